Background: an optimization exercise with open tools, aiming at small area, a short achievable clock period and few clock cycles per item. Do not read the settings as production practice. At most, simulation tests tie the RTL to the original design; equivalence was not proved. Runs are listed by start time; runs that overlapped did not see each other's results, and the first one shown may already differ from the original design. Some runs may be left out. An edit can pass the tests and still lose a function that they never use. Only the layout flow was run in runs 1 to 4, 6 and 13; the RTL was not checked for function there.

<file path="flow/run.sh">
#!/bin/bash
# synth_recipe.tcl (not shown) runs the flow's synth.tcl, then flattens the netlist and writes it again
# the make line also repeats each setting of config.mk as NAME=value (left out here)
make -C /OpenROAD-flow-scripts/flow DESIGN_CONFIG=/design/flow/config.mk WORK_HOME=/design/flow/orfs CLKGATE_MAP_FILE= SYNTH_SCRIPT=/design/flow/synth_recipe.tcl finish
</file>
<file path="flow/config.mk">
export PLATFORM = sky130hd
export DESIGN_NAME = spuc_correlator
export DESIGN_NICKNAME = spuc_correlator
export VERILOG_FILES = /design/flow/design.v
export SDC_FILE = /design/flow/constraint.sdc
export NUM_CORES = 8
export LEC_CHECK = 0
export CAP_MARGIN = 20
export CORE_MARGIN = 2
export CORE_UTILIZATION = 30
export SLEW_MARGIN = 20
</file>
<file path="flow/constraint.sdc">
create_clock -name core_clock -period 66.0 [get_ports {clk}]
set_input_delay 13.2000 -clock core_clock [delete_from_list [all_inputs] [get_ports {clk}]]
set_output_delay 13.2000 -clock core_clock [all_outputs]
set_load 0.01 [all_outputs]
</file>
<file path="flow/design.v">
module spuc_fmul (
    input  wire [63:0] a,
    input  wire [63:0] b,
    output reg  [63:0] y
);
    localparam [63:0] QNAN = 64'h7FF8000000000000;
    wire        sa = a[63];
    wire        sb = b[63];
    wire [10:0] ea = a[62:52];
    wire [10:0] eb = b[62:52];
    wire [51:0] fa = a[51:0];
    wire [51:0] fb = b[51:0];
    wire a_nan  = (ea == 11'h7FF) && (fa != 0);
    wire b_nan  = (eb == 11'h7FF) && (fb != 0);
    wire a_inf  = (ea == 11'h7FF) && (fa == 0);
    wire b_inf  = (eb == 11'h7FF) && (fb == 0);
    wire a_zero = (ea == 0) && (fa == 0);
    wire b_zero = (eb == 0) && (fb == 0);
    wire        sy = sa ^ sb;
    wire [52:0] ma = {(ea != 0), fa};
    wire [52:0] mb = {(eb != 0), fb};
    wire [12:0] xa = (ea == 0) ? 13'd1 : {2'b00, ea};
    wire [12:0] xb = (eb == 0) ? 13'd1 : {2'b00, eb};
    wire [105:0] prod = ma * mb;
    reg  [6:0]   lz;
    reg  [105:0] pn;
    reg  signed [13:0] e;        
    reg  [12:0]  rsh;            
    reg  [213:0] wide;           
    reg  [106:0] ps;             
    reg  [52:0]  mant;
    reg          g, st, rnd;
    reg  [63:0]  res;
    integer      i;
    always @* begin
        lz = 7'd0;
        for (i = 0; i <= 105; i = i + 1)
            if (prod[i]) lz = 7'd105 - i[6:0];
        pn = prod << lz;
        e  = $signed({1'b0, xa}) + $signed({1'b0, xb}) - 14'sd1022 - $signed({7'b0, lz});
        if (e < 14'sd1) rsh = 13'd1 - e[12:0];
        else            rsh = 13'd0;
        if (rsh > 13'd127) rsh = 13'd127;
        wide = {pn, 108'd0} >> rsh[6:0];
        ps   = {wide[213:108], |wide[107:0]};
        mant = ps[106:54];
        g    = ps[53];
        st   = |ps[52:0];
        rnd  = g & (st | mant[0]);
        if (e < 14'sd1)
            res = {1'b0, 11'd0, mant[51:0]} + {63'd0, rnd};
        else
            res = {1'b0, e[10:0], mant[51:0]} + {63'd0, rnd};
        if (a_nan || b_nan || (a_inf && b_zero) || (a_zero && b_inf))
            y = QNAN;
        else if (a_inf || b_inf)
            y = {sy, 11'h7FF, 52'd0};
        else if (a_zero || b_zero)
            y = {sy, 63'd0};
        else if (e > 14'sd2046)
            y = {sy, 11'h7FF, 52'd0};
        else
            y = {sy, res[62:0]};
    end
endmodule
module spuc_fadd (
    input  wire [63:0] a,
    input  wire [63:0] b,
    output reg  [63:0] y
);
    localparam [63:0] QNAN = 64'h7FF8000000000000;
    wire a_nan = (a[62:52] == 11'h7FF) && (a[51:0] != 0);
    wire b_nan = (b[62:52] == 11'h7FF) && (b[51:0] != 0);
    wire a_inf = (a[62:52] == 11'h7FF) && (a[51:0] == 0);
    wire b_inf = (b[62:52] == 11'h7FF) && (b[51:0] == 0);
    wire        swap = b[62:0] > a[62:0];
    wire [63:0] p    = swap ? b : a;
    wire [63:0] q    = swap ? a : b;
    wire        sp = p[63];
    wire        sq = q[63];
    wire [10:0] ep = (p[62:52] == 0) ? 11'd1 : p[62:52];
    wire [10:0] eq = (q[62:52] == 0) ? 11'd1 : q[62:52];
    wire [52:0] mp = {(p[62:52] != 0), p[51:0]};
    wire [52:0] mq = {(q[62:52] != 0), q[51:0]};
    wire        sub = sp ^ sq;
    wire [10:0] d   = ep - eq;
    reg  [6:0]   dc;
    reg  [120:0] qw;            
    reg  [56:0]  pal, qal, sum;
    reg  [5:0]   lz;
    reg  [56:0]  sn;
    reg  signed [12:0] e;
    reg  [11:0]  rsh;
    reg  [120:0] wide;
    reg  [57:0]  ss;            
    reg  [52:0]  mant;
    reg          g, st, rnd;
    reg  [63:0]  res;
    integer      i;
    always @* begin
        dc    = (d > 11'd63) ? 7'd63 : d[6:0];
        pal   = {1'b0, mp, 3'b000};
        qw    = {1'b0, mq, 3'b000, 64'd0} >> dc;
        qal = {qw[120:65], qw[64] | (|qw[63:0])};
        sum   = sub ? (pal - qal) : (pal + qal);
        lz = 6'd0;
        for (i = 0; i <= 56; i = i + 1)
            if (sum[i]) lz = 6'd56 - i[5:0];
        sn = sum << lz;
        e  = $signed({2'b00, ep}) + 13'sd1 - $signed({7'b0, lz});
        if (e < 13'sd1) rsh = 12'd1 - e[11:0];
        else            rsh = 12'd0;
        if (rsh > 12'd63) rsh = 12'd63;
        wide = {sn, 64'd0} >> rsh[5:0];
        ss   = {wide[120:64], |wide[63:0]};
        mant = ss[57:5];
        g    = ss[4];
        st   = |ss[3:0];
        rnd  = g & (st | mant[0]);
        if (e < 13'sd1)
            res = {1'b0, 11'd0, mant[51:0]} + {63'd0, rnd};
        else
            res = {1'b0, e[10:0], mant[51:0]} + {63'd0, rnd};
        if (a_nan || b_nan || (a_inf && b_inf && (a[63] != b[63])))
            y = QNAN;
        else if (a_inf)
            y = a;
        else if (b_inf)
            y = b;
        else if (sum == 0)
            y = {sub ? 1'b0 : sp, 63'd0};
        else if (e > 13'sd2046)
            y = {sp, 11'h7FF, 52'd0};
        else
            y = {sp, res[62:0]};
    end
endmodule
module spuc_correlator (
    input  wire        clk,
    input  wire        rst,
    input  wire        in_valid,
    output wire        in_ready,
    input  wire [63:0] in_ref,
    input  wire [63:0] in_x,
    input  wire        in_neg,
    input  wire        in_last,
    output reg         out_valid,
    input  wire        out_ready,
    output reg  [63:0] out_corr,
    output reg         out_bit
);
    reg  [63:0] acc;
    wire [63:0] desp = {in_x[63] ^ in_neg, in_x[62:0]};
    wire [63:0] prod;
    wire [63:0] sum;
    spuc_fmul u_mul (.a(in_ref), .b(desp), .y(prod));
    spuc_fadd u_add (.a(acc),    .b(prod), .y(sum));
    wire sum_nan = (sum[62:52] == 11'h7FF) && (sum[51:0] != 0);
    wire sum_gt0 = !sum[63] && (sum[62:0] != 0) && !sum_nan;
    assign in_ready = !out_valid || out_ready;
    wire accept = in_valid && in_ready;
    always @(posedge clk) begin
        if (rst) begin
            acc       <= 64'd0;
            out_valid <= 1'b0;
            out_corr  <= 64'd0;
            out_bit   <= 1'b0;
        end else begin
            if (out_valid && out_ready)
                out_valid <= 1'b0;
            if (accept) begin
                if (in_last) begin
                    acc       <= 64'd0;
                    out_valid <= 1'b1;
                    out_corr  <= sum;
                    out_bit   <= sum_gt0;
                end else begin
                    acc <= sum;
                end
            end
        end
    end
endmodule
</file>
==> results of run 1 <==
## through the flow
step,cells,utilization (%)
after detailed placement,29562,34.8
after global routing,29604,35.0
after floorplan,21000,-
final,29657,35.0
after CTS,29594,34.9
after global placement,29554,34.8
## layer usage
metal	track usage, %	wire length (um)	vias up
met1	48.5	416000	92377
met2	49.9	397000	11770
met5	0.131	415	-
li1	-	-	74826
met3	9.93	116000	2372
met4	14.9	53500	46
## area by class of cell
type / instances / area (um^2)
well taps: 7208 / 9020
diodes: 59 / 148
clock inverters: 15 / 144
repair buffers: 2827 / 21700
flip-flops and latches: 130 / 2600
fillers: 57664 / 351000
multi-input cells: 16639 / 144000
clock buffers: 17 / 425
inverters: 2762 / 10400
## path summary, 6_finish.rpt
check | slack, ns | to | cells after the start | start
max | 2.42 | out_bit | 199 | in_ref[56]
min | 0.46 | out_corr[23] | 2 | out_corr[23]
max reg2reg | 38.49 | out_bit | 141 | acc[1]
min reg2reg | 0.46 | out_corr[23] | 2 | out_corr[23]
## cell usage after synthesis, drive strengths merged, types with 81 or more instances
| cell | number | area share (%) |
|---|---|---|
| and2 | 2837 | 11 |
| inv | 2756 | 6.4 |
| fa | 2613 | 32 |
| nand2 | 1289 | 3.0 |
| nor2 | 1233 | 2.9 |
| clkbuf | 1192 | 2.8 |
| a21oi | 995 | 3.1 |
| o21ai | 819 | 2.5 |
| ha | 703 | 5.4 |
| nand3 | 616 | 1.9 |
| nor3 | 539 | 1.7 |
| a211oi | 281 | 1.3 |
| o211ai | 278 | 1.3 |
| buf | 277 | 0.94 |
| nand4 | 274 | 1.1 |
| nor4 | 252 | 0.99 |
| a31oi | 217 | 0.85 |
| mux2i | 201 | 1.2 |
| xnor2 | 199 | 1.1 |
| a21o | 193 | 0.89 |
| a22oi | 166 | 0.77 |
| o22ai | 160 | 0.62 |
| and3 | 149 | 0.57 |
| or3 | 144 | 0.56 |
| o2111ai | 140 | 0.76 |
| a221oi | 138 | 0.76 |
| dfxtp | 130 | 1.6 |
| o31ai | 123 | 0.58 |
| or2 | 116 | 0.45 |
| a2111oi | 103 | 0.62 |
| nand2b | 98 | 0.38 |
| o221ai | 96 | 0.52 |
| o21a | 90 | 0.42 |
| xor2 | 88 | 0.47 |
| a32oi | 81 | 0.44 |
## flip-flops by register name, summed over array words and instances, names as in the netlist
name	flops
out_corr	64
out_valid	1
acc	64
out_bit	1
## worst register-to-register path: cells and delay by family, from the launching register on
family	cells	cell delay (ns)
muxes	5	0.85
AOI/OAI and AO/OA	69	13.14
and+or+nand+nor	36	7.59
buffers and inverters	23	3.88
DFF	1	0.32
adders and majority gates	5	1.20
xor gates and xnor gates	3	0.46
## cell usage in the layout, fill, tap and decap left out, types with 199 or more instances in the layout
master / instances
a211oi_1: 263
nor4_1: 231
nor2_1: 1193
inv_1: 2747
nand4_1: 273
nand3_1: 611
o21ai_0: 667
nor3_1: 513
nand2_1: 1281
ha_1: 701
fa_1: 2613
a31oi_1: 213
and2_1: 2824
mux2i_1: 199
a21oi_1: 987
buf_4: 2585
o211ai_1: 275
## cell families after synthesis
family                     after synthesis  share of synthesized area [%]
adders and majority gates             3316                           37.7
and+or+nand+nor                       7856                           25.9
AOI/OAI and AO/OA                     4904                           21.3
DFF                                    130                           1.60
buffers and inverters                 4231                           10.1
muxes                                  276                           1.89
xor gates and xnor gates               287                           1.55
==> qor.csv, run 1 <==
metric;value;unit
track_usage;34.8;%
grt_max_degree;165;
cts_num_sinks;130;
cp.arrival;63.94;ns
hpwl;808000;um
final.period_utilization;96.3;%
outcome;timing/DRC/antenna clean;
htreeDepth;4;
crit_fanout;27;
first_global_vias;178626;
drv_cap;0;
io_buffers;200;
grt_pass1_wl;1390000;um
drcViolationCount;0;
ys_types;127;
cts_resized;0;
wl;983000;um
cts_buffers;17;
fin_crit;63.58;ns
crit_required;66.36;ns
dieArea;0.547;mm^2
worstSkewPairLatency;0.44;ns
syn_to_final_growth;16.4;%
end_kind;register;
slew_headroom;7.10;%
cp-start-kind;input pin;
hold_path_class;register to register;
crit_family;compound AO/OA/AOI/OAI gates;
core_area;0.540;mm^2
postLayoutCellArea;0.189;mm^2
die_w;739;um
worst_path_most_repeated_cell;buf_4;
clk_pin_slew_worst_paths;0.07;ns
fin_nets;25827;
grt_antenna_before_repair;80;
gp_congestion;1.13;
post_cts_buffers;0;
ios;201;
setup_viol;0;
placed_cell_area;0.188;mm^2
netlist_area;0.162;mm^2
hold_ws;0.455;ns
place_ws;3.76;ns
die_h;739;um
setup_ws;2.42;ns
synth_area_per_cell;7.73;um^2
skew;0.0133;ns
cts_buffer_depth;2;
synth_ff_type;dfxtp_1;
drive_above_1_share;14.6;%
synth_edf_count;0;
yosysWarnings;3;
critPathKind;input pin to register;
rows;270;
ys_seq_area_share;1.60;%
maxSlewViolCount;0;
via_per_inst;6.12;
ant_nets;0;
synth_cells;21000;
cts_tree;built;
num_vias;181391;
hold_viol;0;
crit_path_top_delay_cell;nor4_2;
synth-seq-cells;130;
fin_tns_setup;0;ns
initial_core_util;30.1;%
path_buf_inv;30;
drt-initial-drc-count;25575;
dr.pass1.iters;8;
slowest_delay;1.03;ns
max_freq;15.7;MHz
wl_per_cell;33.2;um
postCtsHoldBufs;0;
cts-root-buf;clkbuf_16;
max_slew.worst_pin.slew;1.39;ns
synth_async_sr_flop_share;0;%
overflow;0;
synth_fp_nets;24450;
rsz0062_at_grt;false;
Power of run 1 is left out: the tool's default activity adds up to more than one toggle a clock period on the data nets, which glitch-free logic cannot reach.
--- run 2: outline of the changes from run 1 ---
flow/design.v: 183 -> 4579 lines; modules unchanged: 0
  spuc_mul53: new, 4378 lines, shown in part
  spuc_fmul: edited, 65 -> 67 lines
  spuc_fadd: edited, 72 -> 61 lines
  spuc_correlator: edited, 46 -> 73 lines
==> module spuc_mul53 as of run 2, first 34 of 4378 lines <==
module spuc_mul53 (
    input  wire [52:0]  a,
    input  wire [52:0]  b,
    output wire [105:0] p
);
    wire one0 = b[0] ^ 1'b0;
    wire two0 = (b[1] & ~b[0] & ~1'b0) | (~b[1] & b[0] & 1'b0);
    wire neg0 = b[1];
    wire pp0_0 = ((one0 & a[0]) | (two0 & 1'b0)) ^ neg0;
    wire pp0_1 = ((one0 & a[1]) | (two0 & a[0])) ^ neg0;
    wire pp0_2 = ((one0 & a[2]) | (two0 & a[1])) ^ neg0;
    wire pp0_3 = ((one0 & a[3]) | (two0 & a[2])) ^ neg0;
    wire pp0_4 = ((one0 & a[4]) | (two0 & a[3])) ^ neg0;
    wire pp0_5 = ((one0 & a[5]) | (two0 & a[4])) ^ neg0;
    wire pp0_6 = ((one0 & a[6]) | (two0 & a[5])) ^ neg0;
    wire pp0_7 = ((one0 & a[7]) | (two0 & a[6])) ^ neg0;
    wire pp0_8 = ((one0 & a[8]) | (two0 & a[7])) ^ neg0;
    wire pp0_9 = ((one0 & a[9]) | (two0 & a[8])) ^ neg0;
    wire pp0_10 = ((one0 & a[10]) | (two0 & a[9])) ^ neg0;
    wire pp0_11 = ((one0 & a[11]) | (two0 & a[10])) ^ neg0;
    wire pp0_12 = ((one0 & a[12]) | (two0 & a[11])) ^ neg0;
    wire pp0_13 = ((one0 & a[13]) | (two0 & a[12])) ^ neg0;
    wire pp0_14 = ((one0 & a[14]) | (two0 & a[13])) ^ neg0;
    wire pp0_15 = ((one0 & a[15]) | (two0 & a[14])) ^ neg0;
    wire pp0_16 = ((one0 & a[16]) | (two0 & a[15])) ^ neg0;
    wire pp0_17 = ((one0 & a[17]) | (two0 & a[16])) ^ neg0;
    wire pp0_18 = ((one0 & a[18]) | (two0 & a[17])) ^ neg0;
    wire pp0_19 = ((one0 & a[19]) | (two0 & a[18])) ^ neg0;
    wire pp0_20 = ((one0 & a[20]) | (two0 & a[19])) ^ neg0;
    wire pp0_21 = ((one0 & a[21]) | (two0 & a[20])) ^ neg0;
    wire pp0_22 = ((one0 & a[22]) | (two0 & a[21])) ^ neg0;
    wire pp0_23 = ((one0 & a[23]) | (two0 & a[22])) ^ neg0;
    wire pp0_24 = ((one0 & a[24]) | (two0 & a[23])) ^ neg0;
    wire pp0_25 = ((one0 & a[25]) | (two0 & a[24])) ^ neg0;
==> module spuc_fmul as of run 2 <==
module spuc_fmul (
    input  wire [63:0] a,
    input  wire [63:0] b,
    output reg  [63:0] y
);
    localparam [63:0] QNAN = 64'h7FF8000000000000;
    wire        sy = a[63] ^ b[63];
    wire [10:0] ea = a[62:52];
    wire [10:0] eb = b[62:52];
    wire        za = (ea == 11'd0);
    wire        zb = (eb == 11'd0);
    wire        fa0 = (a[51:0] == 52'd0);
    wire        fb0 = (b[51:0] == 52'd0);
    wire        a_nan  = (&ea) & !fa0;
    wire        b_nan  = (&eb) & !fb0;
    wire        a_inf  = (&ea) & fa0;
    wire        b_inf  = (&eb) & fb0;
    wire        a_zero = za & fa0;
    wire        b_zero = zb & fb0;
    wire [52:0] ma = {!za, a[51:0]};
    wire [52:0] mb = {!zb, b[51:0]};
    wire [105:0] prod;
    spuc_mul53 u_mul (.a(ma), .b(mb), .p(prod));
    reg  [5:0] lza, lzb, tza, tzb;
    integer i;
    always @* begin
        lza = 6'd0; lzb = 6'd0; tza = 6'd0; tzb = 6'd0;
        for (i = 0; i <= 52; i = i + 1) begin
            if (ma[i]) lza = 6'd52 - i[5:0];
            if (mb[i]) lzb = 6'd52 - i[5:0];
        end
        for (i = 52; i >= 0; i = i - 1) begin
            if (ma[i]) tza = i[5:0];
            if (mb[i]) tzb = i[5:0];
        end
    end
    wire [6:0]  lzs = {1'b0, lza} + {1'b0, lzb};
    wire [6:0]  tzs = {1'b0, tza} + {1'b0, tzb};
    wire [11:0] xs = {1'b0, za ? 11'd1 : ea} + {1'b0, zb ? 11'd1 : eb};
    wire signed [13:0] t  = $signed({2'b00, xs}) - $signed({7'd0, lzs});
    wire        uf = (t < 14'sd1024);                  
    wire signed [13:0] e0 = t - 14'sd1023;             
    wire [11:0] u  = 12'd1076 - xs;                    
    wire [6:0]  l0 = uf ? ((u > 12'd127) ? 7'd127 : u[6:0]) : (7'd52 - lzs);
    wire [106:0] pw  = {prod, 1'b0} >> l0;
    wire [54:0]  w   = pw[54:0];
    wire         sh1 = !uf & w[54];
    wire [52:0]  mant = sh1 ? w[54:2] : w[53:1];
    wire         g    = sh1 ? w[1] : w[0];
    wire         st0  = ({1'b0, tzs} + 8'd1) < {1'b0, l0};
    wire         st   = st0 | (sh1 & w[0]);
    wire         rnd  = g & (st | mant[0]);
    wire signed [13:0] e1 = e0 + {13'd0, sh1};
    wire         ovf  = !uf & (e1 > 14'sd2046);
    wire [62:0]  pk = uf ? {10'd0, mant} : {e1[10:0], mant[51:0]};
    wire [62:0]  res = pk + {62'd0, rnd};
    always @* begin
        if (a_nan || b_nan || (a_inf && b_zero) || (a_zero && b_inf))
            y = QNAN;
        else if (a_inf || b_inf || ovf)
            y = {sy, 11'h7FF, 52'd0};
        else if (a_zero || b_zero)
            y = {sy, 63'd0};
        else
            y = {sy, res};
    end
endmodule
==> module spuc_fadd as of run 2 <==
module spuc_fadd (
    input  wire [63:0] a,
    input  wire [63:0] b,
    output reg  [63:0] y
);
    localparam [63:0] QNAN = 64'h7FF8000000000000;
    wire a_nan = (&a[62:52]) && (a[51:0] != 0);
    wire b_nan = (&b[62:52]) && (b[51:0] != 0);
    wire a_inf = (&a[62:52]) && (a[51:0] == 0);
    wire b_inf = (&b[62:52]) && (b[51:0] == 0);
    wire        swap = b[62:0] > a[62:0];
    wire [63:0] p    = swap ? b : a;
    wire [63:0] q    = swap ? a : b;
    wire        sp = p[63];
    wire        pz = (p[62:52] == 11'd0);
    wire        qz = (q[62:52] == 11'd0);
    wire [10:0] ep = pz ? 11'd1 : p[62:52];
    wire [10:0] eq = qz ? 11'd1 : q[62:52];
    wire        sub = p[63] ^ q[63];
    wire [10:0] d   = ep - eq;
    wire [5:0]  dc  = (d[10:6] != 5'd0) ? 6'd63 : d[5:0];
    reg  [56:0] qal;
    integer k;
    always @* begin
        qal = {1'b0, !qz, q[51:0], 3'b000};
        for (k = 0; k < 6; k = k + 1)
            if (dc[k])
                qal = (qal >> (1 << k)) | {56'd0, |(qal & ((57'd1 << (1 << k)) - 57'd1))};
    end
    wire [56:0] pal = {1'b0, !pz, p[51:0], 3'b000};
    wire [56:0] sum = sub ? (pal - qal) : (pal + qal);
    reg  [5:0] lz;
    integer i;
    always @* begin
        lz = 6'd57;
        for (i = 0; i <= 56; i = i + 1)
            if (sum[i]) lz = 6'd56 - i[5:0];
    end
    wire [5:0]  sh  = ({5'd0, ep} < {5'd0, lz}) ? ep[5:0] : lz;
    wire [56:0] sn  = sum << sh;
    wire [11:0] fld = {1'b0, ep} - {6'd0, sh} + {11'd0, sn[56]};
    wire [52:0] mant = sn[56:4];
    wire        g    = sn[3];
    wire        st   = |sn[2:0];
    wire        rnd  = g & (st | mant[0]);
    wire [62:0] res  = {fld[10:0], mant[51:0]} + {62'd0, rnd};
    always @* begin
        if (a_nan || b_nan || (a_inf && b_inf && (a[63] != b[63])))
            y = QNAN;
        else if (a_inf)
            y = a;
        else if (b_inf)
            y = b;
        else if (sum == 57'd0)
            y = {sub ? 1'b0 : sp, 63'd0};
        else if (fld[10:0] == 11'h7FF)
            y = {sp, 11'h7FF, 52'd0};
        else
            y = {sp, res};
    end
endmodule
==> module spuc_correlator as of run 2 <==
module spuc_correlator (
    input  wire        clk,
    input  wire        rst,
    input  wire        in_valid,
    output reg         in_ready,
    input  wire [63:0] in_ref,
    input  wire [63:0] in_x,
    input  wire        in_neg,
    input  wire        in_last,
    output reg         out_valid,
    input  wire        out_ready,
    output reg  [63:0] out_corr,
    output reg         out_bit
);
    wire accept = in_valid && in_ready;
    wire take   = out_valid && out_ready;
    reg        s0_v, s0_last;
    reg [63:0] s0_a, s0_b;
    always @(posedge clk) begin
        s0_a    <= in_ref;
        s0_b    <= {in_x[63] ^ in_neg, in_x[62:0]};
        s0_last <= in_last;
        s0_v    <= accept && !rst;
    end
    wire [63:0] prod;
    spuc_fmul u_mul (.a(s0_a), .b(s0_b), .y(prod));
    reg        s1_v, s1_last;
    reg [63:0] s1_p;
    always @(posedge clk) begin
        s1_p    <= prod;
        s1_last <= s0_last;
        s1_v    <= s0_v && !rst;
    end
    reg  [63:0] acc;
    reg         fresh, done;
    wire [63:0] sum;
    spuc_fadd u_add (.a(fresh ? 64'd0 : acc), .b(s1_p), .y(sum));
    wire move = done && !out_valid;
    wire acc_nan = (&acc[62:52]) && (acc[51:0] != 0);
    wire acc_gt0 = !acc[63] && (acc[62:0] != 0) && !acc_nan;
    always @(posedge clk) begin
        if (s1_v)
            acc <= sum;
        if (move) begin
            out_corr <= acc;
            out_bit  <= acc_gt0;
        end
        if (rst) begin
            fresh     <= 1'b1;
            done      <= 1'b0;
            out_valid <= 1'b0;
        end else begin
            if (s1_v)
                fresh <= s1_last;
            if (s1_v && s1_last)
                done <= 1'b1;
            else if (move)
                done <= 1'b0;
            out_valid <= move || (out_valid && !out_ready);
        end
    end
    reg  [1:0] nres;
    wire [1:0] nres_next = nres + {1'b0, accept && in_last} - {1'b0, take};
    always @(posedge clk) begin
        if (rst) begin
            nres     <= 2'd0;
            in_ready <= 1'b1;
        end else begin
            nres     <= nres_next;
            in_ready <= (nres_next != 2'd2);
        end
    end
endmodule
--- a/flow/config.mk
+++ b/flow/config.mk
@@ -7,2 +7,3 @@
 export LEC_CHECK = 0
+export ABC_AREA = 1
 export CAP_MARGIN = 20
==> run 2 against run 1 <==
  * Die area is 34% lower
  * Highest routed layer unchanged
  * Via count is 38% lower
  * Still clean
  * Critical endpoint is now acc[4]
  * Sequential cell count is 201 higher
  * Fmax grew to 2.7 times the previous value
  * First-iteration DRC count is 39% lower
  * Final area is 39% lower
  * Global-route usage is 3.9 points lower
  * Synthesized area is 34% lower
  * Utilization is 2.6 points lower
  * Final cell count is 35% lower
  * Synthesized cell count is 28% lower
  * Clock skew is 0.078 ns higher
==> qor.csv, run 2 <==
metric;value;unit;change
worst_path_most_repeated_cell;nand2_1;;was buf_4
cts_buffer_depth;3;;was 2
htreeDepth;2;;was 4
io_buffers;200;;unchanged
end_kind;register;;unchanged
post_cts_buffers;0;;unchanged
drt-initial-drc-count;15543;;was 25575
synth_fp_nets;16966;;was 24450
crit_start;fresh;;was in_ref[56]
fin_crit;23.54;ns;was 63.58 ns
placed_cell_area;0.113;mm^2;was 0.188 mm^2
wl_per_cell;29.7;um;was 33.2 um
overflow;0;;unchanged
die_w;600;um;was 739 um
wl;574000;um;was 983000 um
synth_cells;15081;;was 21000
multi_input_area;0.0853;mm^2;was 0.144 mm^2
synth_area_per_cell;7.07;um^2;was 7.73 um^2
synth_ff_type;dfxtp_1;;unchanged
synth-seq-cells;331;;was 130
slew_headroom;14.4;%;was 7.10%
dieArea;0.360;mm^2;was 0.547 mm^2
grt_pass1_wl;806000;um;was 1390000 um
fin_nets;16409;;was 25827
maxSlewViolCount;0;;unchanged
cts_buffers;47;;was 17
ys_seq_area_share;7.42;%;was 1.60%
nFillCells;38392;;was 57664
clk_pin_slew_worst_paths;0.07;ns;about the same
gp_congestion;1.05;;was 1.13
max_slew.worst_pin.slew;1.28;ns;was 1.39 ns
netlist_area;0.107;mm^2;was 0.162 mm^2
drcViolationCount;0;;unchanged
outcome;timing/DRC/antenna clean;;unchanged
cts_resized;0;;unchanged
crit_required;66.49;ns;was 66.36 ns
final_cell_mix;2306 x nand2_1, 2294 x inv_1, 1534 x xor2_1;;was 2824 x and2_1, 2747 x inv_1, 2613 x fa_1
track_usage;30.9;%;was 34.8%
cp.arrival;24.03;ns;was 63.94 ns
setup_viol;0;;unchanged
rows;218;;was 270
crit_fanout;93;;was 27
synth_common_cells;2321 x inv_1, 2309 x nand2_1, 1534 x xor2_1, 1374 x o22ai_1, 1294 x fa_1;;was 2826 x and2_1, 2747 x inv_1, 2613 x fa_1, 1287 x nand2_1, 1229 x nor2_1
drv_cap;0;;unchanged
max_freq;42.5;MHz;was 15.7 MHz
synthTopCellsByArea;fa_1 24%, xor2_1 13%, inv_1 8.2%;;was fa_1 32%, and2_1 11%, inv_1 6.4%
dr.pass1.iters;9;;was 8
cp-start-kind;register;;was input pin
cts_tree;built;;unchanged
num_vias;113285;;was 181391
core_area;0.353;mm^2;was 0.540 mm^2
slowest_delay;0.92;ns;was 1.03 ns
rsz0062_at_grt;false;;unchanged
synth_edf_count;129;;was 0
final.period_utilization;35.7;%;was 96.3%
r2r-start;fresh;;was acc[1]
ios;201;;unchanged
mostFrequentLayoutCell;nand2_1;;was and2_1
postCtsHoldBufs;0;;unchanged
synth_async_sr_flop_share;0;%;unchanged
cp-endpoint;acc[4];;was out_bit
final-seq-area;0.00794;mm^2;was 0.00260 mm^2
yosysMostFrequentCell;inv_1;;was and2_1
grt_max_degree;105;;was 165
via_per_inst;5.86;;was 6.12
hpwl;426000;um;was 808000 um
worstSkewPairLatency;0.79;ns;was 0.44 ns
r2r-end;acc[4];;was out_bit
fin_tns_setup;0;ns;unchanged
crit_path_top_delay_cell;clkinv_2;;was nor4_2
skew;0.0914;ns;was 0.0133 ns
die_h;600;um;was 739 um
grt_antenna_before_repair;47;;was 80
yosysWarnings;3;;unchanged
hold_ws;0.330;ns;was 0.455 ns
rr_worst_depth;111;;was 141
ys_types;91;;was 127
ant_nets;0;;unchanged
synth_top_area_cell;fa_1;;unchanged
syn_to_final_growth;7.25;%;was 16.4%
first_global_vias;109572;;was 178626
postLayoutCellArea;0.114;mm^2;was 0.189 mm^2
hold_viol;0;;unchanged
hold_path_class;register to register;;unchanged
cts_num_sinks;331;;was 130
critPathKind;register to register;;was input pin to register
drive_above_1_share;5.12;%;was 14.6%
rrSetupSlack;42.46;ns;was 38.49 ns
synth_top_area_share;24.3;%;was 32.2%
initial_core_util;30.2;%;was 30.1%
cts-root-buf;clkbuf_16;;unchanged
run 2: changes by cell type in the layout (fill, tap and decap cells not counted), sizes merged, moves of 238 or more:
cell,change
a211oi,-273
o211ai,-238
nor2,-421
and2,-2828
inv,-334
a21oi,-457
o22ai,+1214
ha,-246
nand3,+465
xor2,+1452
fa,-1319
nor3,-457
nand2,+1052
buf,-2423
run 2: worst max-delay path: cells and delay by family, from the launching register on:
kind                     cells  cell delay [ns]
AND/OR/NAND/NOR             60            11.02
buffers and inverters       21             4.92
AO/OA/AOI/OAI               21             4.02
adder cells (fa/ha/maj)      7             2.00
flip-flops                   1             0.63
XOR/XNOR                     2             0.46
run 2: layout make-up:
type / instances / area share [%]
clock buffer: 54 / 1.10
inverter: 2443 / 8.03
sequential: 331 / 6.94
tap: 4730 / 5.17
antenna: 47 / 0.103
clock inverter: 33 / 0.348
multi-input combinational: 11195 / 74.5
timing repair buffer: 506 / 3.78
run 2: stage by stage:
step	utilization [%]	instances	setup slack (ns)
2_1_floorplan	-	15081	50.16
3_3_place_gp	31.9	19204	42.95
3_5_place_dp	31.9	19205	42.90
4_1_cts	32.4	19292	42.77
5_1_grt	32.4	19322	40.68
6_report	32.4	19339	42.46
run 2: how the worst min path moves through the flow:
stage,slack [ns],start,endpoint,depth (start not counted)
detailed placement,0.31,s0_last,s1_last,0
floorplan,0.31,s0_last,s1_last,0
global route,0.33,s0_last,s1_last,0
CTS,0.33,s0_last,s1_last,0
finish,0.33,s0_last,s1_last,0
global placement,0.32,s0_last,s1_last,0
run 2: kinds of logic after synthesis:
| logic type | synth area share (%) |
|---|---|
| AO/OA/AOI/OAI | 17.3 |
| flip-flops | 7.42 |
| AND/OR/NAND/NOR | 18.8 |
| XOR/XNOR | 13.2 |
| adder cells (fa/ha/maj) | 29.7 |
| buffers and inverters | 13.0 |
| multiplexers | 0.563 |
run 2: layer usage:
| layer | share of wire [%] | wire length, um | up-vias | global-route usage (%) |
|---|---|---|---|---|
| li1 | - | - | 48134 | - |
| met1 | 36 | 208000 | 54185 | 36.4 |
| met2 | 41 | 235000 | 8480 | 45.6 |
| met3 | 13 | 76600 | 2448 | 11.8 |
| met4 | 9.3 | 53500 | 38 | 22.8 |
| met5 | 0.17 | 976 | - | 1.51 |
Power of run 2 is left out for the same reason.
==> run 3, diff against run 2 <==
--- a/flow/design.v
+++ b/flow/design.v
@@ -4376,11 +4376,18 @@
     wire [105:0] r1 = {t2803, t2801, t2799, t2797, t2795, t2793, t2791, t2789, t2787, t2785, t2783, t2781, t2779, t2777, t2775, t2773, t2771, t2769, t2767, t2765, t2763, t2761, t2759, t2757, t2755, t2753, t2751, t2749, t2747, t2745, t2743, t2741, t2739, t2737, t2735, t2733, t2731, t2729, t2727, t2725, t2723, t2721, t2719, t2717, t2715, t2713, t2711, t2709, t2707, t2705, t2703, t2701, t2699, t2697, t2695, t2693, t2691, t2689, t2687, t2685, t2683, t2681, t2679, t2677, t2675, t2673, t2671, t2669, t2667, t2665, t2663, t2661, t2659, t2657, t2655, t2653, t2651, t2649, t2647, t2645, t2643, t2641, t2639, t2637, t2635, t2633, t2631, t2629, t2627, t2625, t2623, t2621, t2619, t2617, t2615, t2613, t2611, t2609, t2607, t2605, t2603, t2601, t2599, neg1, 1'b0, neg0};
-    assign p = r0 + r1;
+    wire co;
+    spuc_add #(106) u_add (.a(r0), .b(r1), .ci(1'b0), .s(p), .co(co));
 endmodule
-module spuc_fmul (
-    input  wire [63:0] a,
-    input  wire [63:0] b,
-    output reg  [63:0] y
+module spuc_fmul_a (
+    input  wire [63:0]  a,
+    input  wire [63:0]  b,
+    output wire [105:0] prod,
+    output wire         sy,
+    output wire [1:0]   cls,      
+    output wire         uf,       
+    output wire [6:0]   l0,       
+    output wire         st0,      
+    output wire [10:0]  ef,       
+    output wire         ovf0,     
+    output wire         ovf1      
 );
-    localparam [63:0] QNAN = 64'h7FF8000000000000;
-    wire        sy = a[63] ^ b[63];
     wire [10:0] ea = a[62:52];
@@ -4397,5 +4404,8 @@
     wire        b_zero = zb & fb0;
+    assign sy  = a[63] ^ b[63];
+    assign cls = (a_nan || b_nan || (a_inf && b_zero) || (a_zero && b_inf)) ? 2'd3 :
+                 (a_inf || b_inf) ? 2'd2 :
+                 (a_zero || b_zero) ? 2'd1 : 2'd0;
     wire [52:0] ma = {!za, a[51:0]};
     wire [52:0] mb = {!zb, b[51:0]};
-    wire [105:0] prod;
     spuc_mul53 u_mul (.a(ma), .b(mb), .p(prod));
@@ -4418,6 +4428,24 @@
     wire signed [13:0] t  = $signed({2'b00, xs}) - $signed({7'd0, lzs});
-    wire        uf = (t < 14'sd1024);                  
-    wire signed [13:0] e0 = t - 14'sd1023;             
-    wire [11:0] u  = 12'd1076 - xs;                    
-    wire [6:0]  l0 = uf ? ((u > 12'd127) ? 7'd127 : u[6:0]) : (7'd52 - lzs);
+    wire signed [13:0] e0 = t - 14'sd1023;
+    wire [11:0] u  = 12'd1076 - xs;
+    assign uf   = (t < 14'sd1024);
+    assign l0   = uf ? ((u > 12'd127) ? 7'd127 : u[6:0]) : (7'd52 - lzs);
+    assign st0  = ({1'b0, tzs} + 8'd1) < {1'b0, l0};
+    assign ef   = e0[10:0];
+    assign ovf0 = (e0 > 14'sd2046);
+    assign ovf1 = (e0 > 14'sd2045);
+endmodule
+module spuc_fmul_b (
+    input  wire [105:0] prod,
+    input  wire         sy,
+    input  wire [1:0]   cls,
+    input  wire         uf,
+    input  wire [6:0]   l0,
+    input  wire         st0,
+    input  wire [10:0]  ef,
+    input  wire         ovf0,
+    input  wire         ovf1,
+    output reg  [63:0]  y
+);
+    localparam [63:0] QNAN = 64'h7FF8000000000000;
     wire [106:0] pw  = {prod, 1'b0} >> l0;
@@ -4427,16 +4455,19 @@
     wire         g    = sh1 ? w[1] : w[0];
-    wire         st0  = ({1'b0, tzs} + 8'd1) < {1'b0, l0};
     wire         st   = st0 | (sh1 & w[0]);
     wire         rnd  = g & (st | mant[0]);
-    wire signed [13:0] e1 = e0 + {13'd0, sh1};
-    wire         ovf  = !uf & (e1 > 14'sd2046);
-    wire [62:0]  pk = uf ? {10'd0, mant} : {e1[10:0], mant[51:0]};
-    wire [62:0]  res = pk + {62'd0, rnd};
+    wire         ovf  = !uf & (sh1 ? ovf1 : ovf0);
+    wire [10:0]  e1   = ef + {10'd0, sh1};
+    wire [62:0]  pk   = uf ? {10'd0, mant} : {e1, mant[51:0]};
+    wire [62:0]  res;
+    wire         res_co;
+    spuc_add #(63) u_rnd (.a(pk), .b(63'd0), .ci(rnd), .s(res), .co(res_co));
     always @* begin
-        if (a_nan || b_nan || (a_inf && b_zero) || (a_zero && b_inf))
+        if (cls == 2'd3)
             y = QNAN;
-        else if (a_inf || b_inf || ovf)
+        else if (cls == 2'd2)
             y = {sy, 11'h7FF, 52'd0};
-        else if (a_zero || b_zero)
+        else if (cls == 2'd1)
             y = {sy, 63'd0};
+        else if (ovf)
+            y = {sy, 11'h7FF, 52'd0};
         else
@@ -4455,3 +4486,6 @@
     wire b_inf = (&b[62:52]) && (b[51:0] == 0);
-    wire        swap = b[62:0] > a[62:0];
+    wire [62:0] cmp_s;
+    wire        a_ge_b;
+    spuc_add #(63) u_cmp (.a(a[62:0]), .b(~b[62:0]), .ci(1'b1), .s(cmp_s), .co(a_ge_b));
+    wire        swap = !a_ge_b;
     wire [63:0] p    = swap ? b : a;
@@ -4462,5 +4496,8 @@
     wire [10:0] ep = pz ? 11'd1 : p[62:52];
-    wire [10:0] eq = qz ? 11'd1 : q[62:52];
-    wire        sub = p[63] ^ q[63];
-    wire [10:0] d   = ep - eq;
+    wire        sub = a[63] ^ b[63];
+    wire [10:0] xa  = (a[62:52] == 11'd0) ? 11'd1 : a[62:52];
+    wire [10:0] xb  = (b[62:52] == 11'd0) ? 11'd1 : b[62:52];
+    wire [10:0] dab = xa - xb;
+    wire [10:0] dba = xb - xa;
+    wire [10:0] d   = swap ? dba : dab;
     wire [5:0]  dc  = (d[10:6] != 5'd0) ? 6'd63 : d[5:0];
@@ -4475,13 +4512,12 @@
     wire [56:0] pal = {1'b0, !pz, p[51:0], 3'b000};
-    wire [56:0] sum = sub ? (pal - qal) : (pal + qal);
-    reg  [5:0] lz;
-    integer i;
-    always @* begin
-        lz = 6'd57;
-        for (i = 0; i <= 56; i = i + 1)
-            if (sum[i]) lz = 6'd56 - i[5:0];
-    end
-    wire [5:0]  sh  = ({5'd0, ep} < {5'd0, lz}) ? ep[5:0] : lz;
+    wire [56:0] sum;
+    wire        sum_co;
+    spuc_add #(57) u_sum (.a(pal), .b(qal ^ {57{sub}}), .ci(sub), .s(sum), .co(sum_co));
+    wire [6:0]  lz;
+    spuc_lzc64 u_lz (.x({sum, 7'd0}), .n(lz));
+    wire        lim = ({4'd0, lz} > ep);           
+    wire [5:0]  sh  = lim ? ep[5:0] : lz[5:0];
     wire [56:0] sn  = sum << sh;
-    wire [11:0] fld = {1'b0, ep} - {6'd0, sh} + {11'd0, sn[56]};
+    wire [10:0] ep_p1 = ep + 11'd1;
+    wire [10:0] fld = lim ? 11'd0 : ep_p1 - {4'd0, lz};
     wire [52:0] mant = sn[56:4];
@@ -4490,3 +4526,5 @@
     wire        rnd  = g & (st | mant[0]);
-    wire [62:0] res  = {fld[10:0], mant[51:0]} + {62'd0, rnd};
+    wire [62:0] res;
+    wire        res_co;
+    spuc_add #(63) u_rnd (.a({fld, mant[51:0]}), .b(63'd0), .ci(rnd), .s(res), .co(res_co));
     always @* begin
@@ -4500,3 +4538,3 @@
             y = {sub ? 1'b0 : sp, 63'd0};
-        else if (fld[10:0] == 11'h7FF)
+        else if (fld == 11'h7FF)
             y = {sp, 11'h7FF, 52'd0};
@@ -4506,2 +4544,67 @@
 endmodule
+module spuc_add #(parameter W = 8) (
+    input  wire [W-1:0] a,
+    input  wire [W-1:0] b,
+    input  wire         ci,
+    output wire [W-1:0] s,
+    output wire         co
+);
+    localparam L = $clog2(W + 1);
+    wire [W:0] g0 = {a & b, ci};
+    wire [W:0] p0 = {a ^ b, 1'b0};
+    reg  [W:0] g, p;
+    integer l, i;
+    always @* begin
+        g = g0;
+        p = p0;
+        for (l = 0; l < L; l = l + 1)
+            for (i = 0; i <= W; i = i + 1)
+                if (i[l] && (((i >> l) << l) >= 1)) begin
+                    g[i] = g[i] | (p[i] & g[((i >> l) << l) - 1]);
+                    p[i] = p[i] & p[((i >> l) << l) - 1];
+                end
+    end
+    assign s  = p0[W:1] ^ g[W-1:0];
+    assign co = g[W];
+endmodule
+module spuc_lzc64 (
+    input  wire [63:0] x,
+    output wire [6:0]  n
+);
+    wire [31:0] v1;
+    wire [31:0] c1;
+    genvar j;
+    generate
+        for (j = 0; j < 32; j = j + 1) begin : l1
+            assign v1[j] = x[2*j+1] | x[2*j];
+            assign c1[j] = !x[2*j+1];
+        end
+    endgenerate
+    wire [15:0] v2;  wire [31:0] c2;
+    wire [7:0]  v3;  wire [23:0] c3;
+    wire [3:0]  v4;  wire [15:0] c4;
+    wire [1:0]  v5;  wire [9:0]  c5;
+    wire        v6;  wire [5:0]  c6;
+    generate
+        for (j = 0; j < 16; j = j + 1) begin : l2
+            assign v2[j] = v1[2*j+1] | v1[2*j];
+            assign c2[2*j+1:2*j] = v1[2*j+1] ? {1'b0, c1[2*j+1]} : {1'b1, c1[2*j]};
+        end
+        for (j = 0; j < 8; j = j + 1) begin : l3
+            assign v3[j] = v2[2*j+1] | v2[2*j];
+            assign c3[3*j+2:3*j] = v2[2*j+1] ? {1'b0, c2[4*j+3:4*j+2]} : {1'b1, c2[4*j+1:4*j]};
+        end
+        for (j = 0; j < 4; j = j + 1) begin : l4
+            assign v4[j] = v3[2*j+1] | v3[2*j];
+            assign c4[4*j+3:4*j] = v3[2*j+1] ? {1'b0, c3[6*j+5:6*j+3]} : {1'b1, c3[6*j+2:6*j]};
+        end
+        for (j = 0; j < 2; j = j + 1) begin : l5
+            assign v5[j] = v4[2*j+1] | v4[2*j];
+            assign c5[5*j+4:5*j] = v4[2*j+1] ? {1'b0, c4[8*j+7:8*j+4]} : {1'b1, c4[8*j+3:8*j]};
+        end
+    endgenerate
+    assign v6 = v5[1] | v5[0];
+    assign c6 = v5[1] ? {1'b0, c5[9:5]} : {1'b1, c5[4:0]};
+    assign n  = v6 ? {1'b0, c6} : 7'd64;
+endmodule
 module spuc_correlator (
@@ -4530,4 +4633,14 @@
     end
+    wire [105:0] m_prod;
+    wire         m_sy, m_uf, m_st0, m_ovf0, m_ovf1;
+    wire [1:0]   m_cls;
+    wire [6:0]   m_l0;
+    wire [10:0]  m_ef;
+    spuc_fmul_a u_mula (.a(s0_a), .b(s0_b), .prod(m_prod), .sy(m_sy), .cls(m_cls),
+                        .uf(m_uf), .l0(m_l0), .st0(m_st0), .ef(m_ef),
+                        .ovf0(m_ovf0), .ovf1(m_ovf1));
     wire [63:0] prod;
-    spuc_fmul u_mul (.a(s0_a), .b(s0_b), .y(prod));
+    spuc_fmul_b u_mulb (.prod(m_prod), .sy(m_sy & s0_v), .cls(s0_v ? m_cls : 2'd1),
+                        .uf(m_uf), .l0(m_l0), .st0(m_st0), .ef(m_ef),
+                        .ovf0(m_ovf0), .ovf1(m_ovf1), .y(prod));
     reg        s1_v, s1_last;
@@ -4542,3 +4655,4 @@
     wire [63:0] sum;
-    spuc_fadd u_add (.a(fresh ? 64'd0 : acc), .b(s1_p), .y(sum));
+    spuc_fadd u_add (.a(acc), .b(s1_p), .y(sum));
+    wire [63:0] first = (s1_p[62:0] == 63'd0) ? 64'd0 : s1_p;
     wire move = done && !out_valid;
@@ -4547,4 +4661,3 @@
     always @(posedge clk) begin
-        if (s1_v)
-            acc <= sum;
+        acc <= (s1_v && fresh) ? first : sum;
         if (move) begin
==> flow/flow/run.sh (new file) <==
#!/bin/bash
# Standard synthesis and layout (standard.sh), with the timing repair
# steps asked to over-fix setup: the repair keeps working on paths until they
# have SETUP_SLACK_MARGIN ns of slack at the design's clock period. The
# clock, constraints and all flow scripts are unchanged.
set -euo pipefail
export SETUP_SLACK_MARGIN=51.5
bash standard.sh synth > synth.log 2>&1
bash standard.sh floorplan > floorplan.log 2>&1
bash standard.sh place > place.log 2>&1
bash standard.sh cts > cts.log 2>&1
bash standard.sh route > route.log 2>&1
bash standard.sh finish > finish.log 2>&1
==> flow/standard.sh (new file) <==
#!/bin/bash
# synth_recipe.tcl (not shown) runs the flow's synth.tcl, then flattens the netlist and writes it again
# the make line also repeats each setting of config.mk as NAME=value (left out here)
make -C /OpenROAD-flow-scripts/flow DESIGN_CONFIG=/design/flow/config.mk WORK_HOME=/design/flow/orfs CLKGATE_MAP_FILE= SYNTH_SCRIPT=/design/flow/synth_recipe.tcl "${@:-finish}"
--- a/flow/config.mk
+++ b/flow/config.mk
@@ -10,3 +10,3 @@
 export CORE_MARGIN = 2
-export CORE_UTILIZATION = 30
+export CORE_UTILIZATION = 35
 export SLEW_MARGIN = 20
removed: flow/run.sh
==> run 3 against run 2 <==
  * Clock-buffer cell count rose by 12
  * Fmax rose by 61%
  * Clock skew shrank 0.0053 ns
  * Non-clock buffer count grew 67
  * Die area fell by 16%
  * Worst hold slack got worse by 0.0025 ns
  * First-iteration DRC count grew 0.19%
  * Global-route usage rose by 2.8 points
  * Critical path depth down 110
  * Register-to-register slack gained 9.5 ns
  * Via count is 2.5% lower
  * Final cell count is 6.3% lower
  * Critical path type is now register to output pin
  * Critical endpoint is now out_corr[10]
  * Highest routed layer unchanged
==> qor.csv, run 3 <==
metric;value;unit;change
gp_congestion;1.06;;was 1.05
overflow;0;;unchanged
crit_fanout;1;;was 93
grt_max_degree;104;;was 105
drcViolationCount;0;;unchanged
grt_antenna_before_repair;28;;was 47
cp.arrival;1.45;ns;was 24.03 ns
setup_ws;51.35;ns;was 42.46 ns
hold_viol;0;;unchanged
track_usage;33.7;%;was 30.9%
hpwl;369000;um;was 426000 um
die_w;549;um;was 600 um
synth_top_area_share;25.1;%;was 24.3%
cts-root-buf;clkbuf_16;;unchanged
rsz0062_at_grt;true;;was false
slowest_delay;0.55;ns;was 0.92 ns
netlist_area;0.104;mm^2;was 0.107 mm^2
setup_viol;0;;unchanged
synth_top_area_cell;fa_1;;unchanged
rows;199;;was 218
synth_ff_type;dfxtp_1;;unchanged
worstSkewPairLatency;0.78;ns;was 0.79 ns
final.period_utilization;22.2;%;was 35.7%
skew;0.0861;ns;was 0.0914 ns
ant_nets;0;;unchanged
grt.met3_usage;13.6;%;was 11.8%
crit_required;52.80;ns;was 66.49 ns
synth_async_sr_flop_share;0;%;unchanged
outcome;timing/DRC/antenna clean;;unchanged
wl;524000;um;was 574000 um
synth_fp_nets;16493;;was 16966
cts_tree;built;;unchanged
synth-seq-cells;331;;unchanged
hold_path_class;register to register;;unchanged
crit_path_top_delay_cell;edfxtp_1;;was clkinv_2
wl_per_cell;28.9;um;was 29.7 um
synth_cells;14625;;was 15081
use_met1;40.2;%;was 36.4%
drive_above_1_share;7.10;%;was 5.12%
synth_edf_count;129;;unchanged
place_ws;48.75;ns;was 42.90 ns
synth_common_cells;2351 x nand2_1, 2276 x inv_1, 1528 x xor2_1, 1372 x o22ai_1, 1304 x fa_1;;was 2321 x inv_1, 2309 x nand2_1, 1534 x xor2_1, 1374 x o22ai_1, 1294 x fa_1
drt-initial-drc-count;15573;;was 15543
htreeDepth;2;;unchanged
end_kind;output pin;;was register
max_slew.worst_pin.slew;1.20;ns;was 1.28 ns
via_per_inst;6.09;;was 5.86
postCtsHoldBufs;0;;unchanged
drv_cap;0;;unchanged
top_usage_layer;met2;;unchanged
cts_num_sinks;331;;unchanged
synthTopCellsByArea;fa_1 25%, xor2_1 13%, nand2_1 8.5%;;was fa_1 24%, xor2_1 13%, inv_1 8.2%
num_vias;110424;;was 113285
mostFrequentLayoutCell;nand2_1;;unchanged
cts_buffers;47;;unchanged
final_cell_mix;2337 x nand2_1, 2239 x inv_1, 1510 x xor2_1;;was 2306 x nand2_1, 2294 x inv_1, 1534 x xor2_1
crit_family;flip-flops;;was simple AND/OR/NAND/NOR gates
io_buffers;200;;unchanged
clk_pin_slew_worst_paths;0.08;ns;was 0.07 ns
path_buf_inv;1;;was 21
max_freq;68.2;MHz;was 42.5 MHz
yosysWarnings;7;;was 3
dr.pass1.iters;9;;unchanged
slew_headroom;20.3;%;was 14.4%
fin_tns_setup;0;ns;unchanged
ys_types;77;;was 91
met2_usage;48.8;%;was 45.6%
fin_crit;14.65;ns;was 23.54 ns
initial_core_util;35.3;%;was 30.2%
grt_pass1_wl;744000;um;was 806000 um
dieArea;0.301;mm^2;was 0.360 mm^2
cts_buffer_depth;3;;unchanged
synth_area_per_cell;7.10;um^2;was 7.07 um^2
path_cells;buf_6;;
fin_nets;16020;;was 16409
syn_to_final_growth;8.82;%;was 7.25%
core_area;0.295;mm^2;was 0.353 mm^2
yosysMostFrequentCell;nand2_1;;was inv_1
ys_seq_area_share;7.62;%;was 7.42%
maxSlewViolCount;0;;unchanged
ios;201;;unchanged
die_h;549;um;was 600 um
critPathKind;register to output pin;;was register to register
cp-start-kind;register;;unchanged
first_global_vias;104962;;was 109572
## run 3: changes by cell type in the layout (fill, tap and decap cells not counted), moves of 55 or more
cell,delta
nand3_1,+64
inv_1,-55
nor2_1,-191
buf_6,+57
o21ai_0,-183
a21oi_1,-143
clkdlybuf4s50_1,-67
## run 3: per-layer routing
metal	wire length, um	up-vias
met1	185000	52236
met5	424	-
met2	213000	9024
li1	-	46561
met4	49300	22
met3	75900	2581
## run 3: logic make-up after synthesis
kind of cell,synth area share [%]
DFF,7.62
muxes,0.416
xor gates and xnor gates,13.4
adders and majority gates,30.4
AOI/OAI and AO/OA,15.7
buffers and inverters,12.9
and+or+nand+nor,19.6
## run 3: path summary, 6_finish.rpt
path | from | end | slack (ns) | cells after the start
worst max-delay path | out_corr[10] | out_corr[10] | 51.35 | 1
worst min-delay path | s0_last | s1_last | 0.33 | 0
worst max register to register | s0_b[0] | s1_p[32] | 51.98 | 60
worst min register to register | s0_last | s1_last | 0.33 | 0
## run 3: cell type report
type                    count  area [um^2]
diodes                     14         35.0
repair buffers            573         5480
repair inverters            1         5.00
fillers                 31009       182000
well taps                3919         4900
multi-input cells       10812        83900
flip-flops and latches    331         7980
clock buffers              66         1340
inverters                2386         9120
clock inverters            20          233
## run 3: repair_timing
action	in CTS	in global routing
setup buffers	12	57
gates resized for setup	384	396
pin swaps	11	28
endpoints found under the setup margin	181	147
cloned	9	11
## run 3: stage by stage
step	instances	util [%]	instance area [um^2]	hold WS (ns)
after floorplan	14625	-	104000	0.310
after global placement	17930	37.0	109000	0.317
after detailed placement	17930	37.0	109000	0.316
after CTS	18037	37.6	111000	0.331
after global routing	18109	38.4	113000	0.347
final	18122	38.4	113000	0.327
Power of run 3 is left out for the same reason.
==> run 4, diff against run 3 <==
--- a/flow/design.v
+++ b/flow/design.v
@@ -4377,3 +4377,3 @@
     wire co;
-    spuc_add #(106) u_add (.a(r0), .b(r1), .ci(1'b0), .s(p), .co(co));
+    spuc_addbk #(106) u_add (.a(r0), .b(r1), .ci(1'b0), .s(p), .co(co));
 endmodule
@@ -4609,2 +4609,34 @@
 endmodule
+module spuc_addbk #(parameter W = 8) (
+    input  wire [W-1:0] a,
+    input  wire [W-1:0] b,
+    input  wire         ci,
+    output wire [W-1:0] s,
+    output wire         co
+);
+    localparam N = W + 1;
+    localparam L = $clog2(N);
+    wire [W:0] g0 = {a & b, ci};
+    wire [W:0] p0 = {a ^ b, 1'b0};
+    reg  [W:0] g, p;
+    integer l, i;
+    always @* begin
+        g = g0;
+        p = p0;
+        for (l = 0; l < L; l = l + 1)
+            for (i = 0; i < N; i = i + 1)
+                if (((i + 1) % (2 << l)) == 0) begin
+                    g[i] = g[i] | (p[i] & g[i - (1 << l)]);
+                    p[i] = p[i] & p[i - (1 << l)];
+                end
+        for (l = L - 2; l >= 0; l = l - 1)
+            for (i = 0; i < N; i = i + 1)
+                if (((i + 1) % (2 << l)) == (1 << l) && i >= (2 << l)) begin
+                    g[i] = g[i] | (p[i] & g[i - (1 << l)]);
+                    p[i] = p[i] & p[i - (1 << l)];
+                end
+    end
+    assign s  = p0[W:1] ^ g[W-1:0];
+    assign co = g[W];
+endmodule
 module spuc_correlator (
==> flow/flow/run.sh (replaced) <==
#!/bin/bash
# Standard synthesis and layout (standard.sh, step by step), with two
# changes to how the layout is made; the clock, the constraints and all flow
# scripts are unchanged:
# - the port buffers that the placement step inserts are buf_4 cells;
# - the timing repair steps over-fix setup: they keep working on a path
#   until it has SETUP_SLACK_MARGIN ns of slack at the design's period.
# Each step's output goes to its own log file here.
set -euo pipefail
export SETUP_SLACK_MARGIN=51.6
export BUFFER_PORTS_ARGS="-buffer_cell sky130_fd_sc_hd__buf_4"
bash standard.sh synth > synth.log 2>&1
bash standard.sh floorplan > floorplan.log 2>&1
bash standard.sh place > place.log 2>&1
bash standard.sh cts > cts.log 2>&1
bash standard.sh route > route.log 2>&1
bash standard.sh finish > finish.log 2>&1
==> run 4 against run 3 <==
  * Synthesized cell count fell by 1.0%
  * Final cell count fell by 0.65%
  * Utilization fell by 0.18 points
  * Via count fell by 1.7%
  * Register-to-register slack improved by 0.15 ns
  * Wire length fell by 1.6%
  * Critical endpoint is now out_corr[37]
==> qor.csv, run 4 <==
metric;value;unit;change
max_freq;68.2;MHz;about the same
slew_headroom;15.3;%;was 20.3%
synth-seq-cells;331;;unchanged
die_w;549;um;about the same
cp.arrival;1.46;ns;was 1.45 ns
cts-root-buf;clkbuf_16;;unchanged
synth_cells;14472;;was 14625
yosysWarnings;7;;unchanged
crit_required;52.80;ns;about the same
hold_viol;0;;unchanged
dp_cells;17783;;was 17930
ys_types;74;;was 77
final.period_utilization;22.2;%;about the same
drive_above_1_share;8.22;%;was 7.10%
synth_common_cells;2294 x nand2_1, 2285 x inv_1, 1530 x xor2_1, 1371 x o22ai_1, 1350 x fa_1;;was 2351 x nand2_1, 2276 x inv_1, 1528 x xor2_1, 1372 x o22ai_1, 1304 x fa_1
maxSlewViolCount;0;;unchanged
path_buf_inv;1;;unchanged
dieArea;0.301;mm^2;about the same
drcViolationCount;0;;unchanged
grt_max_degree;113;;was 104
synth_edf_count;129;;unchanged
rsz0062_at_grt;true;;unchanged
hold_path_class;register to register;;unchanged
num_vias;108515;;was 110424
htreeDepth;2;;unchanged
min_to;s1_last;;unchanged
fin_crit;14.66;ns;was 14.65 ns
fin_nets;15929;;was 16020
cts_buffer_depth;3;;unchanged
crit_path_top_delay_cell;edfxtp_1;;unchanged
gp_congestion;1.04;;was 1.06
rrSetupSlack;52.13;ns;was 51.98 ns
slowest_delay;0.55;ns;about the same
hpwl;364000;um;was 369000 um
hold_ws;0.324;ns;was 0.327 ns
core_area;0.296;mm^2;was 0.295 mm^2
synth_async_sr_flop_share;0;%;unchanged
dr.pass1.iters;14;;was 9
io_buffers;200;;unchanged
max_slew.worst_pin.slew;1.26;ns;was 1.20 ns
overflow;0;;unchanged
drt-initial-drc-count;15263;;was 15573
synth_ff_type;dfxtp_1;;unchanged
wl;515000;um;was 524000 um
min_delay_path_depth;0;;unchanged
fin_cells;18005;;was 18122
mostFrequentLayoutCell;nand2_1;;unchanged
netlist_area;0.104;mm^2;about the same
clk_pin_slew_worst_paths;0.06;ns;was 0.08 ns
worstHoldStart;s0_last;;unchanged
first_global_vias;105145;;was 104962
fin_tns_setup;0;ns;unchanged
worstSkewPairLatency;0.78;ns;about the same
crit_start;out_corr[37];;was out_corr[10]
via_per_inst;6.03;;was 6.09
synth_top_area_cell;fa_1;;unchanged
synthTopCellsByArea;fa_1 26%, xor2_1 13%, nand2_1 8.3%;;was fa_1 25%, xor2_1 13%, nand2_1 8.5%
end_kind;output pin;;unchanged
yosysMostFrequentCell;nand2_1;;unchanged
postCtsHoldBufs;0;;unchanged
setup_viol;0;;unchanged
synth_area_per_cell;7.18;um^2;was 7.10 um^2
ant_nets;0;;unchanged
final_cell_mix;2275 x nand2_1, 2254 x inv_1, 1524 x xor2_1;;was 2337 x nand2_1, 2239 x inv_1, 1510 x xor2_1
drv_cap;0;;unchanged
syn_to_final_growth;8.81;%;was 8.82%
outcome;timing/DRC/antenna clean;;unchanged
wl_per_cell;28.6;um;was 28.9 um
cts_tree;built;;unchanged
ios;201;;unchanged
skew;0.0929;ns;was 0.0861 ns
r2r-end;s1_p[33];;was s1_p[32]
path_cells;buf_6;;unchanged
cts_buffers;48;;was 47
die_h;549;um;about the same
grt_pass1_wl;729000;um;was 744000 um
track_usage;32.9;%;was 33.7%
crit_fanout;1;;unchanged
cts_num_sinks;331;;unchanged
critPathKind;register to output pin;;unchanged
initial_core_util;35.1;%;was 35.3%
synth_top_area_share;26.0;%;was 25.1%
r2r-start;s0_b[31];;was s0_b[0]
cp-start-kind;register;;unchanged
ys_seq_area_share;7.62;%;about the same
rows;200;;was 199
crit_family;flip-flops;;unchanged
rr_worst_depth;51;;was 60
synth_fp_nets;16386;;was 16493
grt_antenna_before_repair;22;;was 28
==> run 4: per-layer routing <==
| metal | global-route usage [%] | vias up | routed length [um] |
|---|---|---|---|
| met1 | 37.6 | 51609 | 177000 |
| met2 | 49.1 | 8216 | 214000 |
| li1 | - | 46061 | - |
| met5 | 0.997 | - | 1140 |
| met4 | 25.2 | 46 | 51100 |
| met3 | 12.9 | 2583 | 71800 |
==> run 4: layout make-up <==
| class | instances | area, um^2 |
|---|---|---|
| fillers | 31303 | 183000 |
| clock buffers | 64 | 1400 |
| repair inverters | 1 | 6.26 |
| inverters | 2403 | 9130 |
| well taps | 3939 | 4930 |
| repair buffers | 588 | 5540 |
| clock inverters | 23 | 290 |
| diodes | 14 | 35.0 |
| flip-flops and latches | 331 | 7970 |
| multi-input cells | 10642 | 83800 |
==> run 4: worst max-delay path by stage <==
stage | cells after the start | to | slack, ns
floorplan | 8 | in_ready | 51.84
global placement | 81 | acc[32] | 47.45
detailed placement | 83 | acc[32] | 47.51
CTS | 1 | out_corr[37] | 51.28
global route | 1 | out_corr[37] | 51.33
finish | 1 | out_corr[37] | 51.34
==> run 4: repair_timing <==
item	in CTS	in global routing
pin swaps	17	30
gates resized for setup	163	316
endpoints found under the hold margin	0	0
setup endpoints to repair	186	193
setup buffers	31	53
cloned	19	18
==> run 4: kinds of logic (layout without fill, tap and decap cells) <==
| family | count (synthesis) | after routing | synth area share [%] |
|---|---|---|---|
| compound gates | 2829 | 2836 | 16.1 |
| xor+xnor | 1587 | 1587 | 13.4 |
| fa+ha+maj | 1783 | 1783 | 31.2 |
| buf+inv | 3525 | 3079 | 13.0 |
| flops | 331 | 331 | 7.62 |
| mux | 18 | 18 | 0.175 |
| other cells | 0 | 14 | 0 |
| simple gates | 4399 | 4418 | 18.5 |
==> run 4: through the flow <==
stage	cell area [um^2]	util, %	setup WS, ns
2_1_floorplan	104000	-	51.84
6_report	113000	38.2	51.34
3_3_place_gp	109000	36.7	47.45
3_5_place_dp	109000	36.7	47.51
4_1_cts	111000	37.6	51.28
5_1_grt	113000	38.2	51.33
Power of run 4 is left out for the same reason.
==> run 5, diff against run 4 <==
--- a/flow/design.v
+++ b/flow/design.v
@@ -4377,3 +4377,3 @@
     wire co;
-    spuc_addbk #(106) u_add (.a(r0), .b(r1), .ci(1'b0), .s(p), .co(co));
+    spuc_add #(106) u_add (.a(r0), .b(r1), .ci(1'b0), .s(p), .co(co));
 endmodule
@@ -4551,3 +4551,3 @@
 );
-    localparam L = $clog2(W + 1);
+    localparam L = 7;                    
     wire [W:0] g0 = {a & b, ci};
@@ -4609,34 +4609,2 @@
 endmodule
-module spuc_addbk #(parameter W = 8) (
-    input  wire [W-1:0] a,
-    input  wire [W-1:0] b,
-    input  wire         ci,
-    output wire [W-1:0] s,
-    output wire         co
-);
-    localparam N = W + 1;
-    localparam L = $clog2(N);
-    wire [W:0] g0 = {a & b, ci};
-    wire [W:0] p0 = {a ^ b, 1'b0};
-    reg  [W:0] g, p;
-    integer l, i;
-    always @* begin
-        g = g0;
-        p = p0;
-        for (l = 0; l < L; l = l + 1)
-            for (i = 0; i < N; i = i + 1)
-                if (((i + 1) % (2 << l)) == 0) begin
-                    g[i] = g[i] | (p[i] & g[i - (1 << l)]);
-                    p[i] = p[i] & p[i - (1 << l)];
-                end
-        for (l = L - 2; l >= 0; l = l - 1)
-            for (i = 0; i < N; i = i + 1)
-                if (((i + 1) % (2 << l)) == (1 << l) && i >= (2 << l)) begin
-                    g[i] = g[i] | (p[i] & g[i - (1 << l)]);
-                    p[i] = p[i] & p[i - (1 << l)];
-                end
-    end
-    assign s  = p0[W:1] ^ g[W-1:0];
-    assign co = g[W];
-endmodule
 module spuc_correlator (
==> flow/flow/run.sh (replaced) <==
#!/bin/bash
# Standard synthesis and layout (standard.sh), with the timing repair
# steps asked to over-fix setup: the repair keeps working on paths until they
# have SETUP_SLACK_MARGIN ns of slack at the design's clock period. The
# clock, constraints and all flow scripts are unchanged.
set -euo pipefail
export SETUP_SLACK_MARGIN=51.5
bash standard.sh synth > synth.log 2>&1
bash standard.sh floorplan > floorplan.log 2>&1
bash standard.sh place > place.log 2>&1
bash standard.sh cts > cts.log 2>&1
bash standard.sh route > route.log 2>&1
bash standard.sh finish > finish.log 2>&1
==> run 5 against run 4 <==
  * Clock skew down 0.0068 ns
  * Final cell count up 0.65%
  * Global-route usage up 0.85 points
  * Critical path depth unchanged
  * Worst setup slack better by 0.0054 ns
  * First-iteration DRC count up 2.0%
  * Worst hold slack better by 0.0035 ns
  * Final area about the same
  * Sequential cell count unchanged
  * Register-to-register slack worse by 0.15 ns
  * Largest cell class unchanged
==> qor.csv, run 5 <==
metric;value;unit;change
outcome;timing/DRC/antenna clean;;unchanged
final.period_utilization;22.2;%;about the same
cts_tree;built;;unchanged
wl_per_cell;28.9;um;was 28.6 um
setup_viol;0;;unchanged
wl;524000;um;was 515000 um
synth_cells;14625;;was 14472
yosysMostFrequentCell;nand2_1;;unchanged
num_vias;110424;;was 108515
max_freq;68.2;MHz;about the same
drt-initial-drc-count;15573;;was 15263
synth_top_area_cell;fa_1;;unchanged
rows;199;;was 200
syn_to_final_growth;8.82;%;was 8.81%
slowest_delay;0.55;ns;about the same
ys_types;77;;was 74
synth_common_cells;2351 x nand2_1, 2276 x inv_1, 1528 x xor2_1, 1372 x o22ai_1, 1304 x fa_1;;was 2294 x nand2_1, 2285 x inv_1, 1530 x xor2_1, 1371 x o22ai_1, 1350 x fa_1
netlist_area;0.104;mm^2;about the same
crit_start;out_corr[10];;was out_corr[37]
ys_seq_area_share;7.62;%;about the same
via_per_inst;6.09;;was 6.03
grt_max_degree;104;;was 113
hold_path_class;register to register;;unchanged
grt_pass1_wl;744000;um;was 729000 um
skew;0.0861;ns;was 0.0929 ns
drcViolationCount;0;;unchanged
synth_async_sr_flop_share;0;%;unchanged
place_ws;48.75;ns;was 47.51 ns
synth_area_per_cell;7.10;um^2;was 7.18 um^2
max_slew.worst_pin.slew;1.20;ns;was 1.26 ns
overflow;0;;unchanged
critPathKind;register to output pin;;unchanged
grt_antenna_before_repair;28;;was 22
die_w;549;um;about the same
synth_fp_nets;16493;;was 16386
mostFrequentLayoutCell;nand2_1;;unchanged
cp-endpoint;out_corr[10];;was out_corr[37]
cp.arrival;1.45;ns;was 1.46 ns
synth-seq-cells;331;;unchanged
cts_num_sinks;331;;unchanged
final_cell_mix;2337 x nand2_1, 2239 x inv_1, 1510 x xor2_1;;was 2275 x nand2_1, 2254 x inv_1, 1524 x xor2_1
cts_buffers;47;;was 48
first_global_vias;104962;;was 105145
hpwl;369000;um;was 364000 um
fin_tns_setup;0;ns;unchanged
hold_viol;0;;unchanged
cp.depth;1;;unchanged
io_buffers;200;;unchanged
rsz0062_at_grt;true;;unchanged
initial_core_util;35.3;%;was 35.1%
yosysWarnings;7;;unchanged
dr.pass1.iters;9;;was 14
rr_worst_depth;60;;was 51
r2r-start;s0_b[0];;was s0_b[31]
synth_top_area_share;25.1;%;was 26.0%
crit_family;flip-flops;;unchanged
r2r-end;s1_p[32];;was s1_p[33]
synthTopCellsByArea;fa_1 25%, xor2_1 13%, nand2_1 8.5%;;was fa_1 26%, xor2_1 13%, nand2_1 8.3%
core_area;0.295;mm^2;was 0.296 mm^2
maxSlewViolCount;0;;unchanged
drive_above_1_share;7.10;%;was 8.22%
htreeDepth;2;;unchanged
fin_crit;14.65;ns;was 14.66 ns
ios;201;;unchanged
clk_pin_slew_worst_paths;0.08;ns;was 0.06 ns
fin_nets;16020;;was 15929
path_buf_inv;1;;unchanged
drv_cap;0;;unchanged
gp_congestion;1.06;;was 1.04
hold_ws;0.327;ns;was 0.324 ns
setup_ws;51.35;ns;was 51.34 ns
track_usage;33.7;%;was 32.9%
cts_buffer_depth;3;;unchanged
rrSetupSlack;51.98;ns;was 52.13 ns
cts-root-buf;clkbuf_16;;unchanged
dieArea;0.301;mm^2;about the same
cp-start-kind;register;;unchanged
worstSkewPairLatency;0.78;ns;about the same
end_kind;output pin;;unchanged
slew_headroom;20.3;%;was 15.3%
synth_edf_count;129;;unchanged
crit_fanout;1;;unchanged
synth_ff_type;dfxtp_1;;unchanged
ant_nets;0;;unchanged
path_cells;buf_6;;unchanged
die_h;549;um;about the same
utilization;38.4;%;was 38.2%
crit_path_top_delay_cell;edfxtp_1;;unchanged
crit_required;52.80;ns;about the same
==> run 5: cell count changes after synthesis, moves of 19 or more <==
cell	before	now
o21ai_1	64	31
nor3_1	87	124
nand3_1	995	1137
fa_1	1350	1304
nand4_1	181	161
or2_2	44	63
nor2_1	593	635
buf_2	81	100
nand2_1	2294	2351
a21oi_1	315	400
o21ai_0	756	680
mux2i_1	17	42
==> run 5: metrics by stage <==
step	std cells	area, um^2
final	18122	113000
after global routing	18109	113000
after CTS	18037	111000
after detailed placement	17930	109000
after global placement	17930	109000
after floorplan	14625	104000
==> run 5: per-layer routing <==
metal,vias up,routed length (um),track usage [%]
met1,52236,185000,40.2
met5,-,424,1.04
li1,46561,-,-
met2,9024,213000,48.8
met4,22,49300,24.4
met3,2581,75900,13.6
==> run 5: cell type report <==
cell class,count,area (um^2)
diodes,14,35.0
clock buffers,66,1340
clock inverters,20,233
fillers,31009,182000
inverters,2386,9120
multi-input cells,10812,83900
flip-flops and latches,331,7980
well taps,3919,4900
repair buffers,573,5480
repair inverters,1,5.00
==> run 5: logic make-up (layout without fill, tap and decap cells) <==
family | count (synthesis) | in the layout | share of synthesized area [%]
XOR/XNOR | 1585 | 1585 | 13.4
flip-flops | 331 | 331 | 7.62
buffers and inverters | 3498 | 3046 | 12.9
adder cells (fa/ha/maj) | 1739 | 1739 | 30.4
multiplexers | 43 | 43 | 0.416
AO/OA/AOI/OAI | 2774 | 2777 | 15.7
AND/OR/NAND/NOR | 4655 | 4668 | 19.6
other | 0 | 14 | 0
==> run 5: worst min-delay path by stage <==
| stage | slack, ns | end | depth (start not counted) | startpoint |
|---|---|---|---|---|
| floorplan | 0.31 | s1_last | 0 | s0_last |
| global placement | 0.32 | s1_last | 0 | s0_last |
| detailed placement | 0.32 | s1_last | 0 | s0_last |
| CTS | 0.33 | s1_last | 0 | s0_last |
| global route | 0.35 | s1_last | 0 | s0_last |
| finish | 0.33 | s1_last | 0 | s0_last |
==> run 5: timing repair <==
action | CTS | global route
endpoints found under the setup margin | 181 | 147
hold buffers | 0 | 0
gates cloned | 9 | 11
pin swaps | 11 | 28
setup buffers | 12 | 57
gates resized for setup | 384 | 396
Testbench counts for the RTL of run 5, summed over its fixed seeds: cycles 17,807, items 17,761.
Power of run 5 is left out for the same reason.
==> run 6, diff against run 5 <==
--- a/flow/design.v
+++ b/flow/design.v
@@ -4377,3 +4377,3 @@
     wire co;
-    spuc_add #(106) u_add (.a(r0), .b(r1), .ci(1'b0), .s(p), .co(co));
+    spuc_addbk #(106) u_add (.a(r0), .b(r1), .ci(1'b0), .s(p), .co(co));
 endmodule
@@ -4609,2 +4609,34 @@
 endmodule
+module spuc_addbk #(parameter W = 8) (
+    input  wire [W-1:0] a,
+    input  wire [W-1:0] b,
+    input  wire         ci,
+    output wire [W-1:0] s,
+    output wire         co
+);
+    localparam N = W + 1;
+    localparam L = 7;                    
+    wire [W:0] g0 = {a & b, ci};
+    wire [W:0] p0 = {a ^ b, 1'b0};
+    reg  [W:0] g, p;
+    integer l, i;
+    always @* begin
+        g = g0;
+        p = p0;
+        for (l = 0; l < L; l = l + 1)
+            for (i = 0; i < N; i = i + 1)
+                if (((i + 1) % (2 << l)) == 0) begin
+                    g[i] = g[i] | (p[i] & g[i - (1 << l)]);
+                    p[i] = p[i] & p[i - (1 << l)];
+                end
+        for (l = L - 2; l >= 0; l = l - 1)
+            for (i = 0; i < N; i = i + 1)
+                if (((i + 1) % (2 << l)) == (1 << l) && i >= (2 << l)) begin
+                    g[i] = g[i] | (p[i] & g[i - (1 << l)]);
+                    p[i] = p[i] & p[i - (1 << l)];
+                end
+    end
+    assign s  = p0[W:1] ^ g[W-1:0];
+    assign co = g[W];
+endmodule
 module spuc_correlator (
@@ -4662,7 +4694,5 @@
         acc <= (s1_v && fresh) ? first : sum;
-        if (move) begin
-            out_corr <= acc;
-            out_bit  <= acc_gt0;
-        end
         if (rst) begin
+            out_corr  <= 64'd0;
+            out_bit   <= 1'b0;
             fresh     <= 1'b1;
@@ -4678,2 +4708,6 @@
             out_valid <= move || (out_valid && !out_ready);
+            if (move) begin
+                out_corr <= acc;
+                out_bit  <= acc_gt0;
+            end
         end
==> flow/flow/run.sh (replaced) <==
#!/bin/bash
# Standard synthesis and layout (standard.sh, step by step), with two
# changes to how the layout is made; the clock, the constraints and all flow
# scripts are unchanged:
# - the port buffers that the placement step inserts are buf_4 cells;
# - the timing repair steps over-fix setup: they keep working on a path
#   until it has SETUP_SLACK_MARGIN ns of slack at the design's period.
# Each step's output goes to its own log file here.
set -euo pipefail
export SETUP_SLACK_MARGIN=51.6
export BUFFER_PORTS_ARGS="-buffer_cell sky130_fd_sc_hd__buf_4"
bash standard.sh synth > synth.log 2>&1
bash standard.sh floorplan > floorplan.log 2>&1
bash standard.sh place > place.log 2>&1
bash standard.sh cts > cts.log 2>&1
bash standard.sh route > route.log 2>&1
bash standard.sh finish > finish.log 2>&1
==> run 6 against run 5 <==
  * Via count rose by 1.0%
  * Synthesized cell count rose by 1.1%
  * Sequential cell count did not move
  * Wire length rose by 2.0%
  * Worst setup slack improved by 0.24 ns
  * First-iteration DRC count fell by 1.8%
==> qor.csv, run 6 <==
metric;value;unit;change
worstHoldStart;s0_last;;unchanged
drcViolationCount;0;;unchanged
final-seq-area;0.00740;mm^2;was 0.00798 mm^2
cts_num_sinks;331;;unchanged
worstSkewPairLatency;0.76;ns;was 0.78 ns
slew_headroom;14.8;%;was 20.3%
synth_cells;14784;;was 14625
grt_max_degree;134;;was 104
crit_required;52.80;ns;about the same
synth-seq-cells;331;;unchanged
end_kind;output pin;;unchanged
synth_common_cells;2379 x nand2_1, 2355 x inv_1, 1503 x xor2_1, 1353 x o22ai_1, 1350 x fa_1;;was 2351 x nand2_1, 2276 x inv_1, 1528 x xor2_1, 1372 x o22ai_1, 1304 x fa_1
drt-initial-drc-count;15294;;was 15573
synth_top_area_share;25.9;%;was 25.1%
fin_crit;14.42;ns;was 14.65 ns
track_usage;34.0;%;was 33.7%
ys_types;79;;was 77
min_delay_path_depth;0;;unchanged
outcome;timing/DRC/antenna clean;;unchanged
cts-root-buf;clkbuf_16;;unchanged
synth_async_sr_flop_share;0;%;unchanged
first_global_vias;107087;;was 104962
synthTopCellsByArea;fa_1 26%, xor2_1 13%, nand2_1 8.5%;;was fa_1 25%, xor2_1 13%, nand2_1 8.5%
die_w;550;um;was 549 um
critPathKind;register to output pin;;unchanged
synth_ff_type;dfxtp_1;;unchanged
max_freq;69.4;MHz;was 68.2 MHz
setup_viol;0;;unchanged
dieArea;0.303;mm^2;was 0.301 mm^2
postCtsHoldBufs;0;;unchanged
rrSetupSlack;52.02;ns;was 51.98 ns
multi_input_area;0.0848;mm^2;was 0.0839 mm^2
path_buf_inv;1;;unchanged
synth_area_per_cell;7.06;um^2;was 7.10 um^2
cts_buffers;47;;unchanged
synth_top_area_cell;fa_1;;unchanged
initial_core_util;35.2;%;was 35.3%
synth_edf_count;64;;was 129
synth_fp_nets;16698;;was 16493
skew;0.0401;ns;was 0.0861 ns
crit_fanout;2;;was 1
slowest_delay;0.33;ns;was 0.55 ns
hold_ws;0.329;ns;was 0.327 ns
min_to;s1_last;;unchanged
fin_tns_setup;0;ns;unchanged
dr.pass1.iters;13;;was 9
grt_antenna_before_repair;17;;was 28
io_buffers;200;;unchanged
ios;201;;unchanged
gp_congestion;1.04;;was 1.06
hpwl;375000;um;was 369000 um
wl;534000;um;was 524000 um
hold_viol;0;;unchanged
die_h;550;um;was 549 um
crit_path_top_delay_cell;dfxtp_2;;was edfxtp_1
drive_above_1_share;8.61;%;was 7.10%
cts_tree;built;;unchanged
nFillCells;31664;;was 31009
highest_layer;met5;;unchanged
hold_path_class;register to register;;unchanged
cp.arrival;1.22;ns;was 1.45 ns
rows;200;;was 199
htreeDepth;2;;unchanged
overflow;0;;unchanged
max_slew.worst_pin.slew;1.26;ns;was 1.20 ns
r2r-start;s0_b[31];;was s0_b[0]
ant_nets;0;;unchanged
fin_nets;16231;;was 16020
syn_to_final_growth;9.10;%;was 8.82%
via_per_inst;6.09;;about the same
dr_wl_met3;73300;um;was 75900 um
rsz0062_at_grt;true;;unchanged
final_cell_mix;2351 x nand2_1, 2312 x inv_1, 1501 x xor2_1;;was 2337 x nand2_1, 2239 x inv_1, 1510 x xor2_1
final.period_utilization;21.8;%;was 22.2%
maxSlewViolCount;0;;unchanged
r2r-end;s1_p[46];;was s1_p[32]
ys_seq_area_share;6.96;%;was 7.62%
path_cells;buf_6;;unchanged
mostFrequentLayoutCell;nand2_1;;unchanged
utilization;38.4;%;about the same
cts_buffer_depth;3;;unchanged
crit_family;flip-flops;;unchanged
drv_cap;0;;unchanged
wirelength_met1;186000;um;was 185000 um
netlist_area;0.104;mm^2;about the same
core_area;0.297;mm^2;was 0.295 mm^2
wl_per_cell;29.2;um;was 28.9 um
yosysWarnings;7;;unchanged
cp-start-kind;register;;unchanged
wl_met2;219000;um;was 213000 um
rr_worst_depth;50;;was 60
num_vias;111526;;was 110424
clk_pin_slew_worst_paths;0.07;ns;was 0.08 ns
yosysMostFrequentCell;nand2_1;;unchanged
grt_pass1_wl;753000;um;was 744000 um
-- run 6: cell types whose count changed in the layout (fill, tap and decap cells not counted), moves of 72 or more --
cell,before,now
clkdlybuf4s50_1,133,0
o21ai_1,46,118
nand3_1,1131,967
inv_1,2239,2312
buf_4,269,433
o21ai_0,649,814
-- run 6: layer usage --
| layer | global-route usage, % | vias up |
|---|---|---|
| met3 | 13.1 | 2749 |
| met1 | 39.2 | 53024 |
| met5 | 1.17 | - |
| met4 | 26.9 | 27 |
| met2 | 50.1 | 8752 |
| li1 | - | 46974 |
-- run 6: metrics by stage --
step	worst slack (ns)	std cells	area, um^2
after global routing	51.48	18295	114000
after CTS	51.52	18199	112000
after detailed placement	47.80	18069	109000
after floorplan	51.84	14784	104000
final	51.58	18315	114000
after global placement	48.02	18068	109000
-- run 6: what timing repair did --
action	in CTS	in global routing
setup buffers	28	77
pin swaps	15	50
gates cloned	15	16
endpoints found under the setup margin	193	170
gates resized for setup	268	342
-- run 6: area by class of cell --
class / count / share of cell area, %
inverter: 2459 / 8.25
antenna: 21 / 0.0461
clock inverter: 31 / 0.361
timing repair buffer: 607 / 4.99
sequential: 331 / 6.50
timing repair inverter: 1 / 0.00769
multi-input combinational: 10870 / 74.4
tap: 3939 / 4.33
clock buffer: 56 / 1.11
-- run 6: worst max-delay path by stage --
stage	startpoint	endpoint	slack, ns	cells past startpoint
floorplan	out_ready	in_ready	51.84	8
global placement	acc[30]	acc[32]	48.02	92
detailed placement	s1_p[53]	acc[31]	47.80	92
CTS	out_corr[60]	out_corr[60]	51.52	1
global route	acc[59]	acc[29]	51.48	102
finish	out_corr[57]	out_corr[57]	51.58	1
-- run 6: kinds of logic (layout without fill, tap and decap cells) --
family	Yosys count	in the layout	synth area share, %
XOR/XNOR	1566	1566	13.1
other	0	21	0
multiplexers	19	19	0.183
AND/OR/NAND/NOR	4465	4484	18.5
flip-flops	331	331	6.96
buffers and inverters	3603	3154	13.3
adder cells (fa/ha/maj)	1785	1785	31.1
AO/OA/AOI/OAI	3015	3016	16.8
Power of run 6 is left out for the same reason.
==> run 7, diff against run 6 <==
--- a/flow/design.v
+++ b/flow/design.v
@@ -4449,3 +4449,2 @@
 );
-    localparam [63:0] QNAN = 64'h7FF8000000000000;
     wire [106:0] pw  = {prod, 1'b0} >> l0;
@@ -4463,13 +4462,10 @@
     spuc_add #(63) u_rnd (.a(pk), .b(63'd0), .ci(rnd), .s(res), .co(res_co));
+    wire r_nan  = (cls == 2'd3);
+    wire r_inf  = (cls == 2'd2) || (cls == 2'd0 && ovf);
+    wire r_zero = (cls == 2'd1);
     always @* begin
-        if (cls == 2'd3)
-            y = QNAN;
-        else if (cls == 2'd2)
-            y = {sy, 11'h7FF, 52'd0};
-        else if (cls == 2'd1)
-            y = {sy, 63'd0};
-        else if (ovf)
-            y = {sy, 11'h7FF, 52'd0};
-        else
-            y = {sy, res};
+        y[63]    = !r_nan && sy;
+        y[62:52] = (r_nan || r_inf) ? 11'h7FF : r_zero ? 11'd0 : res[62:52];
+        y[51]    = r_nan || (!r_inf && !r_zero && res[51]);
+        y[50:0]  = (r_nan || r_inf || r_zero) ? 51'd0 : res[50:0];
     end
@@ -4481,3 +4477,2 @@
 );
-    localparam [63:0] QNAN = 64'h7FF8000000000000;
     wire a_nan = (&a[62:52]) && (a[51:0] != 0);
@@ -4529,15 +4524,11 @@
     spuc_add #(63) u_rnd (.a({fld, mant[51:0]}), .b(63'd0), .ci(rnd), .s(res), .co(res_co));
+    wire r_nan  = a_nan || b_nan || (a_inf && b_inf && sub);
+    wire r_inf  = !r_nan && (a_inf || b_inf || fld == 11'h7FF);
+    wire r_zero = !a_inf && !b_inf && (a[62:0] == b[62:0]) && (sub || a[62:0] == 63'd0);
+    wire r_sign = a_inf ? a[63] : b_inf ? b[63] : sp;
     always @* begin
-        if (a_nan || b_nan || (a_inf && b_inf && (a[63] != b[63])))
-            y = QNAN;
-        else if (a_inf)
-            y = a;
-        else if (b_inf)
-            y = b;
-        else if (sum == 57'd0)
-            y = {sub ? 1'b0 : sp, 63'd0};
-        else if (fld == 11'h7FF)
-            y = {sp, 11'h7FF, 52'd0};
-        else
-            y = {sp, res};
+        y[63]    = !r_nan && r_sign && !(r_zero && sub);
+        y[62:52] = (r_nan || r_inf) ? 11'h7FF : r_zero ? 11'd0 : res[62:52];
+        y[51]    = r_nan || (!r_inf && !r_zero && res[51]);
+        y[50:0]  = (r_nan || r_inf || r_zero) ? 51'd0 : res[50:0];
     end
@@ -4687,4 +4678,4 @@
     wire [63:0] sum;
-    spuc_fadd u_add (.a(acc), .b(s1_p), .y(sum));
-    wire [63:0] first = (s1_p[62:0] == 63'd0) ? 64'd0 : s1_p;
+    wire        start = s1_v && fresh;
+    spuc_fadd u_add (.a(acc & {64{!start}}), .b(s1_p), .y(sum));
     wire move = done && !out_valid;
@@ -4693,3 +4684,3 @@
     always @(posedge clk) begin
-        acc <= (s1_v && fresh) ? first : sum;
+        acc <= sum;
         if (rst) begin
==> run 7 against run 6 <==
  * Wire length decreased by 2.6%
  * Worst hold slack gained 0.011 ns
  * Register-to-register slack worse by 0.04 ns
  * Non-clock buffer count down 27
  * Synthesized cell count shrank 0.76%
  * Critical path type unchanged
  * Largest cell class unchanged
==> qor.csv, run 7 <==
metric;value;unit;change
drv_cap;0;;unchanged
postCtsHoldBufs;0;;unchanged
rrSetupSlack;51.98;ns;was 52.02 ns
mostFrequentLayoutCell;inv_1;;was nand2_1
wl_per_cell;28.7;um;was 29.2 um
via_per_inst;5.99;;was 6.09
hold_ws;0.339;ns;was 0.329 ns
cp-start-kind;register;;unchanged
synth_top_area_share;26.0;%;was 25.9%
ys_seq_area_share;6.38;%;was 6.96%
htreeDepth;2;;unchanged
io_buffers;200;;unchanged
cp.arrival;1.28;ns;was 1.22 ns
hold_viol;0;;unchanged
fin_nets;16132;;was 16231
cts_buffers;44;;was 47
synth_common_cells;2407 x inv_1, 2266 x nand2_1, 1515 x xor2_1, 1372 x o22ai_1, 1350 x fa_1;;was 2379 x nand2_1, 2355 x inv_1, 1503 x xor2_1, 1353 x o22ai_1, 1350 x fa_1
min_delay_path_depth;0;;unchanged
synth_area_per_cell;7.08;um^2;was 7.06 um^2
worstSkewPairLatency;0.73;ns;was 0.76 ns
crit_family;flip-flops;;unchanged
place_ws;47.75;ns;was 47.80 ns
slew_headroom;14.6;%;was 14.8%
worstHoldStart;s0_last;;unchanged
drive_above_1_share;8.45;%;was 8.61%
initial_core_util;35.3;%;was 35.2%
r2r-start;s0_b[35];;was s0_b[31]
placed_cell_area;0.108;mm^2;was 0.109 mm^2
drt-initial-drc-count;14650;;was 15294
synthTopCellsByArea;fa_1 26%, xor2_1 13%, inv_1 8.7%;;was fa_1 26%, xor2_1 13%, nand2_1 8.5%
hold_path_class;register to register;;unchanged
wl;521000;um;was 534000 um
path_buf_inv;1;;unchanged
min_to;s1_last;;unchanged
synth_async_sr_flop_share;0;%;unchanged
setup_ws;51.52;ns;was 51.58 ns
hpwl;369000;um;was 375000 um
ant_nets;0;;unchanged
skew;0.0833;ns;was 0.0401 ns
netlist_area;0.104;mm^2;about the same
track_usage;33.3;%;was 34.0%
cts_tree;built;;unchanged
cts_num_sinks;331;;unchanged
crit_required;52.80;ns;about the same
crit_fanout;2;;unchanged
fin_tns_setup;0;ns;unchanged
yosysWarnings;7;;unchanged
r2r-end;s1_p[32];;was s1_p[46]
critPathKind;register to output pin;;unchanged
dieArea;0.301;mm^2;was 0.303 mm^2
slowest_delay;0.43;ns;was 0.33 ns
maxSlewViolCount;0;;unchanged
cts_buffer_depth;3;;unchanged
clk_pin_slew_worst_paths;0.06;ns;was 0.07 ns
first_global_vias;104779;;was 107087
synth_cells;14671;;was 14784
synth_top_area_cell;fa_1;;unchanged
grt_pass1_wl;735000;um;was 753000 um
rsz0062_at_grt;true;;unchanged
grt_antenna_before_repair;26;;was 17
max_slew.worst_pin.slew;1.27;ns;was 1.26 ns
crit_start;out_bit;;was out_corr[57]
path_cells;buf_6;;unchanged
core_area;0.295;mm^2;was 0.297 mm^2
gp_congestion;1.03;;was 1.04
postLayoutCellArea;0.113;mm^2;was 0.114 mm^2
die_w;549;um;was 550 um
overflow;0;;unchanged
synth_fp_nets;16606;;was 16698
die_h;549;um;was 550 um
end_kind;output pin;;unchanged
final.period_utilization;21.9;%;was 21.8%
yosysMostFrequentCell;inv_1;;was nand2_1
dr.pass1.iters;14;;was 13
cp.depth;1;;unchanged
ios;201;;unchanged
rr_worst_depth;59;;was 50
ys_types;79;;unchanged
max_freq;69.1;MHz;was 69.4 MHz
syn_to_final_growth;8.83;%;was 9.10%
outcome;timing/DRC/antenna clean;;unchanged
fin_crit;14.48;ns;was 14.42 ns
synth_ff_type;dfxtp_1;;unchanged
synth-seq-cells;331;;unchanged
crit_path_top_delay_cell;dfxtp_4;;was dfxtp_2
grt_max_degree;114;;was 134
num_vias;108886;;was 111526
cts-root-buf;clkbuf_16;;unchanged
drcViolationCount;0;;unchanged
rows;199;;was 200
setup_viol;0;;unchanged
final_cell_mix;2366 x inv_1, 2241 x nand2_1, 1507 x xor2_1;;was 2351 x nand2_1, 2312 x inv_1, 1501 x xor2_1
synth_edf_count;0;;was 64
-- run 7: worst max-delay path by stage --
stage,endpoint
floorplan,in_ready
global placement,acc[48]
detailed placement,acc[61]
CTS,out_bit
global route,s1_p[32]
finish,out_bit
-- run 7: per-stage QoR --
stage / util, % / cells
floorplan: - / 14671
global placement: 36.7 / 17941
detailed placement: 36.7 / 17941
CTS: 37.6 / 18053
global route: 38.4 / 18154
finish: 38.4 / 18167
-- run 7: final cells by class --
class | instances | area, um^2
antenna | 17 | 42.5
clock buffer | 57 | 1220
clock inverter | 23 | 313
fill | 31291 | 182000
inverter | 2510 | 9650
multi-input combinational | 10725 | 84400
sequential | 331 | 6750
tap | 3919 | 4900
timing repair buffer | 580 | 5720
timing repair inverter | 5 | 42.5
-- run 7: what timing repair did --
| action | CTS | global route |
|---|---|---|
| setup buffers | 19 | 74 |
| endpoints found under the hold margin | 0 | 0 |
| resized for setup | 275 | 370 |
| cloned | 13 | 22 |
| endpoints found under the setup margin | 187 | 126 |
| pin swaps | 14 | 52 |
-- run 7: cell families after synthesis --
family	after synthesis	share of synthesized area (%)
XOR/XNOR	1577	13.3
flip-flops	331	6.38
AND/OR/NAND/NOR	4360	18.3
adder cells (fa/ha/maj)	1806	31.5
AO/OA/AOI/OAI	2951	16.7
buffers and inverters	3626	13.6
multiplexers	20	0.194
-- run 7: routing by layer --
layer | wire (um) | GRT usage [%] | part of all wire [%] | vias to the layer above
met2 | 216000 | 49.6 | 42 | 8212
met5 | 791 | 1.55 | 0.15 | -
met1 | 189000 | 39.8 | 36 | 51843
met3 | 70300 | 12.2 | 13 | 2347
met4 | 44800 | 22.4 | 8.6 | 42
li1 | - | - | - | 46442
Testbench counts for the RTL of run 7, summed over its fixed seeds: cycles 17,807, items 17,761.
Power of run 7 is left out for the same reason.
--- run 8: outline of the changes from run 7 ---
flow/design.v: 4717 -> 3346 lines; modules unchanged: 6
  spuc_mul53: edited, 4379 -> 2990 lines, shown in part
  spuc_correlator: edited, 85 -> 103 lines
==> module spuc_mul53 as of run 8, first 27 of 2990 lines <==
module spuc_mul53 (
    input  wire [52:0]  a,
    input  wire [52:0]  b,
    output wire [105:0] p
);
    wire [54:0] a3;
    wire        a3c;
    spuc_addbk #(55) u_a3 (.a({2'b00, a}), .b({1'b0, a, 1'b0}), .ci(1'b0), .s(a3), .co(a3c));
    wire [3:0] dg0 = {b[2], b[1], b[0], 1'b0};
    wire s1_0 = (dg0 == 4'd1) | (dg0 == 4'd2) | (dg0 == 4'd13) | (dg0 == 4'd14);
    wire s2_0 = (dg0 == 4'd3) | (dg0 == 4'd4) | (dg0 == 4'd11) | (dg0 == 4'd12);
    wire s3_0 = (dg0 == 4'd5) | (dg0 == 4'd6) | (dg0 == 4'd9) | (dg0 == 4'd10);
    wire s4_0 = (dg0 == 4'd7) | (dg0 == 4'd8);
    wire neg0 = b[2];
    wire pp0_0 = ((s1_0 & a[0]) | (s2_0 & 1'b0) | (s3_0 & a3[0]) | (s4_0 & 1'b0)) ^ neg0;
    wire pp0_1 = ((s1_0 & a[1]) | (s2_0 & a[0]) | (s3_0 & a3[1]) | (s4_0 & 1'b0)) ^ neg0;
    wire pp0_2 = ((s1_0 & a[2]) | (s2_0 & a[1]) | (s3_0 & a3[2]) | (s4_0 & a[0])) ^ neg0;
    wire pp0_3 = ((s1_0 & a[3]) | (s2_0 & a[2]) | (s3_0 & a3[3]) | (s4_0 & a[1])) ^ neg0;
    wire pp0_4 = ((s1_0 & a[4]) | (s2_0 & a[3]) | (s3_0 & a3[4]) | (s4_0 & a[2])) ^ neg0;
    wire pp0_5 = ((s1_0 & a[5]) | (s2_0 & a[4]) | (s3_0 & a3[5]) | (s4_0 & a[3])) ^ neg0;
    wire pp0_6 = ((s1_0 & a[6]) | (s2_0 & a[5]) | (s3_0 & a3[6]) | (s4_0 & a[4])) ^ neg0;
    wire pp0_7 = ((s1_0 & a[7]) | (s2_0 & a[6]) | (s3_0 & a3[7]) | (s4_0 & a[5])) ^ neg0;
    wire pp0_8 = ((s1_0 & a[8]) | (s2_0 & a[7]) | (s3_0 & a3[8]) | (s4_0 & a[6])) ^ neg0;
    wire pp0_9 = ((s1_0 & a[9]) | (s2_0 & a[8]) | (s3_0 & a3[9]) | (s4_0 & a[7])) ^ neg0;
    wire pp0_10 = ((s1_0 & a[10]) | (s2_0 & a[9]) | (s3_0 & a3[10]) | (s4_0 & a[8])) ^ neg0;
    wire pp0_11 = ((s1_0 & a[11]) | (s2_0 & a[10]) | (s3_0 & a3[11]) | (s4_0 & a[9])) ^ neg0;
    wire pp0_12 = ((s1_0 & a[12]) | (s2_0 & a[11]) | (s3_0 & a3[12]) | (s4_0 & a[10])) ^ neg0;
==> module spuc_correlator, changes in run 8 <==
@@ -32,6 +32,24 @@
                         .ovf0(m_ovf0), .ovf1(m_ovf1));
+    reg          r_v, r_last, r_sy, r_uf, r_st0, r_ovf0, r_ovf1;
+    reg  [105:0] r_prod;
+    reg  [1:0]   r_cls;
+    reg  [6:0]   r_l0;
+    reg  [10:0]  r_ef;
+    always @(posedge clk) begin
+        r_prod <= m_prod;
+        r_sy   <= m_sy;
+        r_cls  <= m_cls;
+        r_uf   <= m_uf;
+        r_l0   <= m_l0;
+        r_st0  <= m_st0;
+        r_ef   <= m_ef;
+        r_ovf0 <= m_ovf0;
+        r_ovf1 <= m_ovf1;
+        r_last <= s0_last;
+        r_v    <= s0_v && !rst;
+    end
     wire [63:0] prod;
-    spuc_fmul_b u_mulb (.prod(m_prod), .sy(m_sy & s0_v), .cls(s0_v ? m_cls : 2'd1),
-                        .uf(m_uf), .l0(m_l0), .st0(m_st0), .ef(m_ef),
-                        .ovf0(m_ovf0), .ovf1(m_ovf1), .y(prod));
+    spuc_fmul_b u_mulb (.prod(r_prod), .sy(r_sy & r_v), .cls(r_v ? r_cls : 2'd1),
+                        .uf(r_uf), .l0(r_l0), .st0(r_st0), .ef(r_ef),
+                        .ovf0(r_ovf0), .ovf1(r_ovf1), .y(prod));
     reg        s1_v, s1_last;
@@ -40,4 +58,4 @@
         s1_p    <= prod;
-        s1_last <= s0_last;
-        s1_v    <= s0_v && !rst;
+        s1_last <= r_last;
+        s1_v    <= r_v && !rst;
     end
--- a/flow/config.mk
+++ b/flow/config.mk
@@ -9,4 +9,7 @@
 export CAP_MARGIN = 20
+export CELL_PAD_IN_SITES_DETAIL_PLACEMENT = 1
+export CELL_PAD_IN_SITES_GLOBAL_PLACEMENT = 2
 export CORE_MARGIN = 2
 export CORE_UTILIZATION = 35
+export PLACE_DENSITY = 0.5
 export SLEW_MARGIN = 20
==> run 8 against run 7 <==
  * Worst setup slack improved by 0.013 ns
  * Highest routed layer unchanged
  * Synthesized cell count rose by 3.6%
  * Sequential share of layout area rose by 2.5 points
  * Critical path type unchanged
  * Largest cell class unchanged
  * Utilization increased by 0.40 points
  * Sequential cell count is 133 higher
==> qor.csv, run 8 <==
metric;value;unit;change
drcViolationCount;0;;unchanged
crit_required;52.80;ns;about the same
synth_edf_count;0;;unchanged
largest_register_ffs;106;;
r2r-start;s0_a[2];;was s0_b[35]
syn_to_final_growth;10.2;%;was 8.83%
synth_async_sr_flop_share;0;%;unchanged
drt-initial-drc-count;14370;;was 14650
synth_cells;15196;;was 14671
dr.pass1.iters;9;;was 14
yosysWarnings;8;;was 7
mostFrequentLayoutCell;nand2_1;;was inv_1
skew;0.0808;ns;was 0.0833 ns
rr_worst_depth;64;;was 59
synth_fp_nets;16767;;was 16606
rsz0062_at_grt;true;;unchanged
hold_viol;0;;unchanged
path_cells;buf_6;;unchanged
crit_fanout;2;;unchanged
wl_per_cell;36.3;um;was 28.7 um
path_buf_inv;1;;unchanged
die_w;542;um;was 549 um
synth-simple-area-share;21.5;%;was 18.3%
hold_path_class;register to register;;unchanged
multi_input_area;0.0807;mm^2;was 0.0844 mm^2
synth_fa_ha_area_share;24.4;%;was 31.5%
initial_core_util;35.2;%;was 35.3%
min_delay_path_depth;0;;unchanged
wl;677000;um;was 521000 um
final-seq-area;0.00944;mm^2;was 0.00675 mm^2
synth_mux_area_share;0.732;%;was 0.194%
synth-seq-cells;464;;was 331
fin_tns_setup;0;ns;unchanged
clk_pin_slew_worst_paths;0.06;ns;about the same
cp.arrival;1.27;ns;was 1.28 ns
gp_congestion;1.03;;about the same
htreeDepth;2;;unchanged
ys_types;75;;was 79
nFillCells;36313;;was 31291
min_to;s1_last;;unchanged
end_kind;output pin;;unchanged
core_area;0.288;mm^2;was 0.295 mm^2
max_slew.worst_pin.slew;1.29;ns;was 1.27 ns
cp-start-kind;register;;unchanged
r2r-end;r_prod[102];;was s1_p[32]
critPathKind;register to output pin;;unchanged
cts_num_sinks;464;;was 331
die_h;542;um;was 549 um
worstHoldStart;r_last;;was s0_last
synth_ff_type;dfxtp_1;;unchanged
cts_tree;built;;unchanged
grt_max_degree;128;;was 114
cts_buffer_depth;3;;unchanged
postCtsHoldBufs;0;;unchanged
drive_above_1_share;9.18;%;was 8.45%
fin_nets;16328;;was 16132
via_per_inst;6.41;;was 5.99
ios;201;;unchanged
dieArea;0.294;mm^2;was 0.301 mm^2
synth_compound_area_share;21.4;%;was 16.7%
crit_path_top_delay_cell;dfxtp_2;;was dfxtp_4
maxSlewViolCount;0;;unchanged
slew_headroom;13.7;%;was 14.6%
synth_common_cells;2998 x nand2_1, 2080 x inv_1, 1346 x o21ai_0, 1109 x xor2_1, 973 x clkbuf_1;;was 2407 x inv_1, 2266 x nand2_1, 1515 x xor2_1, 1372 x o22ai_1, 1350 x fa_1
max_freq;69.1;MHz;about the same
slowest_delay;0.35;ns;was 0.43 ns
worstSkewPairLatency;0.86;ns;was 0.73 ns
synth_xor_area_share;9.97;%;was 13.3%
cts-root-buf;clkbuf_16;;unchanged
num_vias;119509;;was 108886
drv_cap;0;;unchanged
cts_buffers;61;;was 44
synth_area_per_cell;6.66;um^2;was 7.08 um^2
grt_pass1_wl;936000;um;was 735000 um
synth_comb_area_leader;adder cells;;unchanged
rrSetupSlack;52.04;ns;was 51.98 ns
outcome;timing/DRC/antenna clean;;unchanged
netlist_area;0.101;mm^2;was 0.104 mm^2
final.period_utilization;21.9;%;about the same
track_usage;44.5;%;was 33.3%
io_buffers;200;;unchanged
rows;197;;was 199
regMostFlops;r_prod;;
fin_crit;14.47;ns;was 14.48 ns
hpwl;493000;um;was 369000 um
grt_antenna_before_repair;63;;was 26
synth_top_area_cell;fa_1;;unchanged
final_cell_mix;2966 x nand2_1, 2050 x inv_1, 1282 x o21ai_0;;was 2366 x inv_1, 2241 x nand2_1, 1507 x xor2_1
first_global_vias;120860;;was 104779
hold_ws;0.328;ns;was 0.339 ns
yosysMostFrequentCell;nand2_1;;was inv_1
ys_seq_area_share;9.17;%;was 6.38%
setup_viol;0;;unchanged
place_ws;47.34;ns;was 47.75 ns
synth_top_area_share;17.7;%;was 26.0%
ant_nets;0;;unchanged
crit_family;flip-flops;;unchanged
setup_ws;51.53;ns;was 51.52 ns
synthTopCellsByArea;fa_1 18%, nand2_1 11%, xor2_1 9.6%;;was fa_1 26%, xor2_1 13%, inv_1 8.7%
overflow;0;;unchanged
## run 8: changes by cell type in the layout (fill, tap and decap cells not counted), sizes merged, moves of 57 or more
cell and change:
buf +142, fa -455, nor2 +57, o2111ai +159, nand2 +716, o21ai +563
o22ai -884, ha +91, a221oi +450, xor2 -406, dfxtp +133, inv -384
a21oi +297
## run 8: metrics by stage
stage	util, %	cell area, um^2	std cells
2_1_floorplan	-	101000	15196
5_1_grt	38.7	112000	18596
3_3_place_gp	37.0	106000	18373
6_report	38.8	112000	18636
3_5_place_dp	37.0	106000	18374
4_1_cts	38.2	110000	18528
## run 8: kinds of logic (layout without fill, tap and decap cells)
kind of cell	Yosys count	count (layout)
other cells	0	47
fa+ha+maj	1442	1442
compound gates	3568	3568
xor+xnor	1152	1152
flops	464	464
mux	74	74
buf+inv	3364	2968
simple gates	5132	5140
## run 8: what timing repair did
action	CTS	global route
resized for setup	285	208
setup buffers	29	43
pin swaps	16	50
endpoints found under the setup margin	179	170
gates cloned	11	14
## run 8: cell type report
type	count	area share, %
Multi-Input combinational cell	11376	72.3
Sequential cell	464	8.46
Inverter	2135	7.28
Timing Repair Buffer	716	5.70
Tap cell	3781	4.24
Clock buffer	78	1.53
Clock inverter	36	0.382
Antenna cell	47	0.105
Timing Repair inverter	3	0.0224
## run 8: worst max-delay path by stage
stage                     slack, ns           end    startpoint  cells past startpoint
after global placement        47.87       acc[42]          s1_v                     90
after detailed placement      47.34       acc[57]          s1_v                     88
after global routing          51.51     out_valid     out_valid                      1
final                         51.53  out_corr[36]  out_corr[36]                      1
after floorplan               51.83  out_corr[56]           rst                      6
after CTS                     51.50  out_corr[32]  out_corr[32]                      1
## run 8: metal layers
metal  wire (um)  vias to the layer above  share of wire (%)  track usage [%]
li1            -                    49439                  -                -
met1      242000                    59230                 36             49.7
met2      292000                     7895                 43             68.0
met3       72800                     2885                 11             14.9
met4       69400                       60                 10             37.8
met5         494                        -              0.073            0.444
Testbench counts for the RTL of run 8, summed over its fixed seeds: cycles 17,833, items 17,761.
Power of run 8 is left out for the same reason.
==> run 9, diff against run 8 <==
--- a/flow/config.mk
+++ b/flow/config.mk
@@ -8,3 +8,3 @@
 export ABC_AREA = 1
-export CAP_MARGIN = 20
+export CAP_MARGIN = 10
 export CELL_PAD_IN_SITES_DETAIL_PLACEMENT = 1
@@ -13,3 +13,5 @@
 export CORE_UTILIZATION = 35
+export CTS_CLUSTER_DIAMETER = 100
+export CTS_CLUSTER_SIZE = 50
 export PLACE_DENSITY = 0.5
-export SLEW_MARGIN = 20
+export SLEW_MARGIN = 10
==> run 9 against run 8 <==
  * The layout now fails its checks (capacitance limit, slew limit)
  * Synthesized cell count unchanged
  * Clock skew increased by 0.0033 ns
  * Fmax decreased by 0.12%
  * Critical endpoint is now out_corr[32]
  * Highest routed layer unchanged
==> qor.csv, run 9 <==
metric;value;unit;change
cts-root-buf;clkbuf_16;;unchanged
overflow;0;;unchanged
via_per_inst;6.44;;was 6.41
fin_crit;14.48;ns;was 14.47 ns
regMostFlops;r_prod;;unchanged
synth_area_per_cell;6.66;um^2;unchanged
wl;676000;um;was 677000 um
drcViolationCount;0;;unchanged
die_w;542;um;unchanged
outcome;complete, but fails checks;;was timing/DRC/antenna clean
hold_ws;0.341;ns;was 0.328 ns
grt_max_degree;128;;unchanged
ys_types;75;;unchanged
synth_ff_type;dfxtp_1;;unchanged
yosysMostFrequentCell;nand2_1;;unchanged
initial_core_util;35.2;%;unchanged
cp.depth;1;;unchanged
path_cells;buf_6;;unchanged
hold_viol;0;;unchanged
ys_seq_area_share;9.17;%;unchanged
path_buf_inv;1;;unchanged
utilization;38.6;%;was 38.8%
synth_edf_count;0;;unchanged
so.violations;capacitance limit, slew limit;;
postCtsHoldBufs;0;;unchanged
crit_path_top_delay_cell;dfxtp_2;;unchanged
die_h;542;um;unchanged
ios;201;;unchanged
cts_buffers;42;;was 61
grt_pass1_wl;934000;um;was 936000 um
setup_viol;0;;unchanged
crit_family;flip-flops;;unchanged
crit_required;52.80;ns;about the same
ant_nets;0;;unchanged
core_area;0.288;mm^2;unchanged
crit_fanout;2;;unchanged
syn_to_final_growth;9.78;%;was 10.2%
cp.arrival;1.28;ns;was 1.27 ns
largest_register_ffs;106;;unchanged
synth_common_cells;2998 x nand2_1, 2080 x inv_1, 1346 x o21ai_0, 1109 x xor2_1, 973 x clkbuf_1;;unchanged
drv_cap;1;;was 0
skew;0.0841;ns;was 0.0808 ns
htreeDepth;2;;unchanged
num_vias;119839;;was 119509
synth_fp_nets;16767;;unchanged
rr_worst_depth;58;;was 64
worstSkewPairLatency;0.81;ns;was 0.86 ns
mostFrequentLayoutCell;nand2_1;;unchanged
synthTopCellsByArea;fa_1 18%, nand2_1 11%, xor2_1 9.6%;;unchanged
synth_async_sr_flop_share;0;%;unchanged
fin_tns_setup;0;ns;unchanged
synth_cells;15196;;unchanged
dieArea;0.294;mm^2;unchanged
cts_num_sinks;464;;unchanged
io_buffers;200;;unchanged
netlist_area;0.101;mm^2;unchanged
final_cell_mix;2971 x nand2_1, 2049 x inv_1, 1284 x o21ai_0;;was 2966 x nand2_1, 2050 x inv_1, 1282 x o21ai_0
critPathKind;register to output pin;;unchanged
rsz0062_at_grt;true;;unchanged
final.period_utilization;21.9;%;about the same
max_freq;69.0;MHz;was 69.1 MHz
cts_tree;built;;unchanged
multi_input_area;0.0806;mm^2;was 0.0807 mm^2
drt-initial-drc-count;13684;;was 14370
grt_antenna_before_repair;48;;was 63
slew_headroom;-2.90;%;was 13.7%
slowest_delay;0.37;ns;was 0.35 ns
min_delay_path_depth;0;;unchanged
wl_per_cell;36.3;um;about the same
rows;197;;unchanged
final-seq-area;0.00944;mm^2;about the same
hold_path_class;register to register;;unchanged
fin_nets;16303;;was 16328
synth-seq-cells;464;;unchanged
dr.pass1.iters;15;;was 9
track_usage;44.4;%;was 44.5%
hpwl;493000;um;about the same
yosysWarnings;8;;unchanged
end_kind;output pin;;unchanged
cts_buffer_depth;3;;unchanged
clk_pin_slew_worst_paths;0.12;ns;was 0.06 ns
cp-start-kind;register;;unchanged
gp_congestion;1.03;;unchanged
synth_top_area_cell;fa_1;;unchanged
first_global_vias;120438;;was 120860
maxSlewViolCount;3;;was 0
max_slew.worst_pin.slew;1.54;ns;was 1.29 ns
synth_top_area_share;17.7;%;unchanged
nFillCells;36341;;was 36313
drive_above_1_share;8.91;%;was 9.18%
run 9: cell counts after synthesis:
Identical to the previous run, type by type.
run 9: worst paths after layout:
path                                    from      endpoint  slack (ns)
worst max-delay path            out_corr[32]  out_corr[32]       51.52
worst min-delay path                  r_last       s1_last        0.34
worst max register to register       s0_a[5]    r_prod[74]       51.86
worst min register to register        r_last       s1_last        0.34
run 9: stage by stage:
step	setup slack [ns]	std cells	cell area, um^2
2_1_floorplan	51.83	15196	101000
3_3_place_gp	47.87	18373	106000
3_5_place_dp	47.40	18375	106000
4_1_cts	51.48	18489	110000
5_1_grt	51.49	18553	111000
6_report	51.52	18602	111000
run 9: repair_timing:
item                                    in CTS  in global routing
pin swaps                                   18                 43
gates cloned                                12                 10
setup buffers                               25                 46
resized for setup                          298                187
endpoints found under the setup margin     181                171
run 9: logic make-up (layout without fill, tap and decap cells):
group	Yosys count	count (layout)	share of synthesized area (%)
adders and majority gates	1442	1442	24.4
other	0	56	0
muxes	74	74	0.732
buffers and inverters	3364	2925	12.8
AOI/OAI and AO/OA	3568	3568	21.4
DFF	464	464	9.17
and+or+nand+nor	5132	5140	21.5
xor gates and xnor gates	1152	1152	9.97
run 9: metal layers:
layer  routed length (um)  up-vias  GRT usage (%)
met5                  441        -          0.526
met4                67500       34           36.3
met3                72200     2842           14.9
met2               293000     8057           68.4
met1               243000    59527           49.7
li1                     -    49379              -
run 9: worst reg2reg max path: cells and delay by family, from the launching register on:
| family | cells | cell delay, ns |
|---|---|---|
| adders and majority gates | 10 | 5.27 |
| AOI/OAI and AO/OA | 20 | 3.69 |
| and+or+nand+nor | 15 | 1.60 |
| buffers and inverters | 11 | 1.51 |
| xor gates and xnor gates | 2 | 1.40 |
| DFF | 1 | 0.44 |
run 9: area by class of cell:
class / count / area share (%)
antenna: 56 / 0.126
clock buffer: 42 / 0.945
clock inverter: 35 / 0.724
inverter: 2135 / 7.31
multi-input combinational: 11376 / 72.5
sequential: 464 / 8.50
tap: 3781 / 4.26
timing repair buffer: 712 / 5.60
timing repair inverter: 1 / 0.00788
Power of run 9 is left out for the same reason.
==> run 10, diff against run 9 <==
--- a/flow/flow/run.sh
+++ b/flow/flow/run.sh
@@ -9,3 +9,3 @@
 set -euo pipefail
-export SETUP_SLACK_MARGIN=51.6
+export SETUP_SLACK_MARGIN=51.45
 export BUFFER_PORTS_ARGS="-buffer_cell sky130_fd_sc_hd__buf_4"
--- a/flow/config.mk
+++ b/flow/config.mk
@@ -8,3 +8,3 @@
 export ABC_AREA = 1
-export CAP_MARGIN = 10
+export CAP_MARGIN = 20
 export CELL_PAD_IN_SITES_DETAIL_PLACEMENT = 1
@@ -13,5 +13,3 @@
 export CORE_UTILIZATION = 35
-export CTS_CLUSTER_DIAMETER = 100
-export CTS_CLUSTER_SIZE = 50
 export PLACE_DENSITY = 0.5
-export SLEW_MARGIN = 10
+export SLEW_MARGIN = 20
==> run 10 against run 9 <==
  * Now clean on timing, DRC and antenna
  * Non-clock buffer count shrank 6
  * First-iteration DRC count grew 3.8%
  * Die area is the same
==> qor.csv, run 10 <==
metric;value;unit;change
critPathKind;register to output pin;;unchanged
via_per_inst;6.43;;was 6.44
overflow;0;;unchanged
gp_congestion;1.03;;unchanged
regMostFlops;r_prod;;unchanged
r2r-end;r_prod[100];;was r_prod[74]
final_cell_mix;2973 x nand2_1, 2049 x inv_1, 1283 x o21ai_0;;was 2971 x nand2_1, 2049 x inv_1, 1284 x o21ai_0
worstSkewPairLatency;0.84;ns;was 0.81 ns
cp-endpoint;out_valid;;was out_corr[32]
drive_above_1_share;8.56;%;was 8.91%
final.period_utilization;22.0;%;was 21.9%
slowest_delay;0.36;ns;was 0.37 ns
path_cells;buf_4;;was buf_6
ant_nets;0;;unchanged
hpwl;493000;um;about the same
largest_register_ffs;106;;unchanged
rsz0062_at_grt;false;;was true
netlist_area;0.101;mm^2;unchanged
synth_fp_nets;16767;;unchanged
highest_layer;met5;;unchanged
drv_cap;0;;was 1
die_w;542;um;unchanged
end_kind;output pin;;unchanged
ys_types;75;;unchanged
wl_met2;291000;um;was 293000 um
die_h;542;um;unchanged
grt_pass1_wl;935000;um;was 934000 um
max_freq;68.9;MHz;was 69.0 MHz
dr.pass1.iters;8;;was 15
num_vias;119662;;was 119839
fin_nets;16318;;was 16303
initial_core_util;35.2;%;unchanged
synth_ff_type;dfxtp_1;;unchanged
cp.depth;1;;unchanged
rr_worst_depth;59;;was 58
hold_path_class;register to register;;unchanged
io_buffers;200;;unchanged
ys_seq_area_share;9.17;%;unchanged
dp_cells;18374;;was 18375
maxSlewViolCount;0;;was 3
crit_path_top_delay_cell;dfxtp_4;;was dfxtp_2
synth_top_area_share;17.7;%;unchanged
fin_tns_setup;0;ns;unchanged
cp-start-kind;register;;unchanged
dieArea;0.294;mm^2;unchanged
max_slew.worst_pin.slew;1.28;ns;was 1.54 ns
clk_pin_slew_worst_paths;0.06;ns;was 0.12 ns
r2r-start;s0_a[2];;was s0_a[5]
first_global_vias;120757;;was 120438
crit_fanout;5;;was 2
drt-initial-drc-count;14208;;was 13684
cts_buffer_depth;3;;unchanged
rrSetupSlack;51.96;ns;was 51.86 ns
mostFrequentLayoutCell;nand2_1;;unchanged
crit_required;52.80;ns;about the same
synth_area_per_cell;6.66;um^2;unchanged
synth_cells;15196;;unchanged
slew_headroom;13.9;%;was -2.90%
grt_antenna_before_repair;66;;was 48
dr_wl_met3;73100;um;was 72200 um
syn_to_final_growth;9.61;%;was 9.78%
skew;0.0605;ns;was 0.0841 ns
synth_edf_count;0;;unchanged
outcome;timing/DRC/antenna clean;;was complete, but fails checks
nFillCells;36423;;was 36341
drcViolationCount;0;;unchanged
setup_viol;0;;unchanged
synth_async_sr_flop_share;0;%;unchanged
crit_start;out_valid;;was out_corr[32]
cts_num_sinks;464;;unchanged
fin_crit;14.51;ns;was 14.48 ns
wl_per_cell;36.3;um;about the same
fin_cells;18618;;was 18602
track_usage;44.4;%;about the same
crit_family;flip-flops;;unchanged
yosysMostFrequentCell;nand2_1;;unchanged
rows;197;;unchanged
cts_buffers;61;;was 42
wl;675000;um;was 676000 um
synthTopCellsByArea;fa_1 18%, nand2_1 11%, xor2_1 9.6%;;unchanged
synth_common_cells;2998 x nand2_1, 2080 x inv_1, 1346 x o21ai_0, 1109 x xor2_1, 973 x clkbuf_1;;unchanged
htreeDepth;2;;unchanged
path_buf_inv;1;;unchanged
ios;201;;unchanged
core_area;0.288;mm^2;unchanged
wirelength_met1;241000;um;was 243000 um
cts-root-buf;clkbuf_16;;unchanged
hold_viol;0;;unchanged
cts_tree;built;;unchanged
synth_top_area_cell;fa_1;;unchanged
cp.arrival;1.31;ns;was 1.28 ns
grt_max_degree;128;;unchanged
yosysWarnings;8;;unchanged
synth-seq-cells;464;;unchanged
## run 10: repair_timing
action | 4_1_cts | 5_1_grt
gates cloned | 10 | 13
pin swaps | 14 | 43
resized for setup | 148 | 178
setup endpoints to repair | 112 | 103
hold buffers | 0 | 0
setup buffers | 22 | 44
## run 10: how the worst min path moves through the flow
| stage | slack (ns) | endpoint | cells past startpoint | start |
|---|---|---|---|---|
| finish | 0.33 | s1_last | 0 | r_last |
| global route | 0.35 | s1_last | 0 | r_last |
| CTS | 0.33 | s1_last | 0 | r_last |
| detailed placement | 0.32 | r_last | 0 | s0_last |
| global placement | 0.32 | r_last | 0 | s0_last |
| floorplan | 0.31 | r_last | 0 | s0_last |
## run 10: cell families (layout without fill, tap and decap cells)
group                    after synthesis  in the layout  synth area share (%)
flip-flops                           464            464                  9.17
AO/OA/AOI/OAI                       3568           3568                  21.4
other                                  0             39                     0
XOR/XNOR                            1152           1152                  9.97
AND/OR/NAND/NOR                     5132           5140                  21.5
multiplexers                          74             74                 0.732
buffers and inverters               3364           2958                  12.8
adder cells (fa/ha/maj)             1442           1442                  24.4
## run 10: layer usage
layer / up-vias / global-route usage, %
li1: 49418 / -
met2: 8061 / 68.1
met4: 66 / 37.4
met3: 2878 / 14.9
met5: - / 0.279
met1: 59239 / 49.7
## run 10: per-stage QoR
stage	cell area [um^2]	hold slack, ns	worst slack [ns]	utilization (%)
CTS	110000	0.330	51.45	38.0
floorplan	101000	0.310	51.83	-
finish	111000	0.328	51.49	38.6
detailed placement	106000	0.315	47.34	37.0
global route	111000	0.347	51.40	38.5
global placement	106000	0.319	47.87	37.0
## run 10: cell type report
class	count	area, um^2	share of cell area (%)
diodes	39	97.6	0.0879
clock buffers	78	1710	1.54
clock inverters	36	427	0.384
inverters	2135	8130	7.32
multi-input cells	11376	80600	72.6
flip-flops and latches	464	9360	8.43
well taps	3781	4730	4.26
repair buffers	706	5920	5.33
repair inverters	3	25.0	0.0225
Power of run 10 is left out for the same reason.
==> run 11, diff against run 10 <==
--- a/flow/flow/run.sh
+++ b/flow/flow/run.sh
@@ -9,3 +9,3 @@
 set -euo pipefail
-export SETUP_SLACK_MARGIN=51.45
+export SETUP_SLACK_MARGIN=51.6
 export BUFFER_PORTS_ARGS="-buffer_cell sky130_fd_sc_hd__buf_4"
--- a/flow/config.mk
+++ b/flow/config.mk
@@ -13,2 +13,4 @@
 export CORE_UTILIZATION = 35
+export CTS_CLUSTER_DIAMETER = 80
+export CTS_CLUSTER_SIZE = 40
 export PLACE_DENSITY = 0.5
==> run 11 against run 10 <==
  * Clock-buffer cell count down 30
  * Fmax up 0.33%
  * Critical path depth unchanged
  * Utilization up 0.15 points
  * Sequential share of layout area about the same
  * Synthesized area unchanged
  * Via count about the same
  * Critical endpoint is now out_corr[36]
==> qor.csv, run 11 <==
metric;value;unit;change
outcome;timing/DRC/antenna clean;;unchanged
wl;676000;um;was 675000 um
yosysWarnings;8;;unchanged
drcViolationCount;0;;unchanged
dieArea;0.294;mm^2;unchanged
ys_seq_area_share;9.17;%;unchanged
crit_fanout;2;;was 5
first_global_vias;120604;;was 120757
crit_required;52.80;ns;about the same
nFillCells;36314;;was 36423
final.period_utilization;21.9;%;was 22.0%
synth_common_cells;2998 x nand2_1, 2080 x inv_1, 1346 x o21ai_0, 1109 x xor2_1, 973 x clkbuf_1;;unchanged
setup_viol;0;;unchanged
drt-initial-drc-count;14048;;was 14208
max_freq;69.2;MHz;was 68.9 MHz
multi_input_area;0.0807;mm^2;was 0.0806 mm^2
rr_worst_depth;60;;was 59
largest_register_ffs;106;;unchanged
fin_crit;14.46;ns;was 14.51 ns
mostFrequentLayoutCell;nand2_1;;unchanged
end_kind;output pin;;unchanged
slew_headroom;8.59;%;was 13.9%
grt_antenna_before_repair;61;;was 66
final_cell_mix;2969 x nand2_1, 2049 x inv_1, 1281 x o21ai_0;;was 2973 x nand2_1, 2049 x inv_1, 1283 x o21ai_0
rows;197;;unchanged
io_buffers;200;;unchanged
worstHoldStart;r_last;;unchanged
path_cells;buf_6;;was buf_4
critPathKind;register to output pin;;unchanged
synth_edf_count;0;;unchanged
num_vias;119680;;was 119662
hold_viol;0;;unchanged
grt_pass1_wl;937000;um;was 935000 um
syn_to_final_growth;10.0;%;was 9.61%
crit_path_top_delay_cell;dfxtp_2;;was dfxtp_4
initial_core_util;35.2;%;unchanged
rrSetupSlack;51.93;ns;was 51.96 ns
final-seq-area;0.00944;mm^2;was 0.00936 mm^2
cts_num_sinks;464;;unchanged
r2r-start;s0_a[5];;was s0_a[2]
synthTopCellsByArea;fa_1 18%, nand2_1 11%, xor2_1 9.6%;;unchanged
die_w;542;um;unchanged
synth_ff_type;dfxtp_1;;unchanged
synth_async_sr_flop_share;0;%;unchanged
slowest_delay;0.36;ns;about the same
drv_cap;0;;unchanged
max_slew.worst_pin.slew;1.37;ns;was 1.28 ns
crit_family;flip-flops;;unchanged
core_area;0.288;mm^2;unchanged
synth_fp_nets;16767;;unchanged
wirelength_met1;241000;um;about the same
wl_met2;293000;um;was 291000 um
hold_path_class;register to register;;unchanged
worstSkewPairLatency;0.82;ns;was 0.84 ns
cp.arrival;1.26;ns;was 1.31 ns
ys_types;75;;unchanged
cts_buffers;47;;was 61
via_per_inst;6.43;;about the same
clk_pin_slew_worst_paths;0.10;ns;was 0.06 ns
synth_top_area_share;17.7;%;unchanged
htreeDepth;2;;unchanged
dr_wl_met3;72000;um;was 73100 um
highest_layer;met5;;unchanged
fin_nets;16305;;was 16318
wl_per_cell;36.3;um;about the same
die_h;542;um;unchanged
overflow;0;;unchanged
cts-root-buf;clkbuf_16;;unchanged
dr.pass1.iters;9;;was 8
cp.depth;1;;unchanged
maxSlewViolCount;0;;unchanged
synth_area_per_cell;6.66;um^2;unchanged
cp-start-kind;register;;unchanged
regMostFlops;r_prod;;unchanged
yosysMostFrequentCell;nand2_1;;unchanged
cts_tree;built;;unchanged
rsz0062_at_grt;true;;was false
grt_max_degree;128;;unchanged
r2r-end;r_prod[100];;unchanged
synth_top_area_cell;fa_1;;unchanged
ios;201;;unchanged
crit_start;out_corr[36];;was out_valid
ant_nets;0;;unchanged
drive_above_1_share;9.02;%;was 8.56%
track_usage;44.5;%;was 44.4%
cts_buffer_depth;3;;unchanged
synth-seq-cells;464;;unchanged
hpwl;493000;um;unchanged
cp-endpoint;out_corr[36];;was out_valid
gp_congestion;1.03;;unchanged
synth_cells;15196;;unchanged
netlist_area;0.101;mm^2;unchanged
path_buf_inv;1;;unchanged
skew;0.0888;ns;was 0.0605 ns
fin_tns_setup;0;ns;unchanged
-- run 11: cell counts after synthesis --
No cell type changed its count.
-- run 11: cell type report --
type                    count  area share, %
diodes                     58          0.130
clock buffers              48           1.07
clock inverters            40          0.743
inverters                2135           7.30
multi-input cells       11377           72.4
flip-flops and latches    464           8.47
well taps                3781           4.25
repair buffers            706           5.63
repair inverters            3         0.0225
-- run 11: worst min-delay path by stage --
stage               slack (ns)  cells past startpoint      end
floorplan                 0.31                      0   r_last
global placement          0.32                      0   r_last
detailed placement        0.32                      0   r_last
CTS                       0.34                      0  s1_last
global route              0.36                      0  s1_last
finish                    0.34                      0  s1_last
-- run 11: kinds of logic (layout without fill, tap and decap cells) --
family | count (synthesis) | count (layout) | synth area share [%]
XOR/XNOR | 1152 | 1152 | 9.97
adder cells (fa/ha/maj) | 1442 | 1442 | 24.4
other | 0 | 58 | 0
multiplexers | 74 | 74 | 0.732
flip-flops | 464 | 464 | 9.17
AND/OR/NAND/NOR | 5132 | 5141 | 21.5
buffers and inverters | 3364 | 2932 | 12.8
AO/OA/AOI/OAI | 3568 | 3568 | 21.4
-- run 11: what timing repair did --
action                                  in CTS  in global routing
hold buffers                                 0                  0
endpoints found under the setup margin     181                170
cloned                                      14                 12
pin swaps                                   18                 38
gates resized for setup                    291                197
setup buffers                               26                 35
-- run 11: per-stage QoR --
step	hold slack, ns	instances	setup slack, ns	cell area, um^2	utilization [%]
2_1_floorplan	0.310	15196	51.83	101000	-
3_3_place_gp	0.319	18373	47.87	106000	37.0
3_5_place_dp	0.315	18374	47.34	106000	37.0
4_1_cts	0.341	18502	51.49	110000	38.2
5_1_grt	0.356	18560	51.50	111000	38.7
6_report	0.338	18612	51.54	111000	38.7
-- run 11: metal layers --
layer | up-vias | global-route usage, %
met4 | 60 | 37.2
met2 | 8086 | 68.4
met5 | - | 0.904
met3 | 2910 | 15.4
li1 | 49384 | -
met1 | 59240 | 49.5
Power of run 11 is left out for the same reason.
==> run 12, diff against run 11 <==
--- a/flow/flow/run.sh
+++ b/flow/flow/run.sh
@@ -9,3 +9,3 @@
 set -euo pipefail
-export SETUP_SLACK_MARGIN=51.6
+export SETUP_SLACK_MARGIN=51.45
 export BUFFER_PORTS_ARGS="-buffer_cell sky130_fd_sc_hd__buf_4"
==> run 12 against run 11 <==
  * Still clean
  * Utilization decreased by 0.16 points
  * Critical path depth did not move
  * Final cell count barely moved
  * Synthesized cell count unchanged
  * Sequential cell count did not move
  * Non-clock buffer count up 3
  * Final area down 0.41%
  * Clock-buffer cell count unchanged
  * Global-route usage fell by 0.053 points
  * Wire length rose by 0.11%
  * Register-to-register slack worse by 0.07 ns
  * Fmax is 0.37% lower
  * Critical path type unchanged
  * Highest routed layer unchanged
==> qor.csv, run 12 <==
metric;value;unit;change
cp-endpoint;out_corr[36];;unchanged
worstHoldStart;r_last;;unchanged
die_h;542;um;unchanged
hpwl;493000;um;unchanged
fin_tns_setup;0;ns;unchanged
synth_top_area_share;17.7;%;unchanged
grt_pass1_wl;935000;um;was 937000 um
critPathKind;register to output pin;;unchanged
grt_max_degree;128;;unchanged
setup_viol;0;;unchanged
fin_nets;16306;;was 16305
mostFrequentLayoutCell;nand2_1;;unchanged
outcome;timing/DRC/antenna clean;;unchanged
crit_path_top_delay_cell;dfxtp_1;;was dfxtp_2
min_delay_path_depth;0;;unchanged
final_cell_mix;2971 x nand2_1, 2050 x inv_1, 1282 x o21ai_0;;was 2969 x nand2_1, 2049 x inv_1, 1281 x o21ai_0
max_freq;68.9;MHz;was 69.2 MHz
wl_per_cell;36.3;um;about the same
dr.pass1.iters;9;;unchanged
synth_top_area_cell;fa_1;;unchanged
io_buffers;200;;unchanged
regMostFlops;r_prod;;unchanged
wl;677000;um;was 676000 um
rsz0062_at_grt;false;;was true
slew_headroom;12.1;%;was 8.59%
synthTopCellsByArea;fa_1 18%, nand2_1 11%, xor2_1 9.6%;;unchanged
yosysMostFrequentCell;nand2_1;;unchanged
cts_buffer_depth;3;;unchanged
cp.depth;1;;unchanged
crit_fanout;2;;unchanged
r2r-end;r_prod[102];;was r_prod[100]
core_area;0.288;mm^2;unchanged
syn_to_final_growth;9.60;%;was 10.0%
gp_congestion;1.03;;unchanged
crit_required;52.80;ns;about the same
via_per_inst;6.43;;about the same
drt-initial-drc-count;14346;;was 14048
cp.arrival;1.31;ns;was 1.26 ns
cts_num_sinks;464;;unchanged
max_slew.worst_pin.slew;1.31;ns;was 1.37 ns
hold_path_class;register to register;;unchanged
maxSlewViolCount;0;;unchanged
drv_cap;0;;unchanged
overflow;0;;unchanged
drive_above_1_share;8.50;%;was 9.02%
rows;197;;unchanged
final.period_utilization;22.0;%;was 21.9%
synth_common_cells;2998 x nand2_1, 2080 x inv_1, 1346 x o21ai_0, 1109 x xor2_1, 973 x clkbuf_1;;unchanged
ys_seq_area_share;9.17;%;unchanged
fin_crit;14.51;ns;was 14.46 ns
cts_buffers;47;;unchanged
path_buf_inv;1;;unchanged
path_cells;buf_4;;was buf_6
r2r-start;s0_a[2];;was s0_a[5]
slowest_delay;0.37;ns;was 0.36 ns
synth_area_per_cell;6.66;um^2;unchanged
grt_antenna_before_repair;62;;was 61
drcViolationCount;0;;unchanged
synth_cells;15196;;unchanged
num_vias;119760;;was 119680
synth_ff_type;dfxtp_1;;unchanged
rr_worst_depth;61;;was 60
yosysWarnings;8;;unchanged
ios;201;;unchanged
worstSkewPairLatency;0.83;ns;was 0.82 ns
hold_viol;0;;unchanged
initial_core_util;35.2;%;unchanged
cts-root-buf;clkbuf_16;;unchanged
cts_tree;built;;unchanged
clk_pin_slew_worst_paths;0.10;ns;about the same
crit_family;flip-flops;;unchanged
crit_start;out_corr[36];;unchanged
synth_async_sr_flop_share;0;%;unchanged
first_global_vias;120639;;was 120604
synth-seq-cells;464;;unchanged
rrSetupSlack;51.86;ns;was 51.93 ns
largest_register_ffs;106;;unchanged
htreeDepth;2;;unchanged
dieArea;0.294;mm^2;unchanged
ant_nets;0;;unchanged
synth_fp_nets;16767;;unchanged
netlist_area;0.101;mm^2;unchanged
track_usage;44.5;%;about the same
cp-start-kind;register;;unchanged
skew;0.0961;ns;was 0.0888 ns
ys_types;75;;unchanged
synth_edf_count;0;;unchanged
die_w;542;um;unchanged
postCtsHoldBufs;0;;unchanged
end_kind;output pin;;unchanged
## run 12: cell counts after synthesis
Identical to the previous run, type by type.
## run 12: timing repair
item | 4_1_cts | 5_1_grt
setup buffers | 20 | 44
gates cloned | 9 | 14
setup endpoints to repair | 113 | 106
gates resized for setup | 150 | 186
pin swaps | 15 | 35
## run 12: metal layers
layer | global-route usage (%) | up-vias | routed length (um) | part of all wire [%]
met4 | 36.7 | 66 | 68500 | 10
li1 | - | 49401 | - | -
met1 | 49.5 | 59384 | 241000 | 36
met2 | 68.3 | 7986 | 293000 | 43
met3 | 15.5 | 2923 | 73400 | 11
met5 | 1.18 | - | 1040 | 0.15
## run 12: worst min path at each step
stage | endpoint | slack, ns
floorplan | r_last | 0.31
global placement | r_last | 0.32
detailed placement | r_last | 0.32
CTS | s1_last | 0.34
global route | s1_last | 0.36
finish | s1_last | 0.34
## run 12: area by class of cell
class	count	area (um^2)
Tap cell	3781	4730
Clock buffer	48	1190
Antenna cell	58	145
Timing Repair Buffer	709	5980
Fill cell	36405	177000
Timing Repair inverter	2	16.3
Clock inverter	40	828
Sequential cell	464	9360
Multi-Input combinational cell	11376	80600
Inverter	2135	8130
## run 12: cell families after synthesis
kind of cell | share of synthesized area (%)
mux | 0.732
flops | 9.17
fa+ha+maj | 24.4
simple gates | 21.5
compound gates | 21.4
xor+xnor | 9.97
buf+inv | 12.8
## run 12: metrics by stage
step / cells / hold slack [ns] / cell area (um^2) / utilization (%) / setup slack [ns]
floorplan: 15196 / 0.310 / 101000 / - / 51.83
global placement: 18373 / 0.319 / 106000 / 37.0 / 47.87
detailed placement: 18374 / 0.315 / 106000 / 37.0 / 47.34
CTS: 18491 / 0.341 / 109000 / 38.0 / 51.45
global route: 18563 / 0.356 / 111000 / 38.5 / 51.34
finish: 18613 / 0.337 / 111000 / 38.5 / 51.49
Power of run 12 is left out for the same reason.
==> run 13, diff against run 12 <==
--- a/flow/design.v
+++ b/flow/design.v
@@ -3072,3 +3072,3 @@
     wire         res_co;
-    spuc_add #(63) u_rnd (.a(pk), .b(63'd0), .ci(rnd), .s(res), .co(res_co));
+    spuc_addbk #(63) u_rnd (.a(pk), .b(63'd0), .ci(rnd), .s(res), .co(res_co));
     wire r_nan  = (cls == 2'd3);
==> run 13 against run 12 <==
  * Fmax barely moved
  * Synthesized cell count rose by 0.86%
  * Clock-buffer cell count rose by 8
  * Clock skew fell by 0.0043 ns
  * Utilization barely moved
  * Global-route usage fell by 1.0 points
  * Still clean on timing, DRC and antenna
  * Non-clock buffer count fell by 11
  * Final cell count rose by 1.3%
  * Largest cell class unchanged
  * Final area rose by 0.79%
  * Critical endpoint is now out_corr[12]
  * Worst hold slack got worse by 0.0031 ns
==> qor.csv, run 13 <==
metric;value;unit;change
die_h;543;um;was 542 um
cp.arrival;1.30;ns;was 1.31 ns
crit_path_top_delay_cell;dfxtp_4;;was dfxtp_1
ys_seq_area_share;9.12;%;was 9.17%
overflow;0;;unchanged
ys_types;74;;was 75
r2r-end;r_prod[101];;was r_prod[102]
fin_crit;14.50;ns;was 14.51 ns
grt_max_degree;109;;was 128
dieArea;0.295;mm^2;was 0.294 mm^2
io_buffers;200;;unchanged
synth_area_per_cell;6.65;um^2;was 6.66 um^2
syn_to_final_growth;9.82;%;was 9.60%
core_area;0.290;mm^2;was 0.288 mm^2
drcViolationCount;0;;unchanged
setup_viol;0;;unchanged
via_per_inst;6.30;;was 6.43
mostFrequentLayoutCell;nand2_1;;unchanged
synth_top_area_share;17.6;%;was 17.7%
synth_async_sr_flop_share;0;%;unchanged
num_vias;118851;;was 119760
netlist_area;0.102;mm^2;was 0.101 mm^2
nFillCells;36748;;was 36405
initial_core_util;35.1;%;was 35.2%
htreeDepth;2;;unchanged
cts_buffers;55;;was 47
synth_top_area_cell;fa_1;;unchanged
crit_required;52.80;ns;about the same
cts_num_sinks;464;;unchanged
ios;201;;unchanged
final.period_utilization;22.0;%;about the same
slowest_delay;0.39;ns;was 0.37 ns
max_slew.worst_pin.slew;1.26;ns;was 1.31 ns
rows;198;;was 197
grt_antenna_before_repair;50;;was 62
regMostFlops;r_prod;;unchanged
synth_ff_type;dfxtp_1;;unchanged
synth_cells;15326;;was 15196
wl_per_cell;35.3;um;was 36.3 um
die_w;543;um;was 542 um
worstHoldStart;s0_last;;was r_last
clk_pin_slew_worst_paths;0.08;ns;was 0.10 ns
drt-initial-drc-count;13912;;was 14346
grt_pass1_wl;918000;um;was 935000 um
synth-seq-cells;464;;unchanged
drv_cap;0;;unchanged
final_cell_mix;3495 x nand2_1, 2039 x inv_1, 1106 x xor2_1;;was 2971 x nand2_1, 2050 x inv_1, 1282 x o21ai_0
yosysMostFrequentCell;nand2_1;;unchanged
gp_congestion;1.03;;about the same
placed_cell_area;0.107;mm^2;was 0.106 mm^2
crit_fanout;2;;unchanged
min_delay_path_depth;0;;unchanged
cts_tree;built;;unchanged
outcome;timing/DRC/antenna clean;;unchanged
track_usage;43.5;%;was 44.5%
cp.depth;1;;unchanged
ant_nets;0;;unchanged
max_freq;68.9;MHz;about the same
slew_headroom;15.1;%;was 12.1%
dr.pass1.iters;9;;unchanged
postLayoutCellArea;0.112;mm^2;was 0.111 mm^2
hpwl;496000;um;was 493000 um
path_cells;buf_6;;was buf_4
skew;0.0918;ns;was 0.0961 ns
min_to;r_last;;was s1_last
synth_edf_count;0;;unchanged
postCtsHoldBufs;0;;unchanged
rrSetupSlack;51.86;ns;about the same
largest_register_ffs;106;;unchanged
drive_above_1_share;8.42;%;was 8.50%
path_buf_inv;1;;unchanged
end_kind;output pin;;unchanged
rsz0062_at_grt;true;;was false
rr_worst_depth;69;;was 61
hold_viol;0;;unchanged
cp-start-kind;register;;unchanged
hold_path_class;register to register;;unchanged
crit_family;flip-flops;;unchanged
worstSkewPairLatency;0.80;ns;was 0.83 ns
fin_nets;16465;;was 16306
wl;665000;um;was 677000 um
r2r-start;s0_a[6];;was s0_a[2]
synth_fp_nets;16923;;was 16767
yosysWarnings;9;;was 8
maxSlewViolCount;0;;unchanged
synth_common_cells;3516 x nand2_1, 2067 x inv_1, 1125 x xor2_1, 1021 x o21ai_0, 939 x clkbuf_1;;was 2998 x nand2_1, 2080 x inv_1, 1346 x o21ai_0, 1109 x xor2_1, 973 x clkbuf_1
fin_tns_setup;0;ns;unchanged
cts-root-buf;clkbuf_16;;unchanged
cts_buffer_depth;3;;unchanged
synthTopCellsByArea;fa_1 18%, nand2_1 13%, xor2_1 9.7%;;was fa_1 18%, nand2_1 11%, xor2_1 9.6%
critPathKind;register to output pin;;unchanged
first_global_vias;118904;;was 120639
run 13: logic make-up (layout without fill, tap and decap cells):
group	after synthesis	count (layout)	synth area share, %
other cells	0	42	0
simple gates	5630	5638	23.1
xor+xnor	1172	1172	10.1
flops	464	464	9.12
buf+inv	3375	2954	12.7
fa+ha+maj	1468	1468	24.6
compound gates	3129	3129	19.6
mux	88	88	0.866
run 13: stage by stage:
stage	hold WS, ns	cells	setup slack, ns	utilization [%]
floorplan	0.310	15326	51.83	-
global placement	0.315	18623	47.19	36.9
detailed placement	0.315	18623	47.42	37.0
CTS	0.336	18748	51.39	38.0
global route	0.341	18825	51.17	38.5
finish	0.334	18855	51.50	38.5
run 13: timing repair:
| action | in CTS | in global routing |
|---|---|---|
| setup buffers | 19 | 50 |
| pin swaps | 11 | 26 |
| setup endpoints to repair | 119 | 100 |
| resized for setup | 145 | 146 |
| gates cloned | 4 | 12 |
run 13: area by class of cell:
| class | instances | area, um^2 | area share [%] |
|---|---|---|---|
| multi-input combinational | 11495 | 81100 | 72.5 |
| sequential | 464 | 9400 | 8.40 |
| inverter | 2153 | 8180 | 7.31 |
| timing repair buffer | 698 | 5780 | 5.16 |
| tap | 3900 | 4880 | 4.36 |
| clock buffer | 56 | 1390 | 1.24 |
| clock inverter | 46 | 982 | 0.878 |
| antenna | 42 | 105 | 0.0940 |
| timing repair inverter | 1 | 8.76 | 0.00783 |
run 13: how the worst max path moves through the flow:
stage                  from           end  slack, ns
2_1_floorplan           rst  out_corr[56]      51.83
3_3_place_gp           s1_v       acc[12]      47.19
3_5_place_dp           s1_v       acc[12]      47.42
4_1_cts            s1_p[53]       acc[12]      51.39
5_1_grt                s1_v       acc[12]      51.17
6_report       out_corr[12]  out_corr[12]      51.50
run 13: per-layer routing:
metal  GRT usage (%)  vias to the layer above  routed length, um
met2            66.9                     7697             285000
met1            49.2                    58883             241000
met5           0.357                        -                434
met3            13.3                     2653              67900
li1                -                    49584                  -
met4            36.7                       34              70100
Power of run 13 is left out for the same reason.

## re-timing with driven ports
How much do the figures lean on ideal ports? The routed layouts below were timed once more, with nothing changed but the port constraints.
Step 1: set_driving_cell puts a clkbuf_16 on clk and a buf_2 on each other input, an assumption about the parent block.
Step 2 adds t to the input delays and takes it off the output delays; t is the mean of the earliest and latest rising clock arrival at the registers after step 1. Input paths then give back, and output paths get back, about the clock's delay inside the block.
Slacks: ideal / step 1 / step 2; pairs: ideal / step 1.
run | shift t [ns] | setup slack, ns | worst setup path at the end
run 1 | 0.485 | 2.418 / 2.454 / 1.969 | input to register
run 2 | 0.833 | 42.462 / 42.462 / 42.462 | register to register
run 3 | 0.834 | 51.346 / 51.244 / 51.194 | input to register
run 4 | 0.825 | 51.340 / 51.244 / 51.663 | input to register
run 5 | 0.834 | 51.346 / 51.244 / 51.194 | input to register
run 6 | 0.826 | 51.583 / 51.493 / 51.240 | input to register
run 7 | 0.790 | 51.521 / 51.422 / 51.497 | input to register
run 8 | 0.935 | 51.534 / 51.414 / 51.527 | input to register
run 9 | 0.897 | 51.516 / 51.391 / 51.602 | input to register
run 10 | 0.928 | 51.494 / 51.374 / 51.553 | input to register
run 11 | 0.893 | 51.542 / 51.421 / 51.601 | input to register
run 12 | 0.904 | 51.489 / 51.371 / 51.586 | input to register
run 13 | 0.897 | 51.496 / 51.373 / 51.265 | input to register
For run 1, which loses most, drivers alone change the setup slack by +0.036 ns; drivers and shift together by -0.449 ns.
